What follows belongs to an exercise in optimizing a design on an open flow for a short achievable clock period and few clock cycles; a production flow would make more cautious choices.
Only simulation tests tie the RTL to the original design; equivalence was not proved.
The runs stand in the order in which they began. Some may have run side by side, so a run need not build on the results above it, and the first need not be the original design.
The series may have gaps, and a smaller design here may also do less where the tests do not look.
Power is estimated from default activity; no workload was simulated.

==> flow/design.v <==
module easy8_core (
    input  wire       clk,
    input  wire       rst_n,
    input  wire       cmd_valid,
    input  wire [2:0] cmd_op,
    input  wire [7:0] cmd_addr,
    input  wire [7:0] cmd_data,
    output wire       cmd_ready,
    output reg        rsp_valid,
    output reg  [7:0] rsp_data,
    output reg        out_valid,
    output wire [7:0] out_data,
    output wire       in_req,
    output wire [1:0] status,
    input  wire       tick
);
    localparam [2:0] CMD_READREG = 3'd0,
                     CMD_CLEAR   = 3'd1,
                     CMD_APPEND  = 3'd2,
                     CMD_WRITE   = 3'd3,
                     CMD_READ    = 3'd4,
                     CMD_RUN     = 3'd5,
                     CMD_STOP    = 3'd6,
                     CMD_DELIVER = 3'd7;
    localparam [1:0] ES_STOPPED  = 2'd0,
                     ES_RUNNING  = 2'd1,
                     ES_SLEEPING = 2'd2;
    localparam [7:0] OP_MOVEI = 8'd0,  OP_LOAD  = 8'd1,  OP_STORE = 8'd2,
                     OP_ADDI  = 8'd3,  OP_ADD   = 8'd4,  OP_SUBI  = 8'd5,
                     OP_SUB   = 8'd6,  OP_INC   = 8'd7,  OP_DEC   = 8'd8,
                     OP_CMPI  = 8'd9,  OP_CMP   = 8'd10, OP_JUMP  = 8'd11,
                     OP_JLESS = 8'd12, OP_JGT   = 8'd13, OP_JEQ   = 8'd14,
                     OP_PUSH  = 8'd15, OP_POP   = 8'd16, OP_CALL  = 8'd17,
                     OP_RET   = 8'd18, OP_IN    = 8'd19, OP_OUT   = 8'd20,
                     OP_STOP  = 8'd21, OP_SLEEP = 8'd22, OP_RAND  = 8'd23;
    localparam [1:0] PH_FETCH = 2'd0,
                     PH_OPND  = 2'd1,
                     PH_MEMRD = 2'd2,
                     PH_EXEC  = 2'd3;
    reg  [7:0]  mem [0:255];
    reg  [7:0]  ra, pc, sp, ret;
    reg         fz, fc, fn;
    reg  [1:0]  es;
    reg         inreq;
    reg         timed;
    reg  [17:0] wt;
    reg  [7:0]  outv;
    reg         outv_valid;
    reg  [7:0]  ap;
    reg  [7:0]  lfsr;
    reg  [1:0]  phase;
    reg  [7:0]  ir;
    reg  [7:0]  opnd;
    reg  [7:0]  mdr;
    assign cmd_ready = (phase == PH_FETCH);
    assign status    = es;
    assign in_req    = inreq;
    assign out_data  = outv;
    wire cmd_fire = cmd_valid && cmd_ready;
    function is_two_byte(input [7:0] op);
        case (op)
            OP_INC, OP_DEC, OP_PUSH, OP_POP, OP_RET, OP_STOP, OP_RAND: is_two_byte = 1'b0;
            default: is_two_byte = 1'b1;
        endcase
    endfunction
    function is_mem_read(input [7:0] op);
        is_mem_read = (op == OP_LOAD) || (op == OP_ADD) || (op == OP_SUB) || (op == OP_CMP);
    endfunction
    reg  [7:0] rd_addr;
    always @(*) begin
        if (phase == PH_FETCH && cmd_valid)
            rd_addr = cmd_addr;
        else if (phase == PH_FETCH)
            rd_addr = pc;
        else if (phase == PH_OPND)
            rd_addr = pc + 8'd1;
        else
            rd_addr = opnd;
    end
    wire [7:0] rd_data = mem[rd_addr];
    reg  [7:0] alu_b;
    reg        alu_sub;
    always @(*) begin
        case (ir)
            OP_ADDI, OP_SUBI, OP_CMPI: alu_b = opnd;
            OP_INC, OP_DEC:            alu_b = 8'd1;
            default:                   alu_b = mdr;
        endcase
        alu_sub = (ir == OP_SUBI) || (ir == OP_SUB) || (ir == OP_DEC) ||
                  (ir == OP_CMPI) || (ir == OP_CMP);
    end
    wire [7:0] alu_neg = ~alu_b + 8'd1;
    wire [8:0] alu_sum = {1'b0, ra} + {1'b0, alu_sub ? alu_neg : alu_b};
    wire [7:0] lfsr_next = lfsr[0] ? ((lfsr >> 1) ^ 8'hB8) : (lfsr >> 1);
    reg        mem_we;
    reg  [7:0] mem_wa;
    reg  [7:0] mem_wd;
    reg        mem_clear;
    always @(*) begin
        mem_we    = 1'b0;
        mem_wa    = 8'd0;
        mem_wd    = 8'd0;
        mem_clear = 1'b0;
        if (phase == PH_FETCH) begin
            if (cmd_fire && es == ES_STOPPED) begin
                case (cmd_op)
                    CMD_CLEAR:  mem_clear = 1'b1;
                    CMD_APPEND: begin mem_we = 1'b1; mem_wa = ap;       mem_wd = cmd_data; end
                    CMD_WRITE:  begin mem_we = 1'b1; mem_wa = cmd_addr; mem_wd = cmd_data; end
                    default: ;
                endcase
            end
        end else if (phase == PH_EXEC) begin
            case (ir)
                OP_STORE: begin mem_we = 1'b1; mem_wa = opnd; mem_wd = ra; end
                OP_PUSH:  begin mem_we = 1'b1; mem_wa = sp;   mem_wd = ra; end
                OP_POP:   if (sp < 8'd255) begin mem_we = 1'b1; mem_wa = sp + 8'd1; mem_wd = 8'd0; end
                default: ;
            endcase
        end
    end
    integer i;
    always @(posedge clk) begin
        if (mem_clear) begin
            for (i = 0; i < 256; i = i + 1)
                mem[i] <= 8'd0;
        end else if (mem_we) begin
            mem[mem_wa] <= mem_wd;
        end
    end
    always @(posedge clk) begin
        if (!rst_n) begin
            es         <= ES_STOPPED;
            inreq      <= 1'b0;
            timed      <= 1'b0;
            outv_valid <= 1'b0;
            phase      <= PH_FETCH;
            rsp_valid  <= 1'b0;
            out_valid  <= 1'b0;
        end else begin
            rsp_valid <= 1'b0;
            out_valid <= 1'b0;
            if (es == ES_SLEEPING && timed && tick && wt != 18'd0)
                wt <= wt - 18'd1;
            case (phase)
            PH_FETCH: begin
                if (cmd_valid) begin
                    case (cmd_op)
                    CMD_READREG: begin
                        rsp_valid <= 1'b1;
                        case (cmd_addr[2:0])
                            3'd0: rsp_data <= ra;
                            3'd1: rsp_data <= pc;
                            3'd2: rsp_data <= sp;
                            3'd3: rsp_data <= ret;
                            3'd4: rsp_data <= {5'd0, fn, fc, fz};
                            3'd5: rsp_data <= {4'd0, outv_valid, inreq, es};
                            3'd6: rsp_data <= outv;
                            default: rsp_data <= ap;
                        endcase
                    end
                    CMD_READ: begin
                        rsp_valid <= 1'b1;
                        rsp_data  <= rd_data;
                    end
                    CMD_CLEAR:  if (es == ES_STOPPED) ap <= 8'd0;
                    CMD_APPEND: if (es == ES_STOPPED) ap <= ap + 8'd1;
                    CMD_RUN: begin
                        es    <= ES_RUNNING;
                        inreq <= 1'b0;
                        timed <= 1'b0;
                        ra    <= 8'd0;
                        pc    <= 8'd0;
                        sp    <= 8'd255;
                        ret   <= 8'd0;
                        fz    <= 1'b0;
                        fc    <= 1'b0;
                        fn    <= 1'b0;
                        lfsr  <= 8'd1;
                    end
                    CMD_STOP: begin
                        es    <= ES_STOPPED;
                        inreq <= 1'b0;
                        timed <= 1'b0;
                    end
                    CMD_DELIVER: begin
                        if (inreq) begin
                            ra    <= cmd_data;
                            inreq <= 1'b0;
                            es    <= ES_RUNNING;
                        end
                    end
                    default: ;
                    endcase
                end else if (es == ES_RUNNING) begin
                    ir <= rd_data;
                    if (rd_data > OP_RAND)
                        es <= ES_STOPPED;               
                    else if (is_two_byte(rd_data))
                        phase <= PH_OPND;
                    else
                        phase <= PH_EXEC;
                end else if (es == ES_SLEEPING && timed && wt == 18'd0) begin
                    es    <= ES_RUNNING;                
                    timed <= 1'b0;
                end
            end
            PH_OPND: begin
                pc   <= pc + 8'd1;
                opnd <= rd_data;
                if (is_mem_read(ir))
                    phase <= PH_MEMRD;
                else
                    phase <= PH_EXEC;
            end
            PH_MEMRD: begin
                mdr   <= rd_data;
                phase <= PH_EXEC;
            end
            PH_EXEC: begin
                phase <= PH_FETCH;
                pc    <= pc + 8'd1;                    
                case (ir)
                OP_MOVEI: ra <= opnd;
                OP_LOAD:  ra <= mdr;
                OP_ADDI, OP_ADD, OP_SUBI, OP_SUB, OP_INC, OP_DEC: begin
                    ra <= alu_sum[7:0];
                    fz <= (alu_sum[7:0] == 8'd0);
                    fc <= alu_sum[8];
                    fn <= alu_sum[7];
                end
                OP_CMPI, OP_CMP: begin
                    fz <= (alu_sum[7:0] == 8'd0);
                    fc <= alu_sum[8];
                    fn <= alu_sum[7];
                end
                OP_JUMP:  pc <= opnd;
                OP_JLESS: if (fn)        pc <= opnd;
                OP_JGT:   if (!fn && !fz) pc <= opnd;
                OP_JEQ:   if (fz)        pc <= opnd;
                OP_PUSH:  sp <= sp - 8'd1;
                OP_POP:   if (sp < 8'd255) sp <= sp + 8'd1;
                OP_CALL: begin
                    ret <= pc;                         
                    pc  <= opnd;
                end
                OP_RET:   pc <= ret + 8'd1;
                OP_IN: begin
                    if (opnd == 8'd0) begin
                        es    <= ES_SLEEPING;
                        inreq <= 1'b1;
                        timed <= 1'b0;
                    end
                end
                OP_OUT: begin
                    if (opnd == 8'd1) begin
                        outv       <= ra;
                        outv_valid <= 1'b1;
                        out_valid  <= 1'b1;
                    end
                end
                OP_STOP: begin
                    es <= ES_STOPPED;
                    pc <= pc;                          
                end
                OP_SLEEP: begin
                    es    <= ES_SLEEPING;
                    timed <= 1'b1;
                    wt    <= opnd * 18'd1000;
                end
                OP_RAND: begin
                    lfsr <= lfsr_next;
                    ra   <= lfsr_next;
                end
                default: ;
                endcase
            end
            endcase
        end
    end
endmodule
==> flow/run.sh <==
#!/bin/bash
# synth_recipe.tcl (not shown) runs the flow's synth.tcl, then flattens the netlist and writes it again
# the make line also repeats each setting of config.mk as NAME=value (left out here)
make -C /OpenROAD-flow-scripts/flow DESIGN_CONFIG=/design/flow/config.mk WORK_HOME=/design/flow/orfs CLKGATE_MAP_FILE= SYNTH_SCRIPT=/design/flow/synth_recipe.tcl finish
==> flow/config.mk <==
export PLATFORM = sky130hd
export DESIGN_NAME = easy8_core
export DESIGN_NICKNAME = easy8_core
export VERILOG_FILES = /design/flow/design.v
export SDC_FILE = /design/flow/constraint.sdc
export NUM_CORES = 4
export LEC_CHECK = 0
export CAP_MARGIN = 20
export CORE_MARGIN = 2
export CORE_UTILIZATION = 40
export SLEW_MARGIN = 20
==> flow/constraint.sdc <==
create_clock -name core_clock -period 10.0 [get_ports {clk}]
set_input_delay 2.0000 -clock core_clock [delete_from_list [all_inputs] [get_ports {clk}]]
set_output_delay 2.0000 -clock core_clock [all_outputs]
set_load 0.01 [all_outputs]
==> metrics.yaml, run 1 <==
placed_design:
  placed_area_um2: 106000
  gp_congestion: 1.04
  place_ws_ns: 1.46
  io_buffers: 44
  dp_cells: 12300
  detailed_place_hpwl_mm: 230
pwr:
  peakVddDrop_mv: 0.224
  power.switching_mw: 11.6
  pwr-share-clk: 0.282
  p_leak_nw: 37.7
  seqPwrFrac: 0.360
  p_comb_frac: 0.359
  sw_frac_of_total: 0.394
  p_int_mw: 17.9
  powerDensity_nw_per_um2: 262
clock_network:
  clock-sinks: 2166
  cts_tree: "built"
  cts.repair.resized: 0
  cts_max_level: 4
  path_clk_slew_ns: 0.06
  clock_latency_ns: 0.91
  cts_made_buffers: 221
  ctsHoldBuffers: 0
  clockBufferDepth: 3
  clock-root-buffer: "clkbuf_16"
  postCtsSetupRepairBufs: 0
critical_path:
  crit_fanout: 58
  worst_r2r_endpoint: "phase[1]"
  cp.arrival_ns: 8.82
  r2r_start: "phase[1]"
  worstRegToRegCells: 19
  crit_path_start_kind: "input port"
  critPathKind: "input port to flip-flop"
  cp-end-kind: "flip-flop"
  rrSetupSlack_ns: 2.82
  cp.required_ns: 10.84
sta:
  finClkSkew_ns: 0.0450
  setup-violations-final: 0
  layout_worst_path_cycle_share: 0.798
  period_needed_ns: 7.98
  setup_slack_ns: 2.02
  fin_tns_setup_ns: 0
  worst_slew_pin_slew_ns: 1.28
  hold_violations: 0
  relSlewSlack: 0.146
  rsz0062_at_grt: "no"
  finalMaxSlewViolations: 0
  hold_ws_ns: 0.454
  max_freq_ghz: 0.125
routing:
  vias: 78600
  drc: 0
  first_iter_violations: 12900
  first_pass_iters: 7
  wl_per_cell_um: 29.1
  drtAntennaViolNets: 0
  via_per_inst: 6.18
  wirelength_mm: 369
logic_synthesis:
  ys_ff_latch: 2166
  synth_fp_nets: 9498
  netlist_top_cells_count: "2,174 x nor2_1, 2,157 x edfxtp_1, 1,755 x nand2_1, 442 x clkbuf_1, 276 x nand3_1"
  synth_enable_flop_cells: 2157
  async_flop_share: 0
  postSynthCellCount: 9391
  ys_types: 94
  synth.most_common_cell: "nor2_1"
  yosysSeqAreaShare: 0.639
  yosysTopAreaCell: "edfxtp_1"
  synth_area_leaders: "edfxtp_1 64%, nor2_1 8.0%, nand2_1 6.5%"
  yosys_warnings: 1
  synth_top_area_frac: 0.637
  ys.flop_type: "edfxtp_1"
  netlist_area_um2: 102000
  synth.avg_cell_area_um2: 10.8
global_route:
  grt_max_degree: 140
  antenna_found_initial: 20
  grt_pass1_vias: 73500
  grt.total_usage: 0.279
  grt_first_pass_wirelength_mm: 526
  grt_overflow: 0
finish:
  stdcell_count: 12700
  fill_cells: 23400
  fin_area_um2: 113000
  drive_above_1_share: 0.0741
  nets: 9263
  area.growth.synth_to_final_pct: 10.9
hold_path:
  min_to: "outv_valid"
  hp-start: "outv_valid"
  min-delay-path-class: "flip-flop to flip-flop"
  hold_path_depth: 1
die:
  num_rows: 185
  dieArea_um2: 258000
  die_h_um: 508
  dieWidth_um: 508
  num_io_pins: 45
  core_um2: 253000
  start_util: 0.401
run:
  max_cap_viol_count: 0
run_status:
  status: "timing/DRC/antenna clean"
==> power by group through the flow <==
stage                     combinational [mW]  sequential, mW  clock (mW)
after global placement                  10.1            10.8           0
after CTS                               10.1            10.6        8.34
after floorplan                         5.81            10.7           0
after global routing                    10.8            10.6        8.66
after detailed placement                10.1            10.8           0
final                                   10.6            10.6        8.32
==> worst max path at each step <==
| stage | startpoint | endpoint | slack [ns] | cells after the start |
|---|---|---|---|---|
| 2_1_floorplan | cmd_valid | phase[1] | 4.54 | 13 |
| 3_3_place_gp | cmd_valid | phase[1] | 0.67 | 16 |
| 3_5_place_dp | cmd_valid | phase[1] | 1.46 | 17 |
| 4_1_cts | cmd_valid | phase[1] | 2.38 | 17 |
| 5_1_grt | cmd_valid | phase[1] | 2.11 | 18 |
| 6_report | cmd_valid | phase[1] | 2.02 | 17 |
==> worst max-delay path, cell delays in order <==
cell,delay (ns)
clkdlybuf4s50_1,0.94
mux2_1,0.44
and2_1,0.19
buf_4,0.22
nor2_4,0.74
buf_4,0.77
nand2_1,0.15
a311oi_2,0.78
nor3_2,0.07
buf_4,0.22
or3_1,0.41
nor4_1,0.23
a41o_1,0.42
nand4_1,0.49
nand2b_1,0.34
o2111ai_1,0.14
o2111a_1,0.22
==> layout by cell type (no fill, tap or decap), types with 116 or more instances in the layout <==
cell       instances
a211oi_1         238
a21oi_1          204
a31oi_1          184
and3_1           260
buf_4            199
clkbuf_16        224
edfxtp_1        2157
mux2i_1          180
nand2_1         1753
nand3_1          275
nor2_1          2153
o21ai_0          116
==> flip-flops by register name (all words and copies together) (netlist names), 8 cells and up <==
register and cells:
mem 2048, wt 18, ap 8, ir 8, lfsr 8, mdr 8, opnd 8, outv 8
pc 8, ra 8, ret 8, rsp_data 8, sp 8
==> logic make-up (layout without fill, tap and decap cells) <==
family,Yosys count,count (layout),share of synthesized area
AOI/OAI and AO/OA,1263,1263,0.0871
buffers and inverters,813,758,0.0354
adders and majority gates,84,84,0.0120
DFF,2166,2166,0.639
xor gates and xnor gates,73,73,0.00629
other,0,9,0
muxes,232,232,0.0266
and+or+nand+nor,4760,4760,0.193
==> per-stage QoR <==
step,utilization,power (mW)
3_5_place_dp,0.417,20.9
3_3_place_gp,0.416,20.9
5_1_grt,0.445,30.1
2_1_floorplan,-,16.5
4_1_cts,0.445,29.1
6_report,0.445,29.5
==> metal layers <==
metal	vias to the layer above	track usage	part of all wire
met5	-	0.00185	0.00055
met4	18	0.129	0.053
met3	974	0.0716	0.13
met2	5584	0.418	0.44
met1	38900	0.380	0.38
li1	33100	-	-
==> final cells by class <==
| type | count | area (um2) | share of cell area |
|---|---|---|---|
| Tap cell | 3366 | 4210 | 0.0374 |
| Clock inverter | 141 | 1360 | 0.0120 |
| Inverter | 75 | 282 | 0.00250 |
| Antenna cell | 9 | 22.5 | 0.000200 |
| Timing Repair Buffer | 280 | 2660 | 0.0236 |
| Clock buffer | 262 | 5750 | 0.0510 |
| Multi-Input combinational cell | 6412 | 33500 | 0.297 |
| Sequential cell | 2166 | 65000 | 0.576 |
Testbench counts, summed over its fixed seeds: cycles 107,357.
==> run 2: changes to the inputs <==
==> flow/design.v (replaced) <==
module easy8_core (
    input  wire       clk,
    input  wire       rst_n,
    input  wire       cmd_valid,
    input  wire [2:0] cmd_op,
    input  wire [7:0] cmd_addr,
    input  wire [7:0] cmd_data,
    output wire       cmd_ready,
    output reg        rsp_valid,
    output reg  [7:0] rsp_data,
    output reg        out_valid,
    output wire [7:0] out_data,
    output wire       in_req,
    output wire [1:0] status,
    input  wire       tick
);
    localparam [2:0] CMD_READREG = 3'd0,
                     CMD_CLEAR   = 3'd1,
                     CMD_APPEND  = 3'd2,
                     CMD_WRITE   = 3'd3,
                     CMD_READ    = 3'd4,
                     CMD_RUN     = 3'd5,
                     CMD_STOP    = 3'd6,
                     CMD_DELIVER = 3'd7;
    localparam [1:0] ES_STOPPED  = 2'd0,
                     ES_RUNNING  = 2'd1,
                     ES_SLEEPING = 2'd2;
    localparam [7:0] OP_MOVEI = 8'd0,  OP_LOAD  = 8'd1,  OP_STORE = 8'd2,
                     OP_ADDI  = 8'd3,  OP_ADD   = 8'd4,  OP_SUBI  = 8'd5,
                     OP_SUB   = 8'd6,  OP_INC   = 8'd7,  OP_DEC   = 8'd8,
                     OP_CMPI  = 8'd9,  OP_CMP   = 8'd10, OP_JUMP  = 8'd11,
                     OP_JLESS = 8'd12, OP_JGT   = 8'd13, OP_JEQ   = 8'd14,
                     OP_PUSH  = 8'd15, OP_POP   = 8'd16, OP_CALL  = 8'd17,
                     OP_RET   = 8'd18, OP_IN    = 8'd19, OP_OUT   = 8'd20,
                     OP_STOP  = 8'd21, OP_SLEEP = 8'd22, OP_RAND  = 8'd23;
    reg  [7:0]   ra, pc, sp, ret;
    reg  [255:0] pc_oh;                  
    reg  [255:0] sp_oh;                  
    reg          fz, fc, fn;
    reg  [1:0]   es;
    reg          inreq;
    reg          timed;
    reg  [7:0]   wk;                     
    reg  [9:0]   wsub;                   
    reg  [7:0]   outv;
    reg          outv_valid;
    reg  [7:0]   ap;
    reg  [7:0]   lfsr;
    wire [7:0]   mem [0:255];
    reg          ev;                     
    reg  [7:0]   e_opnd;
    reg  [255:0] e_oh;                   
    reg          e_movei, e_load, e_store, e_alu, e_alu_mem, e_alu_one,
                 e_sub, e_wra, e_push, e_pop, e_out, e_rand;
    reg          cv_r;                   
    reg          c2_v;
    reg  [2:0]   c2_op;
    reg  [7:0]   c2_addr, c2_data;
    reg          c2_stopped;             
    reg          c2_inreq;               
    reg          tick_r, sl_r;
    assign cmd_ready = (es != ES_RUNNING) || (cv_r && !ev);
    assign status    = es;
    assign in_req    = inreq;
    assign out_data  = outv;
    wire cmd_fire = cmd_valid && cmd_ready;
    wire [255:0] pc1_oh = {pc_oh[254:0], pc_oh[255]};
    reg  [7:0] f_op, f_b, e_m;
    integer k;
    always @(*) begin
        f_op = 8'd0;
        f_b  = 8'd0;
        e_m  = 8'd0;
        for (k = 0; k < 256; k = k + 1) begin
            f_op = f_op | ({8{pc_oh[k]}}  & mem[k]);
            f_b  = f_b  | ({8{pc1_oh[k]}} & mem[k]);
            e_m  = e_m  | ({8{e_oh[k]}}   & mem[k]);
        end
    end
    wire [7:0] c_m = mem[c2_addr];
    wire [7:0] alu_d  = e_alu_mem ? e_m : (e_alu_one ? 8'd1 : e_opnd);
    wire [8:0] alu_s  = {1'b0, ra} + {1'b0, e_sub ? ~alu_d : alu_d} + {8'd0, e_sub};
    wire       alu_c  = e_sub ? (alu_s[8] && (alu_d != 8'd0)) : alu_s[8];
    wire [7:0] lfsr_next = lfsr[0] ? ((lfsr >> 1) ^ 8'hB8) : (lfsr >> 1);
    wire       sp_top  = sp_oh[255];                     
    wire [7:0] sp1     = sp + 8'd1;
    wire       e_wr    = ev && (e_store || e_push || (e_pop && !sp_top));
    wire [7:0] e_wa    = e_store ? e_opnd : (e_push ? sp : sp1);
    wire [255:0] e_woh = e_store ? e_oh : (e_push ? sp_oh : {sp_oh[254:0], sp_oh[255]});
    wire [7:0] e_wd    = e_pop ? 8'd0 : ra;
    wire       e_flags = ev && e_alu;
    wire [7:0] pc1 = pc + 8'd1;
    wire [7:0] pc2 = pc + 8'd2;
    wire [7:0] rp1 = ret + 8'd1;
    wire f_two   = !(f_op == OP_INC || f_op == OP_DEC || f_op == OP_PUSH || f_op == OP_POP ||
                     f_op == OP_RET || f_op == OP_STOP || f_op == OP_RAND);
    wire f_cond  = (f_op == OP_JLESS) || (f_op == OP_JGT) || (f_op == OP_JEQ);
    wire f_taken = (f_op == OP_JUMP) || (f_op == OP_CALL) ||
                   (f_op == OP_JLESS && fn) || (f_op == OP_JGT && !fn && !fz) ||
                   (f_op == OP_JEQ && fz);
    wire f_ret   = (f_op == OP_RET);
    wire f_hold  = (f_op == OP_STOP) || (f_op > OP_RAND);
    wire f_toe   = (f_op <= OP_CMP) || (f_op == OP_PUSH) || (f_op == OP_POP) ||
                   (f_op == OP_OUT) || (f_op == OP_RAND);
    wire hz_mem  = e_wr && ((e_wa == pc) || (e_wa == pc1));
    wire hz_flag = e_flags && f_cond;
    wire run_p   = c2_v && (c2_op == CMD_RUN);
    wire f_go    = (es == ES_RUNNING) && !run_p && !cv_r && !hz_mem && !hz_flag;
    reg  [255:0] dec_b, dec_rp1;
    always @(*) begin
        dec_b   = 256'd0;
        dec_rp1 = 256'd0;
        dec_b[f_b]   = 1'b1;
        dec_rp1[rp1] = 1'b1;
    end
    wire c2_ld = c2_v && c2_stopped;
    wire c_clear = c2_ld && (c2_op == CMD_CLEAR);
    wire c_app   = c2_ld && (c2_op == CMD_APPEND);
    wire c_wr    = c2_ld && (c2_op == CMD_WRITE);
    wire [7:0] c_wa = c_app ? ap : c2_addr;
    reg  [255:0] c_woh;
    always @(*) begin
        c_woh = 256'd0;
        c_woh[c_wa] = 1'b1;
    end
    genvar g;
    generate
        for (g = 0; g < 256; g = g + 1) begin : mb
            reg [7:0] m;
            always @(posedge clk) begin
                if (c_clear)
                    m <= 8'd0;
                else if ((c_app || c_wr) && c_woh[g])
                    m <= c2_data;
                else if (e_wr && e_woh[g])
                    m <= e_wd;
            end
            assign mem[g] = m;
        end
    endgenerate
    always @(posedge clk) begin
        tick_r <= tick;
        sl_r   <= (es == ES_SLEEPING);
        if (!rst_n) begin
            es         <= ES_STOPPED;
            inreq      <= 1'b0;
            timed      <= 1'b0;
            outv_valid <= 1'b0;
            rsp_valid  <= 1'b0;
            out_valid  <= 1'b0;
            ev         <= 1'b0;
            cv_r       <= 1'b0;
            c2_v       <= 1'b0;
        end else begin
            rsp_valid <= 1'b0;
            out_valid <= 1'b0;
            cv_r      <= cmd_valid && !cmd_ready;
            c2_v <= cmd_fire;
            if (cmd_fire) begin
                c2_op      <= cmd_op;
                c2_addr    <= cmd_addr;
                c2_data    <= cmd_data;
                c2_stopped <= (es == ES_STOPPED);
                c2_inreq   <= inreq;
            end
            if (timed && sl_r && tick_r && wk != 8'd0) begin
                if (wsub == 10'd999) begin
                    wsub <= 10'd0;
                    wk   <= wk - 8'd1;
                end else
                    wsub <= wsub + 10'd1;
            end
            if (es == ES_SLEEPING && timed && wk == 8'd0) begin
                es    <= ES_RUNNING;
                timed <= 1'b0;
            end
            if (ev) begin
                if (e_movei) ra <= e_opnd;
                if (e_load)  ra <= e_m;
                if (e_alu) begin
                    if (e_wra) ra <= alu_s[7:0];
                    fz <= (alu_s[7:0] == 8'd0);
                    fc <= alu_c;
                    fn <= alu_s[7];
                end
                if (e_push) begin
                    sp    <= sp - 8'd1;
                    sp_oh <= {sp_oh[0], sp_oh[255:1]};
                end
                if (e_pop && !sp_top) begin
                    sp    <= sp1;
                    sp_oh <= {sp_oh[254:0], sp_oh[255]};
                end
                if (e_out) begin
                    outv       <= ra;
                    outv_valid <= 1'b1;
                    out_valid  <= 1'b1;
                end
                if (e_rand) begin
                    lfsr <= lfsr_next;
                    ra   <= lfsr_next;
                end
            end
            ev <= 1'b0;
            if (f_go) begin
                if (f_hold) begin
                    es <= ES_STOPPED;                    
                end else begin
                    if (f_taken) begin
                        pc    <= f_b;
                        pc_oh <= dec_b;
                    end else if (f_ret) begin
                        pc    <= rp1;
                        pc_oh <= dec_rp1;
                    end else if (f_two) begin
                        pc    <= pc2;
                        pc_oh <= {pc_oh[253:0], pc_oh[255:254]};
                    end else begin
                        pc    <= pc1;
                        pc_oh <= pc1_oh;
                    end
                    if (f_op == OP_CALL)
                        ret <= pc1;
                    if (f_op == OP_IN && f_b == 8'd0) begin
                        es    <= ES_SLEEPING;
                        inreq <= 1'b1;
                    end
                    if (f_op == OP_SLEEP) begin
                        es    <= ES_SLEEPING;
                        timed <= 1'b1;
                        wk    <= f_b;
                        wsub  <= 10'd0;
                    end
                    ev        <= f_toe;
                    e_opnd    <= f_b;
                    e_oh      <= dec_b;
                    e_movei   <= (f_op == OP_MOVEI);
                    e_load    <= (f_op == OP_LOAD);
                    e_store   <= (f_op == OP_STORE);
                    e_alu     <= (f_op >= OP_ADDI) && (f_op <= OP_CMP);
                    e_alu_mem <= (f_op == OP_ADD) || (f_op == OP_SUB) || (f_op == OP_CMP);
                    e_alu_one <= (f_op == OP_INC) || (f_op == OP_DEC);
                    e_sub     <= (f_op == OP_SUBI) || (f_op == OP_SUB) || (f_op == OP_DEC) ||
                                 (f_op == OP_CMPI) || (f_op == OP_CMP);
                    e_wra     <= (f_op != OP_CMPI) && (f_op != OP_CMP);
                    e_push    <= (f_op == OP_PUSH);
                    e_pop     <= (f_op == OP_POP);
                    e_out     <= (f_op == OP_OUT) && (f_b == 8'd1);
                    e_rand    <= (f_op == OP_RAND);
                end
            end
            if (c2_v) begin
                case (c2_op)
                CMD_READREG: begin
                    rsp_valid <= 1'b1;
                    case (c2_addr[2:0])
                        3'd0: rsp_data <= ra;
                        3'd1: rsp_data <= pc;
                        3'd2: rsp_data <= sp;
                        3'd3: rsp_data <= ret;
                        3'd4: rsp_data <= {5'd0, fn, fc, fz};
                        3'd5: rsp_data <= {4'd0, outv_valid, inreq, es};
                        3'd6: rsp_data <= outv;
                        default: rsp_data <= ap;
                    endcase
                end
                CMD_READ: begin
                    rsp_valid <= 1'b1;
                    rsp_data  <= c_m;
                end
                CMD_CLEAR:  if (c2_stopped) ap <= 8'd0;
                CMD_APPEND: if (c2_stopped) ap <= ap + 8'd1;
                CMD_RUN: begin
                    ra    <= 8'd0;
                    pc    <= 8'd0;
                    pc_oh <= 256'd1;
                    sp    <= 8'd255;
                    sp_oh <= {1'b1, 255'd0};
                    ret   <= 8'd0;
                    fz    <= 1'b0;
                    fc    <= 1'b0;
                    fn    <= 1'b0;
                    lfsr  <= 8'd1;
                end
                CMD_DELIVER: if (c2_inreq) ra <= c2_data;
                default: ;
                endcase
            end
            if (cmd_fire) begin
                case (cmd_op)
                CMD_RUN: begin
                    es    <= ES_RUNNING;
                    inreq <= 1'b0;
                    timed <= 1'b0;
                end
                CMD_STOP: begin
                    es    <= ES_STOPPED;
                    inreq <= 1'b0;
                    timed <= 1'b0;
                end
                CMD_DELIVER: if (inreq) begin
                    es    <= ES_RUNNING;
                    inreq <= 1'b0;
                end
                default: ;
                endcase
            end
        end
    end
endmodule
==> run 2 against run 1 <==
  * The flow now stops in 5_1_grt
  * Synthesized cell count increased by 140%
  * Area after synthesis increased by 91%
==> metrics.yaml, run 2 <==
run_status:
  status: "did not finish"
  failed_stage: "5_1_grt"
  stop_error: "[ERROR GRT-0116] Global routing finished with congestion. Check the congestion regions in the DRC Viewer."
logic_synthesis:
  async_flop_share: 0  # unchanged
  ys.flop_type: "dfxtp_1"
  synth_area_leaders: "dfxtp_1 21%, edfxtp_1 14%, mux2i_1 12%"
  netlist_top_cells_count: "3,332 x nor2_1, 2,343 x mux2i_1, 2,242 x a211oi_1, 2,086 x clkbuf_1, 2,060 x dfxtp_1"
  synth_top_area_frac: 0.212  # -0.425
  synth.avg_cell_area_um2: 8.73  # -19%
  synth.most_common_cell: "nor2_1"
  ys_types: 96  # +2.1%
  netlist_area_um2: 194000  # +91%
  synth_enable_flop_cells: 894  # -59%
  synth_fp_nets: 22300  # +130%
  postSynthCellCount: 22300  # +140%
  yosysSeqAreaShare: 0.350  # -0.289
  yosysTopAreaCell: "dfxtp_1"
  ys_ff_latch: 2954  # +36%
  yosys_warnings: 1  # unchanged
placed_design:
  gp_congestion: 2.30  # +120%
  detailed_place_hpwl_mm: 2400  # +940%
  placed_area_um2: 222000  # +110%
  io_buffers: 44  # unchanged
clock_network:
  cts_made_buffers: 335  # +52%
  cts_max_level: 5  # +1
  cts.repair.resized: 0  # unchanged
  postCtsSetupRepairBufs: 0  # unchanged
  ctsHoldBuffers: 0  # unchanged
  clock-sinks: 2954  # +36%
  clockBufferDepth: 4  # +1
  clock-root-buffer: "clkbuf_16"
die:
  num_rows: 256  # +38%
  num_io_pins: 45  # unchanged
  die_h_um: 701  # +38%
  dieWidth_um: 701  # +38%
  start_util: 0.401  # about the same
global_route:
  grt.total_usage: 1.32
  grt_overflow: 131000
  grt_pass1_vias: 289000
  grt_max_degree: 238
  grt_first_pass_wirelength_mm: 4130
-- run 2: cell count changes after synthesis, moves of 576 or more --
cell | previous run | this run
nand2_1 | 1755 | 494
mux2i_1 | 181 | 2343
a211oi_1 | 238 | 2242
a21oi_1 | 205 | 781
a22oi_1 | 39 | 894
a22o_1 | 27 | 1618
edfxtp_1 | 2157 | 894
nor2_1 | 2174 | 3332
o21ai_0 | 116 | 756
a221oi_1 | 13 | 1706
clkbuf_1 | 442 | 2086
dfxtp_1 | 9 | 2060
-- run 2: routing by layer --
| metal | track usage | overflow |
|---|---|---|
| met1 | 1.20 | 28500 |
| met2 | 1.74 | 76700 |
| met3 | 1.10 | 13500 |
| met4 | 1.16 | 10700 |
| met5 | 0.990 | 1197 |
-- run 2: worst max path at each step --
stage | start | to | slack [ns] | depth (start not counted)
after floorplan | pc_oh[106] | e_alu | 0.49 | 15
after global placement | mb[92].m[0] | pc_oh[27] | 0.93 | 13
after detailed placement | pc_oh[111] | pc_oh[27] | 2.48 | 13
after CTS | pc_oh[28] | pc_oh[27] | 2.48 | 13
-- run 2: cell families after synthesis --
group | count (synthesis) | share of synthesized area
buffers and inverters | 2605 | 0.0526
multiplexers | 2471 | 0.128
XOR/XNOR | 97 | 0.00437
adder cells (fa/ha/maj) | 23 | 0.00152
AND/OR/NAND/NOR | 5686 | 0.135
flip-flops | 2954 | 0.350
AO/OA/AOI/OAI | 8437 | 0.328
-- run 2: stage by stage --
step / power (mW) / setup WS [ns] / std cells
3_3_place_gp: 28.6 / 0.926 / 29500
4_1_cts: 41.2 / 2.48 / 30100
2_1_floorplan: 19.7 / 0.493 / 22300
3_5_place_dp: 28.6 / 2.48 / 29500
-- run 2: power by group through the flow --
stage | Clock, mW | Sequential [mW] | Combinational [mW]
2_1_floorplan | 0 | 13.3 | 6.32
4_1_cts | 12.8 | 13.6 | 14.8
3_3_place_gp | 0 | 13.9 | 14.8
3_5_place_dp | 0 | 13.9 | 14.7
Testbench counts for the RTL of run 2, summed over its fixed seeds: cycles 44,990.
==> run 3: changes to the inputs <==
==> flow/design.v (replaced) <==
module easy8_core (
    input  wire       clk,
    input  wire       rst_n,
    input  wire       cmd_valid,
    input  wire [2:0] cmd_op,
    input  wire [7:0] cmd_addr,
    input  wire [7:0] cmd_data,
    output wire       cmd_ready,
    output reg        rsp_valid,
    output reg  [7:0] rsp_data,
    output reg        out_valid,
    output wire [7:0] out_data,
    output wire       in_req,
    output wire [1:0] status,
    input  wire       tick
);
    localparam [2:0] CMD_READREG = 3'd0,
                     CMD_CLEAR   = 3'd1,
                     CMD_APPEND  = 3'd2,
                     CMD_WRITE   = 3'd3,
                     CMD_READ    = 3'd4,
                     CMD_RUN     = 3'd5,
                     CMD_STOP    = 3'd6,
                     CMD_DELIVER = 3'd7;
    localparam [1:0] ES_STOPPED  = 2'd0,
                     ES_RUNNING  = 2'd1,
                     ES_SLEEPING = 2'd2;
    localparam [7:0] OP_MOVEI = 8'd0,  OP_LOAD  = 8'd1,  OP_STORE = 8'd2,
                     OP_ADDI  = 8'd3,  OP_ADD   = 8'd4,  OP_SUBI  = 8'd5,
                     OP_SUB   = 8'd6,  OP_INC   = 8'd7,  OP_DEC   = 8'd8,
                     OP_CMPI  = 8'd9,  OP_CMP   = 8'd10, OP_JUMP  = 8'd11,
                     OP_JLESS = 8'd12, OP_JGT   = 8'd13, OP_JEQ   = 8'd14,
                     OP_PUSH  = 8'd15, OP_POP   = 8'd16, OP_CALL  = 8'd17,
                     OP_RET   = 8'd18, OP_IN    = 8'd19, OP_OUT   = 8'd20,
                     OP_STOP  = 8'd21, OP_SLEEP = 8'd22, OP_RAND  = 8'd23;
    function f_two(input [7:0] x);       
        f_two = !(x == OP_INC || x == OP_DEC || x == OP_PUSH || x == OP_POP ||
                  x == OP_RET || x == OP_STOP || x == OP_RAND);
    endfunction
    function f_eop(input [7:0] x);       
        f_eop = (x <= OP_CMP) || x == OP_PUSH || x == OP_POP || x == OP_OUT || x == OP_RAND;
    endfunction
    function f_flg(input [7:0] x);       
        f_flg = (x >= OP_ADDI) && (x <= OP_CMP);
    endfunction
    function f_mrd(input [7:0] x);       
        f_mrd = x == OP_LOAD || x == OP_ADD || x == OP_SUB || x == OP_CMP;
    endfunction
    function f_mwr(input [7:0] x);       
        f_mwr = x == OP_STORE || x == OP_PUSH || x == OP_POP;
    endfunction
    function f_cnd(input [7:0] x);       
        f_cnd = x == OP_JLESS || x == OP_JGT || x == OP_JEQ;
    endfunction
    function f_ujp(input [7:0] x);       
        f_ujp = x == OP_JUMP || x == OP_CALL;
    endfunction
    function f_sub(input [7:0] x);
        f_sub = x == OP_SUBI || x == OP_SUB || x == OP_DEC || x == OP_CMPI || x == OP_CMP;
    endfunction
    function f_cond_ok(input [7:0] x, input z, input n);
        f_cond_ok = (x == OP_JLESS && n) || (x == OP_JGT && !n && !z) || (x == OP_JEQ && z);
    endfunction
    function [255:0] dec8(input [7:0] a);
        begin
            dec8 = 256'd0;
            dec8[a] = 1'b1;
        end
    endfunction
    function [63:0] dec6(input [5:0] a);
        begin
            dec6 = 64'd0;
            dec6[a] = 1'b1;
        end
    endfunction
    reg  [7:0]   ra, pc, sp, ret;
    reg  [63:0]  pcr_oh;                 
    reg          fz, fc, fn;
    reg  [1:0]   es;
    reg          inreq;
    reg          timed;
    reg  [7:0]   wk;                     
    reg  [9:0]   wsub;                   
    reg  [7:0]   outv;
    reg          outv_valid;
    reg  [7:0]   ap;
    reg  [7:0]   lfsr;
    wire [7:0]   mem [0:255];
    reg          e0v, e1v;
    reg  [7:0]   e0_opnd, e1_opnd;
    reg  [255:0] e_roh;                  
    reg          e0_movei, e0_load, e0_store, e0_alu, e0_amem, e0_one, e0_sub, e0_wra,
                 e0_push, e0_pop, e0_out, e0_rand;
    reg          e1_movei, e1_load, e1_store, e1_alu, e1_amem, e1_one, e1_sub, e1_wra,
                 e1_push, e1_pop, e1_out, e1_rand;
    reg          eb;                     
    reg  [7:0]   eb_op;
    reg          eb_pred;                
    reg  [7:0]   eb_alt;                 
    reg          cv_r;                   
    reg          c2_v;
    reg  [2:0]   c2_op;
    reg  [7:0]   c2_addr, c2_data;
    reg          c2_stopped;             
    reg          c2_inreq;               
    reg          tick_r, sl_r;
    wire ev = e0v || e1v || eb;
    assign cmd_ready = (es != ES_RUNNING) || (cv_r && !ev);
    assign status    = es;
    assign in_req    = inreq;
    assign out_data  = outv;
    wire cmd_fire = cmd_valid && cmd_ready;
    reg  [31:0] rd_ev, rd_od;
    reg  [7:0]  m;
    integer j, k;
    always @(*) begin
        rd_ev = 32'd0;
        rd_od = 32'd0;
        for (j = 0; j < 32; j = j + 1) begin
            if (pcr_oh[2*j] || pcr_oh[(2*j + 63) % 64])
                rd_ev = rd_ev | {mem[8*j+3], mem[8*j+2], mem[8*j+1], mem[8*j]};
            if (pcr_oh[2*j + 1] || pcr_oh[2*j])
                rd_od = rd_od | {mem[8*j+7], mem[8*j+6], mem[8*j+5], mem[8*j+4]};
        end
        m = 8'd0;
        for (k = 0; k < 256; k = k + 1)
            m = m | ({8{e_roh[k]}} & mem[k]);
    end
    wire [63:0] win = pc[2] ? {rd_ev, rd_od} : {rd_od, rd_ev};
    wire [31:0] w4  = win >> {pc[1:0], 3'b000};
    wire [7:0]  b0 = w4[7:0], b1 = w4[15:8], b2 = w4[23:16], b3 = w4[31:24];
    wire [7:0] lfsr_next = lfsr[0] ? ((lfsr >> 1) ^ 8'hB8) : (lfsr >> 1);
    wire [7:0] pre0 = (e0v && e0_movei) ? e0_opnd :
                      (e0v && e0_load)  ? m :
                      (e0v && e0_rand)  ? lfsr_next : ra;
    wire       alu1  = e1v && e1_alu;            
    wire       alu0  = e0v && e0_alu;
    wire [7:0] d0    = e0_amem ? m : (e0_one ? 8'd1 : e0_opnd);
    wire [7:0] d1    = e1_amem ? m : (e1_one ? 8'd1 : e1_opnd);
    wire [7:0] alu_a = alu1 ? pre0 : ra;
    wire [7:0] alu_d = alu1 ? d1 : d0;
    wire       alu_sub = alu1 ? e1_sub : e0_sub;
    wire [8:0] alu_s = {1'b0, alu_a} + {1'b0, alu_sub ? ~alu_d : alu_d} + {8'd0, alu_sub};
    wire       alu_c = alu_sub ? (alu_s[8] && (alu_d != 8'd0)) : alu_s[8];
    wire [7:0] r0 = (alu0 && e0_wra) ? alu_s[7:0] : pre0;
    wire [7:0] r1 = !e1v     ? r0 :
                    e1_alu   ? (e1_wra ? alu_s[7:0] : r0) :
                    e1_movei ? e1_opnd :
                    e1_load  ? m :
                    e1_rand  ? lfsr_next : r0;
    wire       sp_top = (sp == 8'd255);
    wire       w0     = e0v && (e0_store || e0_push || (e0_pop && !sp_top));
    wire       w1     = e1v && (e1_store || e1_push || (e1_pop && !sp_top));
    wire       wr_st  = w0 ? e0_store : e1_store;
    wire       wr_pu  = w0 ? e0_push  : e1_push;
    wire       wr_po  = w0 ? e0_pop   : e1_pop;
    wire [7:0] sp1    = sp + 8'd1;
    wire [7:0] e_wa   = wr_st ? (w0 ? e0_opnd : e1_opnd) : (wr_pu ? sp : sp1);
    wire [255:0] e_woh = dec8(e_wa);
    wire [7:0] e_wd   = wr_po ? 8'd0 : (w0 ? ra : r0);
    wire       e_wr   = w0 || w1;
    wire       e_flags = alu0 || alu1;
    wire misp = eb && (f_cond_ok(eb_op, fz, fn) != eb_pred);
    wire [7:0] pc1 = pc + 8'd1;
    wire [7:0] pc2 = pc + 8'd2;
    wire [7:0] pc3 = pc + 8'd3;
    wire [7:0] pc4 = pc + 8'd4;
    wire [7:0] rp1 = ret + 8'd1;
    wire [63:0] pcr_nx = {pcr_oh[62:0], pcr_oh[63]};      
    wire t0   = f_two(b0);
    wire [7:0] x1 = t0 ? b2 : b1;
    wire [7:0] y1 = t0 ? b3 : b2;
    wire [7:0] q1 = t0 ? pc2 : pc1;
    wire t1   = f_two(x1);
    wire pair = f_eop(b0) && !(b0 == OP_PUSH) && !(b0 == OP_POP) &&
                (f_eop(x1) || f_ujp(x1) || x1 == OP_RET || (f_cnd(x1) && !f_flg(b0))) &&
                !(f_flg(b0) && f_flg(x1)) &&
                !(f_mrd(b0) && f_mrd(x1)) &&
                !(f_mwr(b0) && (f_mrd(x1) || f_mwr(x1))) &&
                !(b0 == OP_OUT && x1 == OP_OUT) &&
                !(b0 == OP_RAND && x1 == OP_RAND) &&
                !(b0 == OP_STORE && (b1 == pc2 || b1 == pc3));
    wire [7:0] jop  = pair ? x1 : b0;
    wire [7:0] jtgt = pair ? y1 : b1;
    wire [7:0] jadr = pair ? q1 : pc;
    wire [7:0] jfall = pair ? (t0 ? pc4 : pc3) : pc2;           
    wire       jcnd = f_cnd(jop);
    wire       jpred = (jtgt <= jadr);                            
    wire       jtake = f_ujp(jop) || (jcnd && (e_flags ? jpred : f_cond_ok(jop, fz, fn)));
    wire hz_mem = e_wr && ((e_wa - pc) < 8'd4);
    wire f_go   = (es == ES_RUNNING) && !cv_r && !hz_mem && !misp;
    wire f_hold = (b0 == OP_STOP) || (b0 > OP_RAND);
    wire c2_ld = c2_v && c2_stopped;
    wire c_clear = c2_ld && (c2_op == CMD_CLEAR);
    wire c_app   = c2_ld && (c2_op == CMD_APPEND);
    wire c_wr    = c2_ld && (c2_op == CMD_WRITE);
    wire [7:0] c_wa = c_app ? ap : c2_addr;
    wire [255:0] c_woh = dec8(c_wa);
    genvar g;
    generate
        for (g = 0; g < 256; g = g + 1) begin : mb
            reg [7:0] mq;
            always @(posedge clk) begin
                if (c_clear)
                    mq <= 8'd0;
                else if ((c_app || c_wr) && c_woh[g])
                    mq <= c2_data;
                else if (e_wr && e_woh[g])
                    mq <= e_wd;
            end
            assign mem[g] = mq;
        end
    endgenerate
    reg [7:0] pc_n;
    always @(posedge clk) begin
        tick_r <= tick;
        sl_r   <= (es == ES_SLEEPING);
        if (!rst_n) begin
            es         <= ES_STOPPED;
            inreq      <= 1'b0;
            timed      <= 1'b0;
            outv_valid <= 1'b0;
            rsp_valid  <= 1'b0;
            out_valid  <= 1'b0;
            e0v        <= 1'b0;
            e1v        <= 1'b0;
            eb         <= 1'b0;
            cv_r       <= 1'b0;
            c2_v       <= 1'b0;
        end else begin
            rsp_valid <= 1'b0;
            out_valid <= 1'b0;
            cv_r      <= cmd_valid && !cmd_ready;
            c2_v <= cmd_fire;
            if (cmd_fire) begin
                c2_op      <= cmd_op;
                c2_addr    <= cmd_addr;
                c2_data    <= cmd_data;
                c2_stopped <= (es == ES_STOPPED);
                c2_inreq   <= inreq;
                e_roh      <= dec8(cmd_addr);
            end
            if (timed && sl_r && tick_r && wk != 8'd0) begin
                if (wsub == 10'd999) begin
                    wsub <= 10'd0;
                    wk   <= wk - 8'd1;
                end else
                    wsub <= wsub + 10'd1;
            end
            if (es == ES_SLEEPING && timed && wk == 8'd0) begin
                es    <= ES_RUNNING;
                timed <= 1'b0;
            end
            if (e0v || e1v) begin
                ra <= r1;
                if (e_flags) begin
                    fz <= (alu_s[7:0] == 8'd0);
                    fc <= alu_c;
                    fn <= alu_s[7];
                end
                if ((e0v && e0_rand) || (e1v && e1_rand))
                    lfsr <= lfsr_next;
                if (e_wr && wr_pu)
                    sp <= sp - 8'd1;
                if (e_wr && wr_po)
                    sp <= sp1;
                if (e0v && e0_out) begin
                    outv       <= ra;
                    outv_valid <= 1'b1;
                    out_valid  <= 1'b1;
                end
                if (e1v && e1_out) begin
                    outv       <= r0;
                    outv_valid <= 1'b1;
                    out_valid  <= 1'b1;
                end
            end
            e0v <= 1'b0;
            e1v <= 1'b0;
            eb  <= 1'b0;
            if (misp) begin
                pc     <= eb_alt;
                pcr_oh <= dec6(eb_alt[7:2]);
            end else if (f_go) begin
                if (f_hold) begin
                    es <= ES_STOPPED;                    
                end else begin
                    if (jtake) begin
                        pc     <= jtgt;
                        pcr_oh <= pair ? dec6(y1[7:2]) : dec6(b1[7:2]);
                    end else if (jop == OP_RET) begin
                        pc     <= rp1;
                        pcr_oh <= dec6(rp1[7:2]);
                    end else if (!pair) begin
                        pc     <= t0 ? pc2 : pc1;
                        pcr_oh <= (t0 ? (pc[1:0] >= 2'd2) : (pc[1:0] == 2'd3)) ? pcr_nx : pcr_oh;
                    end else if (t0 && t1) begin
                        pc     <= pc4;
                        pcr_oh <= pcr_nx;
                    end else if (t0 || t1) begin
                        pc     <= pc3;
                        pcr_oh <= (pc[1:0] >= 2'd1) ? pcr_nx : pcr_oh;
                    end else begin
                        pc     <= pc2;
                        pcr_oh <= (pc[1:0] >= 2'd2) ? pcr_nx : pcr_oh;
                    end
                    if (jop == OP_CALL)
                        ret <= jadr + 8'd1;
                    if (jcnd && e_flags) begin
                        eb      <= 1'b1;
                        eb_op   <= jop;
                        eb_pred <= jpred;
                        eb_alt  <= jpred ? jfall : jtgt;
                    end
                    if (!pair && b0 == OP_IN && b1 == 8'd0) begin
                        es    <= ES_SLEEPING;
                        inreq <= 1'b1;
                    end
                    if (!pair && b0 == OP_SLEEP) begin
                        es    <= ES_SLEEPING;
                        timed <= 1'b1;
                        wk    <= b1;
                        wsub  <= 10'd0;
                    end
                    e_roh <= (pair && f_mrd(x1)) ? dec8(y1) : dec8(b1);
                    e0v      <= f_eop(b0);
                    e0_opnd  <= b1;
                    e0_movei <= (b0 == OP_MOVEI);
                    e0_load  <= (b0 == OP_LOAD);
                    e0_store <= (b0 == OP_STORE);
                    e0_alu   <= f_flg(b0);
                    e0_amem  <= (b0 == OP_ADD) || (b0 == OP_SUB) || (b0 == OP_CMP);
                    e0_one   <= (b0 == OP_INC) || (b0 == OP_DEC);
                    e0_sub   <= f_sub(b0);
                    e0_wra   <= (b0 != OP_CMPI) && (b0 != OP_CMP);
                    e0_push  <= (b0 == OP_PUSH);
                    e0_pop   <= (b0 == OP_POP);
                    e0_out   <= (b0 == OP_OUT) && (b1 == 8'd1);
                    e0_rand  <= (b0 == OP_RAND);
                    e1v      <= pair && f_eop(x1);
                    e1_opnd  <= y1;
                    e1_movei <= (x1 == OP_MOVEI);
                    e1_load  <= (x1 == OP_LOAD);
                    e1_store <= (x1 == OP_STORE);
                    e1_alu   <= f_flg(x1);
                    e1_amem  <= (x1 == OP_ADD) || (x1 == OP_SUB) || (x1 == OP_CMP);
                    e1_one   <= (x1 == OP_INC) || (x1 == OP_DEC);
                    e1_sub   <= f_sub(x1);
                    e1_wra   <= (x1 != OP_CMPI) && (x1 != OP_CMP);
                    e1_push  <= (x1 == OP_PUSH);
                    e1_pop   <= (x1 == OP_POP);
                    e1_out   <= (x1 == OP_OUT) && (y1 == 8'd1);
                    e1_rand  <= (x1 == OP_RAND);
                end
            end
            if (c2_v) begin
                case (c2_op)
                CMD_READREG: begin
                    rsp_valid <= 1'b1;
                    case (c2_addr[2:0])
                        3'd0: rsp_data <= ra;
                        3'd1: rsp_data <= pc;
                        3'd2: rsp_data <= sp;
                        3'd3: rsp_data <= ret;
                        3'd4: rsp_data <= {5'd0, fn, fc, fz};
                        3'd5: rsp_data <= {4'd0, outv_valid, inreq, es};
                        3'd6: rsp_data <= outv;
                        default: rsp_data <= ap;
                    endcase
                end
                CMD_READ: begin
                    rsp_valid <= 1'b1;
                    rsp_data  <= m;
                end
                CMD_CLEAR:  if (c2_stopped) ap <= 8'd0;
                CMD_APPEND: if (c2_stopped) ap <= ap + 8'd1;
                CMD_DELIVER: if (c2_inreq) ra <= c2_data;
                default: ;
                endcase
            end
            if (cmd_fire) begin
                case (cmd_op)
                CMD_RUN: begin
                    es     <= ES_RUNNING;
                    inreq  <= 1'b0;
                    timed  <= 1'b0;
                    ra     <= 8'd0;
                    pc     <= 8'd0;
                    pcr_oh <= 64'd1;
                    sp     <= 8'd255;
                    ret    <= 8'd0;
                    fz     <= 1'b0;
                    fc     <= 1'b0;
                    fn     <= 1'b0;
                    lfsr   <= 8'd1;
                end
                CMD_STOP: begin
                    es    <= ES_STOPPED;
                    inreq <= 1'b0;
                    timed <= 1'b0;
                end
                CMD_DELIVER: if (inreq) begin
                    es    <= ES_RUNNING;
                    inreq <= 1'b0;
                end
                default: ;
                endcase
            end
        end
    end
endmodule
--- a/flow/config.mk
+++ b/flow/config.mk
@@ -5,7 +5,11 @@
 export SDC_FILE = /design/flow/constraint.sdc
 export NUM_CORES = 4
 export LEC_CHECK = 0
+export ABC_CLOCK_PERIOD_IN_PS = 3500
 export CAP_MARGIN = 20
 export CORE_MARGIN = 2
-export CORE_UTILIZATION = 40
+export CORE_UTILIZATION = 30
+export PLACE_DENSITY = 0.35
+export SETUP_SLACK_MARGIN = 5
 export SLEW_MARGIN = 20
+export TNS_END_PERCENT = 10
==> run 3 against run 2 <==
  * The run again fails in 5_1_grt
  * Synthesized cell count is 10% lower
  * Area after synthesis is 23% lower
==> metrics.yaml, run 3 <==
global_route:
  grt.total_usage: 0.879
  grt_first_pass_wirelength_mm: 3030
  grt_pass1_vias: 240000
  grt_max_degree: 189
  grt_overflow: 3775
placed_design:
  place_ws_ns: 0.242  # -2.24 ns
  placed_area_um2: 167000  # -25%
  detailed_place_hpwl_mm: 1610  # -33%
  dp_cells: 26100  # -11%
  gp_congestion: 1.40  # -39%
  io_buffers: 44  # unchanged
logic_synthesis:
  postSynthCellCount: 19900  # -10%
  yosysTopAreaCell: "dfxtp_1"
  yosysSeqAreaShare: 0.371  # +0.0213
  ys.flop_type: "dfxtp_1"
  ys_types: 104  # +8.3%
  ys_ff_latch: 2545  # -14%
  async_flop_share: 0  # unchanged
  synth_fp_nets: 20000  # -10%
  netlist_area_um2: 150000  # -23%
  yosys_warnings: 1  # unchanged
  synth.most_common_cell: "nand2_1"
  synth_enable_flop_cells: 483  # -46%
  synth_area_leaders: "dfxtp_1 27%, edfxtp_1 9.7%, nand2_1 9.0%"
  synth_top_area_frac: 0.275  # +0.0628
  netlist_top_cells_count: "3,603 x nand2_1, 2,692 x o21ai_0, 2,062 x dfxtp_1, 1,870 x clkbuf_1, 1,661 x a21oi_1"
  synth.avg_cell_area_um2: 7.53  # -14%
clock_network:
  clock-sinks: 2545  # -14%
  cts_max_level: 5  # unchanged
  ctsHoldBuffers: 0  # unchanged
  clock-root-buffer: "clkbuf_16"
  cts_made_buffers: 326  # -2.7%
  clockBufferDepth: 4  # unchanged
run_status:
  status: "did not finish"
  stop_error: "[ERROR GRT-0116] Global routing finished with congestion. Check the congestion regions in the DRC Viewer."
  failed_stage: "5_1_grt"
die:
  start_util: 0.302  # -0.0992
  num_io_pins: 45  # unchanged
  num_rows: 259  # +1.2%
  dieWidth_um: 712  # +1.5%
  die_h_um: 712  # +1.5%
[run 3: cell count changes after synthesis, moves of 1275 or more]
cell and change:
a221oi_1 -1275, a211oi_1 -2198, nor2_1 -2252, o21ai_0 +1936, mux2i_1 -2174, nand2_1 +3109
[run 3: how the worst min path moves through the flow]
stage          slack, ns          from            to
4_1_cts             0.50  mb[42].mq[4]  mb[42].mq[4]
3_5_place_dp        0.49  mb[42].mq[4]  mb[42].mq[4]
3_3_place_gp        0.47    outv_valid    outv_valid
2_1_floorplan       0.44    outv_valid    outv_valid
[run 3: cell families after synthesis]
family          after synthesis  synth area share
xor+xnor                    157           0.00916
buf+inv                    2113            0.0536
mux                         219            0.0159
simple gates               6455             0.188
fa+ha+maj                    58           0.00488
flops                      2545             0.371
compound gates             8392             0.357
[run 3: power groups by stage]
stage          combinational (mW)  sequential [mW]  clock (mW)
2_1_floorplan                1.90             10.9           0
3_3_place_gp                 5.43             11.3           0
3_5_place_dp                 5.39             11.3           0
4_1_cts                      5.83             11.1        12.9
[run 3: per-layer routing]
layer	overflow	global-route usage
met2	2169	0.952
met4	1117	0.846
met5	25	0.664
met1	228	0.889
met3	236	0.816
[run 3: repair_timing]
| action | CTS |
|---|---|
| endpoints found under the setup margin | 2531 |
| gates cloned | 29 |
| setup buffers | 195 |
| resized for setup | 683 |
| pin swaps | 124 |
Testbench counts for the RTL of run 3, summed over its fixed seeds: cycles 33,203.
==> run 4: changes to the inputs <==
--- a/flow/design.v
+++ b/flow/design.v
@@ -75,6 +75,7 @@
     endfunction
     reg  [7:0]   ra, pc, sp, ret;
     reg  [63:0]  pcr_oh;                 
+    reg  [31:0]  se_oh, so_oh;           
     reg          fz, fc, fn;
     reg  [1:0]   es;
     reg          inreq;
@@ -104,31 +105,70 @@
     reg          c2_stopped;             
     reg          c2_inreq;               
     reg          tick_r, sl_r;
-    wire ev = e0v || e1v || eb;
-    assign cmd_ready = (es != ES_RUNNING) || (cv_r && !ev);
+    reg          rdy;                    
+    assign cmd_ready = rdy;
     assign status    = es;
     assign in_req    = inreq;
     assign out_data  = outv;
     wire cmd_fire = cmd_valid && cmd_ready;
-    reg  [31:0] rd_ev, rd_od;
+    localparam CW = 11;                  
+    localparam BW = CW + 8;              
+    function [CW-1:0] f_cls(input [7:0] x, input z, input n, input [7:0] a);
+        f_cls = {x <= OP_ADD || (x >= OP_SUBI && x <= OP_DEC) || x == OP_RAND,  
+                 x < a,                                                  
+                 f_cond_ok(x, z, n),                                     
+                 x == OP_RET,                                            
+                 f_ujp(x),                                               
+                 f_mwr(x),                                               
+                 f_mrd(x),                                               
+                 f_cnd(x),                                               
+                 f_flg(x),                                               
+                 f_eop(x) && x != OP_PUSH && x != OP_POP,                
+                 f_two(x)};                                              
+    endfunction
+    localparam FAST_ROWS = 16;
+    reg  [4*BW-1:0] rd_ev, rd_od;
+    reg  [31:0] sl_ev, sl_od;
     reg  [7:0]  m;
-    integer j, k;
+    integer j, k, c;
     always @(*) begin
-        rd_ev = 32'd0;
-        rd_od = 32'd0;
+        rd_ev = {4*BW{1'b0}};
+        rd_od = {4*BW{1'b0}};
+        sl_ev = 32'd0;
+        sl_od = 32'd0;
+        for (j = 0; j < FAST_ROWS / 2; j = j + 1) begin
+            for (c = 0; c < 4; c = c + 1) begin
+                if (se_oh[j])
+                    rd_ev[c*BW +: BW] = rd_ev[c*BW +: BW] | {f_cls(mem[8*j+c], fz, fn, 8*j+c), mem[8*j+c]};
+                if (so_oh[j])
+                    rd_od[c*BW +: BW] = rd_od[c*BW +: BW] | {f_cls(mem[8*j+4+c], fz, fn, 8*j+4+c), mem[8*j+4+c]};
+            end
+        end
         for (j = 0; j < 32; j = j + 1) begin
-            if (pcr_oh[2*j] || pcr_oh[(2*j + 63) % 64])
-                rd_ev = rd_ev | {mem[8*j+3], mem[8*j+2], mem[8*j+1], mem[8*j]};
-            if (pcr_oh[2*j + 1] || pcr_oh[2*j])
-                rd_od = rd_od | {mem[8*j+7], mem[8*j+6], mem[8*j+5], mem[8*j+4]};
+            if (se_oh[j])
+                sl_ev = sl_ev | {mem[8*j+3], mem[8*j+2], mem[8*j+1], mem[8*j]};
+            if (so_oh[j])
+                sl_od = sl_od | {mem[8*j+7], mem[8*j+6], mem[8*j+5], mem[8*j+4]};
         end
         m = 8'd0;
         for (k = 0; k < 256; k = k + 1)
             m = m | ({8{e_roh[k]}} & mem[k]);
     end
-    wire [63:0] win = pc[2] ? {rd_ev, rd_od} : {rd_od, rd_ev};
-    wire [31:0] w4  = win >> {pc[1:0], 3'b000};
-    wire [7:0]  b0 = w4[7:0], b1 = w4[15:8], b2 = w4[23:16], b3 = w4[31:24];
+    reg         fv;                      
+    reg         fbv;                     
+    reg  [63:0] fb;
+    wire [63:0] sl_win = pc[2] ? {sl_ev, sl_od} : {sl_od, sl_ev};
+    wire [31:0] fb4 = fb >> {pc[1:0], 3'b000};
+    wire [7:0]  pc1_ = pc + 8'd1, pc2_ = pc + 8'd2, pc3_ = pc + 8'd3;
+    wire [4*BW-1:0] fbw = {f_cls(fb4[31:24], fz, fn, pc3_), fb4[31:24],
+                           f_cls(fb4[23:16], fz, fn, pc2_), fb4[23:16],
+                           f_cls(fb4[15:8],  fz, fn, pc1_), fb4[15:8],
+                           f_cls(fb4[7:0],   fz, fn, pc),   fb4[7:0]};
+    wire [8*BW-1:0] win = pc[2] ? {rd_ev, rd_od} : {rd_od, rd_ev};
+    wire [4*BW-1:0] w4  = fbv ? fbw : (win >> (pc[1:0] * BW));
+    wire [7:0]    b0 = w4[0*BW +: 8], b1 = w4[1*BW +: 8], b2 = w4[2*BW +: 8], b3 = w4[3*BW +: 8];
+    wire [CW-1:0] k0 = w4[0*BW+8 +: CW], k1 = w4[1*BW+8 +: CW], k2 = w4[2*BW+8 +: CW],
+                  k3 = w4[3*BW+8 +: CW];
     wire [7:0] lfsr_next = lfsr[0] ? ((lfsr >> 1) ^ 8'hB8) : (lfsr >> 1);
     wire [7:0] pre0 = (e0v && e0_movei) ? e0_opnd :
                       (e0v && e0_load)  ? m :
@@ -156,8 +196,7 @@
     wire       wr_po  = w0 ? e0_pop   : e1_pop;
     wire [7:0] sp1    = sp + 8'd1;
     wire [7:0] e_wa   = wr_st ? (w0 ? e0_opnd : e1_opnd) : (wr_pu ? sp : sp1);
-    wire [255:0] e_woh = dec8(e_wa);
-    wire [7:0] e_wd   = wr_po ? 8'd0 : (w0 ? ra : r0);
+    wire [7:0] e_wd   = wr_po ? 8'd0 : ra;         
     wire       e_wr   = w0 || w1;
     wire       e_flags = alu0 || alu1;
     wire misp = eb && (f_cond_ok(eb_op, fz, fn) != eb_pred);
@@ -167,54 +206,136 @@
     wire [7:0] pc4 = pc + 8'd4;
     wire [7:0] rp1 = ret + 8'd1;
     wire [63:0] pcr_nx = {pcr_oh[62:0], pcr_oh[63]};      
-    wire t0   = f_two(b0);
-    wire [7:0] x1 = t0 ? b2 : b1;
-    wire [7:0] y1 = t0 ? b3 : b2;
-    wire [7:0] q1 = t0 ? pc2 : pc1;
-    wire t1   = f_two(x1);
-    wire pair = f_eop(b0) && !(b0 == OP_PUSH) && !(b0 == OP_POP) &&
-                (f_eop(x1) || f_ujp(x1) || x1 == OP_RET || (f_cnd(x1) && !f_flg(b0))) &&
-                !(f_flg(b0) && f_flg(x1)) &&
-                !(f_mrd(b0) && f_mrd(x1)) &&
-                !(f_mwr(b0) && (f_mrd(x1) || f_mwr(x1))) &&
-                !(b0 == OP_OUT && x1 == OP_OUT) &&
-                !(b0 == OP_RAND && x1 == OP_RAND) &&
-                !(b0 == OP_STORE && (b1 == pc2 || b1 == pc3));
-    wire [7:0] jop  = pair ? x1 : b0;
-    wire [7:0] jtgt = pair ? y1 : b1;
-    wire [7:0] jadr = pair ? q1 : pc;
-    wire [7:0] jfall = pair ? (t0 ? pc4 : pc3) : pc2;           
-    wire       jcnd = f_cnd(jop);
-    wire       jpred = (jtgt <= jadr);                            
-    wire       jtake = f_ujp(jop) || (jcnd && (e_flags ? jpred : f_cond_ok(jop, fz, fn)));
+    wire t0 = k0[0];
+    function pair_ok(input [CW-1:0] f, input [CW-1:0] s, input [7:0] fo, input [7:0] so);
+        pair_ok = f[1] &&
+                  (s[1] || (s[5] && !s[0]) || s[6] || s[7] || s[3]) &&
+                  !(f[2] && (s[2] || s[3])) &&
+                  !(f[4] && s[4]) &&
+                  !(f[5] && (s[4] || s[5])) &&
+                  !((fo == OP_OUT || fo == OP_RAND) && (so == OP_OUT || so == OP_RAND)) &&
+                  !(f[10] && s[5]);
+    endfunction
+    wire pair_a = pair_ok(k0, k1, b0, b1);
+    wire pair_b = pair_ok(k0, k2, b0, b2) && !(k0[5] && (b1 == pc2 || b1 == pc3));
+    wire pair   = t0 ? pair_b : pair_a;
+    function jmp_of(input [CW-1:0] f, input fl, input bk);
+        jmp_of = f[6] || (f[3] && (fl ? bk : f[8]));
+    endfunction
+    wire [CW-1:0] kj = !pair ? k0 : (t0 ? k2 : k1);    
+    wire [7:0]    x1 = t0 ? b2 : b1;
+    wire [7:0]    y1 = t0 ? b3 : b2;
+    wire [7:0] jtgt  = !pair ? b1 : y1;
+    wire       jbk   = !pair ? k1[9] : (t0 ? k3[9] : k2[9]);
+    wire       jcnd  = kj[3];
+    wire       jcall = !pair ? (b0 == OP_CALL) : (x1 == OP_CALL);
+    wire [7:0] pc_seq = !pair ? (t0 ? pc2 : pc1) :
+                        (t0 ? (k2[0] ? pc4 : pc3) : (k1[0] ? pc3 : pc2));
+    wire [7:0] jopnd = !pair ? pc1 : (t0 ? pc3 : pc2);
+    wire [1:0] pl = pc[1:0];
+    wire jt_n = jmp_of(k0, e_flags, k1[9]);
+    wire jt_a = jmp_of(k1, e_flags, k2[9]);
+    wire jt_b = jmp_of(k2, e_flags, k3[9]);
+    wire cy_n = t0 ? (pl >= 2'd2) : (pl == 2'd3);             
+    wire cy_a = k1[0] ? (pl >= 2'd1) : (pl >= 2'd2);
+    wire cy_b = k2[0] ? 1'b1 : (pl >= 2'd1);
+    wire [7:0]  sq_n = t0 ? pc2 : pc1;
+    wire [7:0]  sq_a = k1[0] ? pc3 : pc2;
+    wire [7:0]  sq_b = k2[0] ? pc4 : pc3;
+    wire [63:0] d_b1 = dec6(b1[7:2]), d_b2 = dec6(b2[7:2]), d_b3 = dec6(b3[7:2]);
+    wire [63:0] d_rp = dec6(rp1[7:2]);
+    wire [63:0] nr_n = jt_n ? d_b1 : k0[7] ? d_rp : cy_n ? pcr_nx : pcr_oh;
+    wire [63:0] nr_a = jt_a ? d_b2 : k1[7] ? d_rp : cy_a ? pcr_nx : pcr_oh;
+    wire [63:0] nr_b = jt_b ? d_b3 : k2[7] ? d_rp : cy_b ? pcr_nx : pcr_oh;
+    wire [7:0]  np_n = jt_n ? b1 : k0[7] ? rp1 : sq_n;
+    wire [7:0]  np_a = jt_a ? b2 : k1[7] ? rp1 : sq_a;
+    wire [7:0]  np_b = jt_b ? b3 : k2[7] ? rp1 : sq_b;
     wire hz_mem = e_wr && ((e_wa - pc) < 8'd4);
-    wire f_go   = (es == ES_RUNNING) && !cv_r && !hz_mem && !misp;
+    wire f_ok   = (es == ES_RUNNING) && !cv_r && !hz_mem && !misp;
+    wire f_go   = f_ok && (fv || fbv);               
+    wire f_cap  = f_ok && !fv && !fbv;               
     wire f_hold = (b0 == OP_STOP) || (b0 > OP_RAND);
+    reg [1:0] es_n;
+    always @(*) begin
+        es_n = es;
+        if (es == ES_SLEEPING && timed && wk == 8'd0)
+            es_n = ES_RUNNING;
+        if (!misp && f_go) begin
+            if (f_hold)
+                es_n = ES_STOPPED;
+            else if (!pair && ((b0 == OP_IN && b1 == 8'd0) || b0 == OP_SLEEP))
+                es_n = ES_SLEEPING;
+        end
+        if (cmd_fire) begin
+            if (cmd_op == CMD_RUN || (cmd_op == CMD_DELIVER && inreq))
+                es_n = ES_RUNNING;
+            else if (cmd_op == CMD_STOP)
+                es_n = ES_STOPPED;
+        end
+        if (!rst_n)
+            es_n = ES_STOPPED;
+    end
+    reg [7:0]  pc_n;
+    reg [63:0] pcr_n;
+    always @(*) begin
+        pc_n  = pc;
+        pcr_n = pcr_oh;
+        if (misp) begin
+            pc_n  = eb_alt;
+            pcr_n = dec6(eb_alt[7:2]);
+        end else if (f_go && !f_hold) begin
+            if (!pair) begin
+                pc_n  = np_n;
+                pcr_n = nr_n;
+            end else if (!t0) begin
+                pc_n  = np_a;
+                pcr_n = nr_a;
+            end else begin
+                pc_n  = np_b;
+                pcr_n = nr_b;
+            end
+        end
+        if (cmd_fire && cmd_op == CMD_RUN) begin
+            pc_n  = 8'd0;
+            pcr_n = 64'd1;
+        end
+    end
+    wire cv_n = rst_n && cmd_valid && !cmd_ready;
     wire c2_ld = c2_v && c2_stopped;
     wire c_clear = c2_ld && (c2_op == CMD_CLEAR);
     wire c_app   = c2_ld && (c2_op == CMD_APPEND);
     wire c_wr    = c2_ld && (c2_op == CMD_WRITE);
     wire [7:0] c_wa = c_app ? ap : c2_addr;
-    wire [255:0] c_woh = dec8(c_wa);
+    wire       c_any = c_app || c_wr;
+    wire [7:0] w_a   = c_any ? c_wa : e_wa;
+    wire [7:0] w_d   = c_clear ? 8'd0 : (c_any ? c2_data : e_wd);
+    wire       w_en  = c_any || e_wr;
+    wire [255:0] w_oh = dec8(w_a);
     genvar g;
     generate
         for (g = 0; g < 256; g = g + 1) begin : mb
             reg [7:0] mq;
-            always @(posedge clk) begin
-                if (c_clear)
-                    mq <= 8'd0;
-                else if ((c_app || c_wr) && c_woh[g])
-                    mq <= c2_data;
-                else if (e_wr && e_woh[g])
-                    mq <= e_wd;
-            end
+            wire we = c_clear || (w_en && w_oh[g]);
+            always @(posedge clk)
+                if (we)
+                    mq <= w_d;
             assign mem[g] = mq;
         end
     endgenerate
-    reg [7:0] pc_n;
     always @(posedge clk) begin
         tick_r <= tick;
         sl_r   <= (es == ES_SLEEPING);
+        rdy    <= (es_n != ES_RUNNING) || (cv_n && cv_r);
+        pc     <= pc_n;
+        pcr_oh <= pcr_n;
+        fv     <= (pc_n < 8'd60);
+        fbv    <= f_cap && rst_n;
+        if (f_cap)
+            fb <= sl_win;
+        for (j = 0; j < 32; j = j + 1) begin
+            se_oh[j] <= pcr_n[2*j] || pcr_n[(2*j + 63) % 64];
+            so_oh[j] <= pcr_n[2*j + 1] || pcr_n[2*j];
+        end
         if (!rst_n) begin
             es         <= ES_STOPPED;
             inreq      <= 1'b0;
@@ -278,39 +399,17 @@
             e0v <= 1'b0;
             e1v <= 1'b0;
             eb  <= 1'b0;
-            if (misp) begin
-                pc     <= eb_alt;
-                pcr_oh <= dec6(eb_alt[7:2]);
-            end else if (f_go) begin
+            if (!misp && f_go) begin
                 if (f_hold) begin
                     es <= ES_STOPPED;                    
                 end else begin
-                    if (jtake) begin
-                        pc     <= jtgt;
-                        pcr_oh <= pair ? dec6(y1[7:2]) : dec6(b1[7:2]);
-                    end else if (jop == OP_RET) begin
-                        pc     <= rp1;
-                        pcr_oh <= dec6(rp1[7:2]);
-                    end else if (!pair) begin
-                        pc     <= t0 ? pc2 : pc1;
-                        pcr_oh <= (t0 ? (pc[1:0] >= 2'd2) : (pc[1:0] == 2'd3)) ? pcr_nx : pcr_oh;
-                    end else if (t0 && t1) begin
-                        pc     <= pc4;
-                        pcr_oh <= pcr_nx;
-                    end else if (t0 || t1) begin
-                        pc     <= pc3;
-                        pcr_oh <= (pc[1:0] >= 2'd1) ? pcr_nx : pcr_oh;
-                    end else begin
-                        pc     <= pc2;
-                        pcr_oh <= (pc[1:0] >= 2'd2) ? pcr_nx : pcr_oh;
-                    end
-                    if (jop == OP_CALL)
-                        ret <= jadr + 8'd1;
+                    if (jcall)
+                        ret <= jopnd;
                     if (jcnd && e_flags) begin
                         eb      <= 1'b1;
-                        eb_op   <= jop;
-                        eb_pred <= jpred;
-                        eb_alt  <= jpred ? jfall : jtgt;
+                        eb_op   <= !pair ? b0 : x1;
+                        eb_pred <= jbk;
+                        eb_alt  <= jbk ? pc_seq : jtgt;
                     end
                     if (!pair && b0 == OP_IN && b1 == 8'd0) begin
                         es    <= ES_SLEEPING;
@@ -322,7 +421,7 @@
                         wk    <= b1;
                         wsub  <= 10'd0;
                     end
-                    e_roh <= (pair && f_mrd(x1)) ? dec8(y1) : dec8(b1);
+                    e_roh <= k0[4] ? dec8(b1) : (t0 ? dec8(b3) : dec8(b2));
                     e0v      <= f_eop(b0);
                     e0_opnd  <= b1;
                     e0_movei <= (b0 == OP_MOVEI);
@@ -385,8 +484,6 @@
                     inreq  <= 1'b0;
                     timed  <= 1'b0;
                     ra     <= 8'd0;
-                    pc     <= 8'd0;
-                    pcr_oh <= 64'd1;
                     sp     <= 8'd255;
                     ret    <= 8'd0;
                     fz     <= 1'b0;
--- a/flow/config.mk
+++ b/flow/config.mk
@@ -8,8 +8,8 @@
 export ABC_CLOCK_PERIOD_IN_PS = 3500
 export CAP_MARGIN = 20
 export CORE_MARGIN = 2
-export CORE_UTILIZATION = 30
-export PLACE_DENSITY = 0.35
+export CORE_UTILIZATION = 25
+export PLACE_DENSITY = 0.3
 export SETUP_SLACK_MARGIN = 5
 export SLEW_MARGIN = 20
 export TNS_END_PERCENT = 10
==> run 4 against run 3 <==
  * The run again fails in 5_1_grt
  * Synthesized cell count shrank 16%
  * Area after synthesis grew 11%
==> metrics.yaml, run 4 <==
die:
  die_h_um: 822  # +16%
  dieWidth_um: 822  # +16%
  num_rows: 300  # +16%
  start_util: 0.251  # -0.0508
  num_io_pins: 45  # unchanged
placed_design:
  io_buffers: 44  # unchanged
  detailed_place_hpwl_mm: 1770  # +10%
  gp_congestion: 1.26  # -10%
logic_synthesis:
  ys_types: 115  # +11%
  synth_area_leaders: "edfxtp_1 45%, a22oi_1 5.7%, a221oi_1 3.4%"
  postSynthCellCount: 16700  # -16%
  synth.avg_cell_area_um2: 10.0  # +33%
  ys.flop_type: "edfxtp_1"
  ys_ff_latch: 2732  # +7.3%
  synth.most_common_cell: "edfxtp_1"
  yosysTopAreaCell: "edfxtp_1"
  synth_enable_flop_cells: 2515  # +420%
  yosysSeqAreaShare: 0.478  # +0.106
  netlist_top_cells_count: "2,515 x edfxtp_1, 1,277 x a22oi_1, 1,211 x nor2_1, 1,203 x clkbuf_1, 1,116 x nand2_1"
  netlist_area_um2: 167000  # +11%
  synth_fp_nets: 16800  # -16%
  async_flop_share: 0  # unchanged
  synth_top_area_frac: 0.452  # +0.177
  yosys_warnings: 1  # unchanged
clock_network:
  cts_max_level: 5  # unchanged
  cts_made_buffers: 361  # +11%
  ctsHoldBuffers: 0  # unchanged
  clock-sinks: 2732  # +7.3%
  clockBufferDepth: 4  # unchanged
  clock-root-buffer: "clkbuf_16"
global_route:
  grt_max_degree: 223
  grt_first_pass_wirelength_mm: 3220
  grt_pass1_vias: 227000
  grt_overflow: 2913
  grt.total_usage: 0.726
run_status:
  status: "did not finish"
  stop_error: "[ERROR GRT-0116] Global routing finished with congestion. Check the congestion regions in the DRC Viewer."
  failed_stage: "5_1_grt"
[run 4: cell types whose count changed after synthesis, moves of 177 or more]
cell / before / now
o211ai_1: 913 / 177
o22ai_1: 227 / 415
dfxtp_1: 2062 / 217
a21oi_1: 1661 / 615
edfxtp_1: 483 / 2515
a221oi_1: 431 / 653
o21ai_0: 2692 / 995
nand2_1: 3603 / 1116
mux2i_1: 169 / 437
a222oi_1: 196 / 19
a22oi_1: 1010 / 1277
clkbuf_1: 1870 / 1203
[run 4: routing by layer]
metal	overflow	track usage
met5	2	0.291
met4	1114	0.666
met3	24	0.595
met2	1765	0.864
met1	8	0.753
[run 4: metrics by stage]
step / util / total power, mW / instance area (um2) / worst slack (ns) / cells
CTS: 0.338 / 80.0 / 225000 / 3.03 / 28100
detailed placement: 0.287 / 56.2 / 191000 / 0.0980 / 26000
global placement: 0.285 / 56.5 / 190000 / -0.369 / 25900
floorplan: - / 31.1 / 167000 / 0.748 / 16700
[run 4: logic make-up after synthesis]
logic type / share of synthesized area
AO/OA/AOI/OAI: 0.251
XOR/XNOR: 0.0137
adder cells (fa/ha/maj): 0.00566
buffers and inverters: 0.0441
flip-flops: 0.478
multiplexers: 0.0413
AND/OR/NAND/NOR: 0.167
[run 4: worst max-delay path by stage]
stage                       startpoint          end  slack (ns)  depth (start not counted)
after floorplan                  sp[0]  mb[0].mq[5]        0.75                         10
after detailed placement  mb[44].mq[2]    so_oh[27]         0.1                         21
after global placement    mb[44].mq[1]     se_oh[1]       -0.37                         22
after CTS                   e_roh[215]        ra[6]        3.03                         28
[run 4: timing repair]
item | CTS
gates resized for setup | 1946
setup buffers | 1346
pin swaps | 424
setup endpoints to repair | 2734
gates cloned | 47
[run 4: power by group through the flow]
stage          clock network (mW)  logic, mW  registers [mW]
2_1_floorplan                   0       17.4            13.6
3_3_place_gp                    0       42.1            14.4
3_5_place_dp                    0       41.8            14.4
4_1_cts                      13.9       52.1            14.0
Testbench counts for the RTL of run 4, summed over its fixed seeds: cycles 34,101.
==> run 5: changes to the inputs <==
==> flow/design.v: back to that of run 1 <==
==> flow/config.mk (replaced) <==
export PLATFORM = sky130hd
export DESIGN_NAME = easy8_core
export DESIGN_NICKNAME = easy8_core
export VERILOG_FILES = /design/flow/design.v
export SDC_FILE = /design/flow/constraint.sdc
export NUM_CORES = 4
export LEC_CHECK = 0
export ABC_CLOCK_PERIOD_IN_PS = 4000
export CAP_MARGIN = 20
export CORE_MARGIN = 2
export CORE_UTILIZATION = 40
export SETUP_SLACK_MARGIN = 5
export SLEW_MARGIN = 20
export TNS_END_PERCENT = 10
==> run 5 against run 4 <==
  * The run now finishes clean
  * Area after synthesis is 39% lower
  * Synthesized cell count is 44% lower
==> metrics.yaml, run 5 <==
clock_network:
  ctsHoldBuffers: 0  # unchanged
  cts_made_buffers: 219  # -39%
  cts_max_level: 4  # -1
  clockBufferDepth: 3  # -1
  clock_latency_ns: 0.91
  clock-sinks: 2166  # -21%
  path_clk_slew_ns: 0.07
  cts_tree: "built"
  clock-root-buffer: "clkbuf_16"
hold_path:
  hp-start: "outv_valid"
  min-delay-path-class: "flip-flop to flip-flop"
  min_to: "outv_valid"
  hold_path_depth: 1
pwr:
  pwr-share-clk: 0.254
  powerDensity_nw_per_um2: 272
  total_power_mw: 32.2
  p_leak_nw: 40.2
  sw_frac_of_total: 0.401
  p_int_mw: 19.3
  p_comb_frac: 0.416
  power.switching_mw: 12.9
  peakVddDrop_mv: 0.196
  seqPwrFrac: 0.329
sta:
  hold_violations: 0
  finClkSkew_ns: 0.0473
  setup-violations-final: 0
  worst_slew_pin_slew_ns: 1.43
  max_freq_ghz: 0.182
  layout_worst_path_cycle_share: 0.549
  rsz0062_at_grt: "yes"
  finalMaxSlewViolations: 0
  period_needed_ns: 5.49
  relSlewSlack: 0.0478
  fin_tns_setup_ns: 0
critical_path:
  r2r_start: "phase[1]"
  crit_path_start_kind: "input port"
  cp-end-kind: "flip-flop"
  cp.required_ns: 10.85
  crit_fanout: 21
  worstRegToRegCells: 20
  cp.arrival_ns: 6.34
  critPathKind: "input port to flip-flop"
  worst_r2r_endpoint: "phase[1]"
  rrSetupSlack_ns: 4.54
logic_synthesis:
  ys.flop_type: "edfxtp_1"
  synth.most_common_cell: "nor2_1"
  synth_enable_flop_cells: 2157  # -14%
  synth_top_area_frac: 0.637  # +0.186
  postSynthCellCount: 9391  # -44%
  netlist_area_um2: 102000  # -39%
  synth.avg_cell_area_um2: 10.8  # +8.0%
  yosysSeqAreaShare: 0.639  # +0.162
  ys_ff_latch: 2166  # -21%
  synth_fp_nets: 9498  # -43%
  async_flop_share: 0  # unchanged
  synth_area_leaders: "edfxtp_1 64%, nor2_1 8.0%, nand2_1 6.5%"
  netlist_top_cells_count: "2,174 x nor2_1, 2,157 x edfxtp_1, 1,755 x nand2_1, 442 x clkbuf_1, 276 x nand3_1"
  yosysTopAreaCell: "edfxtp_1"
  yosys_warnings: 1  # unchanged
  ys_types: 94  # -18%
routing:
  first_iter_violations: 13600
  via_per_inst: 6.28
  first_pass_iters: 10
  wirelength_mm: 392
  drc: 0
  wl_per_cell_um: 30.3
  drtAntennaViolNets: 0
  vias: 81400
finish:
  area.growth.synth_to_final_pct: 16.4
  largest_reg_flops: 2048
  nets: 9493
  mostFrequentLayoutCells: "2,157 x edfxtp_1, 2,147 x nor2_1, 1,706 x nand2_1"
  reg_top3: "mem (2048), wt (18)"
  drive_above_1_share: 0.117
  top_register: "mem"
  final_common_cell: "edfxtp_1"
global_route:
  grt_max_degree: 155
  antenna_found_initial: 18
  grt.total_usage: 0.296
  grt_first_pass_wirelength_mm: 555
  grt_pass1_vias: 75600
  grt_overflow: 0
die:
  num_rows: 185  # -38%
  start_util: 0.401  # +0.150
  core_um2: 253000
  die_h_um: 508  # -38%
  num_io_pins: 45  # unchanged
  dieWidth_um: 508  # -38%
  dieArea_um2: 258000
run:
  max_cap_viol_count: 0
run_status:
  status: "timing/DRC/antenna clean"
placed_design:
  detailed_place_hpwl_mm: 224  # -87%
  io_buffers: 44  # unchanged
  gp_congestion: 0.959  # -24%
[run 5: cell count changes after synthesis, sizes merged, moves of 306 or more]
cell | before | now
a22oi | 1278 | 39
a22o | 559 | 27
nor2 | 1213 | 2177
nor3 | 396 | 90
clkbuf | 1205 | 442
o22ai | 415 | 76
nand4 | 512 | 17
a21oi | 616 | 207
nand2 | 1118 | 1757
edfxtp | 2515 | 2157
o21ai | 1010 | 127
a221oi | 654 | 14
[run 5: through the flow]
stage / util / hold slack [ns] / instances / cell area [um2] / setup WS (ns)
6_report: 0.467 / 0.455 / 13000 / 118000 / 4.51
5_1_grt: 0.467 / 0.472 / 12900 / 118000 / 4.64
4_1_cts: 0.464 / 0.453 / 12900 / 118000 / 4.70
3_5_place_dp: 0.417 / 0.439 / 12300 / 106000 / 1.25
3_3_place_gp: 0.417 / 0.435 / 12300 / 106000 / 1.21
2_1_floorplan: - / 0.421 / 9391 / 102000 / 4.80
[run 5: power by group through the flow]
stage          Combinational, mW  Sequential [mW]  Clock (mW)
6_report                    13.4             10.6        8.20
2_1_floorplan               5.87             10.7           0
5_1_grt                     13.5             10.6        8.53
3_3_place_gp                10.0             10.8           0
3_5_place_dp                10.1             10.8           0
4_1_cts                     12.6             10.6        8.22
[run 5: kinds of logic after synthesis]
| logic type | Yosys count | share of synthesized area |
|---|---|---|
| and+or+nand+nor | 4760 | 0.193 |
| muxes | 232 | 0.0266 |
| AOI/OAI and AO/OA | 1263 | 0.0871 |
| xor gates and xnor gates | 73 | 0.00629 |
| adders and majority gates | 84 | 0.0120 |
| buffers and inverters | 813 | 0.0354 |
| DFF | 2166 | 0.639 |
[run 5: worst max-delay path: stages]
cell and delay [ns]:
dlygate4sd2_1 0.32, mux2i_1 0.20, a21oi_2 0.12, o21ai_2 0.09, buf_6 0.39, nor2_4 0.21, nand2_1 0.43, buf_4 0.27
a21oi_1 0.05, nor4_1 0.72, a31oi_1 0.49, a21oi_1 0.27, nand4_1 0.10, buf_4 0.20, nand2b_1 0.16, o2111ai_2 0.09
o2111a_1 0.20
[run 5: metal layers]
| metal | part of all wire | track usage |
|---|---|---|
| met1 | 0.36 | 0.395 |
| met2 | 0.43 | 0.435 |
| met3 | 0.14 | 0.0827 |
| met4 | 0.066 | 0.166 |
| met5 | 0.00012 | 0 |
[run 5: worst max path at each step]
stage                start           to  cells after the start
6_report       cmd_addr[4]     phase[1]                     17
5_1_grt        cmd_addr[2]     phase[1]                     20
4_1_cts          cmd_op[2]  mem[170][1]                      9
3_5_place_dp     cmd_valid     phase[1]                     15
3_3_place_gp     cmd_valid     phase[1]                     17
2_1_floorplan    cmd_valid     phase[1]                     17
[run 5: repair_timing]
item	CTS	global route
endpoints found under the setup margin	4134	2267
gates resized for setup	396	101
setup buffers	170	26
cloned	49	2
pin swaps	81	43
[run 5: cell type report]
cell class	instances	area (um2)
Timing Repair Buffer	505	6750
Clock inverter	142	1290
Sequential cell	2166	65000
Tap cell	3366	4210
Fill cell	23000	135000
Multi-Input combinational cell	6419	35100
Inverter	75	284
Antenna cell	14	35.0
Clock buffer	270	5690
Testbench counts for the RTL of run 5, summed over its fixed seeds: cycles 107,357.

## afterwards: timing with drivers on the ports
In the flow no input, the clock included, has a driving cell. The finished layouts below were timed again as built, in two steps.
Step 1 sets driving cells, clkbuf_16 on the clock port and buf_2 on the other inputs (assumed; they add their load-dependent delay and slew).
Step 2, shift: input delay + t, output delay - t, t = (earliest + latest rising clock arrival at the registers) / 2. This alone moves slack from input paths to output paths.
a / b / c = ideal ports / drivers / drivers and shift; a / b = the first two.
| run | t, ns | slack for setup (ns) | hold WS [ns] | worst register clock-pin slew, ns | worst data-port slew with drivers (ns) |
|---|---|---|---|---|---|
| run 1 | 0.980 | 2.021 / 2.078 / 1.098 | 0.454 / 0.454 / 0.454 | 0.07 / 0.07 | 0.04 |
| run 5 | 0.978 | 4.508 / 4.544 / 3.589 | 0.455 / 0.455 / 0.455 | 0.07 / 0.07 | 0.06 |
After both steps setup and hold are still met in every run listed. The setup slack of run 1, which loses most, moves by +0.057 ns with the drivers and by -0.923 ns with both steps.
